What follows belongs to an exercise in optimizing a design on an open flow for a short achievable clock period and few clock cycles; a production flow would make more cautious choices. Where RTL was checked, it was by simulation tests only, not by an equivalence proof against the original. Order is by start time. A run may have started before the one above it ended, and the first run may already hold edits. Some runs may be left out. An edit can pass the tests and still lose a function that they never use. Only the layout flow was run in runs 2 to 5, 8 and 10; the RTL was not checked for function there. The clock cells of runs 9 to 11 come from the design's own scripts or RTL, not from TritonCTS. No driver is modelled on the clock port, so clock power and skew are understated where the tree is cut down; a real chip needs a root buffer or a tree. Power and IR drop assume default switching activity.

[flow/run.sh]
#!/bin/bash
# synth_recipe.tcl (not shown) runs the flow's synth.tcl, then flattens the netlist and writes it again
# the make line also repeats each setting of config.mk as NAME=value (left out here)
make -C /OpenROAD-flow-scripts/flow DESIGN_CONFIG=/design/flow/config.mk WORK_HOME=/design/flow/orfs CLKGATE_MAP_FILE= SYNTH_SCRIPT=/design/flow/synth_recipe.tcl finish
[flow/config.mk]
export PLATFORM = sky130hd
export DESIGN_NAME = nr_core
export DESIGN_NICKNAME = nr_core
export VERILOG_FILES = /design/flow/design.v
export SDC_FILE = /design/flow/constraint.sdc
export NUM_CORES = 4
export LEC_CHECK = 0
export CAP_MARGIN = 20
export CORE_MARGIN = 2
export CORE_UTILIZATION = 40
export SLEW_MARGIN = 20
[flow/constraint.sdc]
create_clock -name core_clock -period 22.0 [get_ports {clk}]
set_input_delay 4.4000 -clock core_clock [delete_from_list [all_inputs] [get_ports {clk}]]
set_output_delay 4.4000 -clock core_clock [all_outputs]
set_load 0.01 [all_outputs]
[flow/design.v]
module nr_core (
    input  wire        clk,
    input  wire        rst,         
    input  wire        cmd_valid,
    output wire        cmd_ready,
    input  wire [11:0] cmd,
    output reg         rsp_valid,
    output reg         rsp_ok,
    output reg  [31:0] rsp_val
);
    localparam [31:0] CRC_INIT = 32'hFFFFFFFF;
    localparam [31:0] CRC_POLY = 32'hEDB88320;
    reg [31:0] crc_r;    
    reg [16:0] key_r;    
    reg        kv_r;     
    reg        rst_q;    
    reg        cmd_qv;   
    reg [11:0] cmd_q;    
    reg [18:0] fold_s;   
    assign cmd_ready = 1'b1;
    function [31:0] absorb;
        input [31:0] r;
        input [7:0]  b;
        integer i;
        reg [31:0] t;
        begin
            t = r ^ {24'd0, b};
            for (i = 0; i < 8; i = i + 1)
                t = t[0] ? ((t >> 1) ^ CRC_POLY) : (t >> 1);
            absorb = t;
        end
    endfunction
    function [16:0] fold_t0;
        input [4:0] g;
        begin
            case (g)
                5'd0: fold_t0 = 17'd5313;
                5'd1: fold_t0 = 17'd36385;
                5'd2: fold_t0 = 17'd67457;
                5'd3: fold_t0 = 17'd98529;
                5'd4: fold_t0 = 17'd29601;
                5'd5: fold_t0 = 17'd60673;
                5'd6: fold_t0 = 17'd91745;
                5'd7: fold_t0 = 17'd22817;
                5'd8: fold_t0 = 17'd53889;
                5'd9: fold_t0 = 17'd84961;
                5'd10: fold_t0 = 17'd16033;
                5'd11: fold_t0 = 17'd47105;
                5'd12: fold_t0 = 17'd78177;
                5'd13: fold_t0 = 17'd9249;
                5'd14: fold_t0 = 17'd40321;
                5'd15: fold_t0 = 17'd71393;
                5'd16: fold_t0 = 17'd2465;
                5'd17: fold_t0 = 17'd33537;
                5'd18: fold_t0 = 17'd64609;
                5'd19: fold_t0 = 17'd95681;
                5'd20: fold_t0 = 17'd26753;
                5'd21: fold_t0 = 17'd57825;
                5'd22: fold_t0 = 17'd88897;
                5'd23: fold_t0 = 17'd19969;
                5'd24: fold_t0 = 17'd51041;
                5'd25: fold_t0 = 17'd82113;
                5'd26: fold_t0 = 17'd13185;
                5'd27: fold_t0 = 17'd44257;
                5'd28: fold_t0 = 17'd75329;
                5'd29: fold_t0 = 17'd6401;
                5'd30: fold_t0 = 17'd37473;
                5'd31: fold_t0 = 17'd68545;
                default: fold_t0 = 17'd0;
            endcase
        end
    endfunction
    function [16:0] fold_t1;
        input [4:0] g;
        begin
            case (g)
                5'd0: fold_t1 = 17'd0;
                5'd1: fold_t1 = 17'd94304;
                5'd2: fold_t1 = 17'd88608;
                5'd3: fold_t1 = 17'd82912;
                5'd4: fold_t1 = 17'd77216;
                5'd5: fold_t1 = 17'd71520;
                5'd6: fold_t1 = 17'd65824;
                5'd7: fold_t1 = 17'd60128;
                5'd8: fold_t1 = 17'd54432;
                5'd9: fold_t1 = 17'd48736;
                5'd10: fold_t1 = 17'd43040;
                5'd11: fold_t1 = 17'd37344;
                5'd12: fold_t1 = 17'd31648;
                5'd13: fold_t1 = 17'd25952;
                5'd14: fold_t1 = 17'd20256;
                5'd15: fold_t1 = 17'd14560;
                5'd16: fold_t1 = 17'd8864;
                5'd17: fold_t1 = 17'd3168;
                5'd18: fold_t1 = 17'd97472;
                5'd19: fold_t1 = 17'd91776;
                5'd20: fold_t1 = 17'd86080;
                5'd21: fold_t1 = 17'd80384;
                5'd22: fold_t1 = 17'd74688;
                5'd23: fold_t1 = 17'd68992;
                5'd24: fold_t1 = 17'd63296;
                5'd25: fold_t1 = 17'd57600;
                5'd26: fold_t1 = 17'd51904;
                5'd27: fold_t1 = 17'd46208;
                5'd28: fold_t1 = 17'd40512;
                5'd29: fold_t1 = 17'd34816;
                5'd30: fold_t1 = 17'd29120;
                5'd31: fold_t1 = 17'd23424;
                default: fold_t1 = 17'd0;
            endcase
        end
    endfunction
    function [16:0] fold_t2;
        input [4:0] g;
        begin
            case (g)
                5'd0: fold_t2 = 17'd0;
                5'd1: fold_t2 = 17'd17728;
                5'd2: fold_t2 = 17'd35456;
                5'd3: fold_t2 = 17'd53184;
                5'd4: fold_t2 = 17'd70912;
                5'd5: fold_t2 = 17'd88640;
                5'd6: fold_t2 = 17'd6368;
                5'd7: fold_t2 = 17'd24096;
                5'd8: fold_t2 = 17'd41824;
                5'd9: fold_t2 = 17'd59552;
                5'd10: fold_t2 = 17'd77280;
                5'd11: fold_t2 = 17'd95008;
                5'd12: fold_t2 = 17'd12736;
                5'd13: fold_t2 = 17'd30464;
                5'd14: fold_t2 = 17'd48192;
                5'd15: fold_t2 = 17'd65920;
                5'd16: fold_t2 = 17'd83648;
                5'd17: fold_t2 = 17'd1376;
                5'd18: fold_t2 = 17'd19104;
                5'd19: fold_t2 = 17'd36832;
                5'd20: fold_t2 = 17'd54560;
                5'd21: fold_t2 = 17'd72288;
                5'd22: fold_t2 = 17'd90016;
                5'd23: fold_t2 = 17'd7744;
                5'd24: fold_t2 = 17'd25472;
                5'd25: fold_t2 = 17'd43200;
                5'd26: fold_t2 = 17'd60928;
                5'd27: fold_t2 = 17'd78656;
                5'd28: fold_t2 = 17'd96384;
                5'd29: fold_t2 = 17'd14112;
                5'd30: fold_t2 = 17'd31840;
                5'd31: fold_t2 = 17'd49568;
                default: fold_t2 = 17'd0;
            endcase
        end
    endfunction
    wire ex_init = cmd_qv & (cmd_q == 12'h100);
    wire ex_byte = cmd_qv & (cmd_q[11:8] == 4'h2);
    wire ex_fold = cmd_qv & (cmd_q == 12'h300);
    wire [31:0] crc_next = (rst_q | ex_init) ? CRC_INIT :
                           ex_byte ? absorb(crc_r, cmd_q[7:0]) : crc_r;
    wire [31:0] fx = crc_next ^ 32'hFFFF5555;
    wire [18:0] fold_sum = {2'b00, fx[16:0]} + {2'b00, fold_t0(fx[21:17])} +
                           {2'b00, fold_t1(fx[26:22])} + {2'b00, fold_t2(fx[31:27])};
    wire [19:0] fd1 = {1'b0, fold_s} - 20'd100000;
    wire [19:0] fd2 = {1'b0, fold_s} - 20'd200000;
    wire [19:0] fd3 = {1'b0, fold_s} - 20'd300000;
    wire [19:0] fd4 = {1'b0, fold_s} - 20'd400000;
    wire [16:0] fold_key = !fd4[19] ? fd4[16:0] :
                           !fd3[19] ? fd3[16:0] :
                           !fd2[19] ? fd2[16:0] :
                           !fd1[19] ? fd1[16:0] : fold_s[16:0];
    wire        kv_eff  = (kv_r & ~rst_q) | ex_fold;
    wire [16:0] key_eff = ex_fold ? fold_key : key_r;
    always @(posedge clk) begin
        rst_q  <= rst;
        cmd_qv <= cmd_valid & ~rst;
        cmd_q  <= cmd;
        crc_r  <= crc_next;
        fold_s <= fold_sum;
        kv_r   <= kv_eff;
        if (ex_fold)
            key_r <= fold_key;
    end
    wire [3:0] op      = cmd[11:8];
    wire       imm_z   = (cmd[7:0] == 8'd0);
    reg        ok_n;
    reg [31:0] val_n;
    always @(*) begin
        ok_n  = 1'b1;
        val_n = 32'd0;
        case (op)
            4'h2: ;
            4'h1, 4'h3: if (!imm_z) begin ok_n = 1'b0; val_n = 32'd2; end
            4'h4: if (!imm_z) begin ok_n = 1'b0; val_n = 32'd2; end
                  else val_n = ~crc_next;
            4'h5: if (!imm_z) begin ok_n = 1'b0; val_n = 32'd2; end
                  else if (kv_eff) val_n = {15'd0, key_eff};
                  else begin ok_n = 1'b0; val_n = 32'd3; end
            default: begin ok_n = 1'b0; val_n = 32'd1; end
        endcase
    end
    always @(posedge clk) begin
        rsp_valid <= cmd_valid & ~rst;
        rsp_ok    <= ok_n;
        rsp_val   <= val_n;
    end
endmodule
==> impl_metrics.csv, run 1 <==
group,metric,value,unit
power_and_ir_drop,p_leak,4.035,nW
critical_path,crit_family,"adder cells",
yosys,syn_area,0.008330,mm²
drt,routed_wl,21.88,mm
floorplanning,die_w,148.3,µm
global_routing,grt_pass1_wl,35.45,mm
critical_path,worstPathCellList,"xor2_4, xnor3_1, xor2_1, xnor2_1, nor2_1, a211oi_4, inv_1, ha_1, or2_2, nand2_1, o21ai_0, fa_1, inv_1, fa_1, ha_1, and3_1, o2111ai_1, a21oi_1, a21oi_1, o21ai_0, nand4_1, nand2_1, xor2_1",
drt,via_per_inst,5.410,
critical_path,worst_setup_path_start_kind,"register",
clock_network,cts_resized,0,
yosys,postSynthCellCount,1006,
global_routing,grt_start_max_net_pins,60,
status,status,"finished clean",
drt,drc,0,
critical_path,path_class,"reg2reg",
sta,skew,0.007425,ns
finish,fillCellCount,1957,
sta,worst_slew_pin_slew,0.9002,ns
sta,period_share,30.27,%
sta,fmax,0.1502,GHz
clock_network,cts_max_level,4,
drt,vias,7055,
global_routing,antenna_found_initial,0,
drt,antenna_left,0,
yosys,synth_top_area_cell,"dfxtp_1",
yosys,ys_types,80,
yosys,ys_seq_elements,115,
critical_path,arrival,7.00,ns
yosys,seq_area_frac_synth,27.64,%
yosys,syn-num-nets,1095,
floorplanning,die_h,148.3,µm
global_routing,grt_pass1_vias,6514,
placement,place_congestion,0.8936,
finish,syn2layout_area_growth,15.50,%
clock_network,cts.clk_slew.worst_paths,0.05,ns
global_routing,grt-ovfl-total,0,
drt,first_pass_iters,5,
floorplanning,rows,52,
power_and_ir_drop,power.density,72.05,mW/mm²
hold_path,hold_path_class,"reg2reg",
yosys,yosys_warnings,1,
placement,portBuffers,48,
floorplanning,dieArea,0.02200,mm²
global_routing,grt_use_total,20.35,%
yosys,yosys-top-cells-area,"dfxtp_1 (28%), ha_1 (7.7%), xnor2_1 (6.0%), fa_1 (5.5%), nand2_1 (5.3%)",
clock_network,cts_hold_buf,0,
finish,diodes,0,
clock_network,cts_buffer_depth,2,
floorplanning,core_area,0.02036,mm²
sta,holdWs,0.4425,ns
finish,finalInstanceArea,0.009622,mm²
drt,wl_per_cell,16.78,µm
power_and_ir_drop,max-vdd-ir-drop,0.04916,mV
run,maxCapViolations,0,
placement,hpwl,16.06,mm
finish,post-route-util,47.25,%
sta,slew_violations,0,
sta,setup_tns,0,ns
clock_network,clk_latency,0.42,ns
drt,drt_iter0_drc,612,
yosys,synth_top_area_share,27.64,%
sta,relSlewSlack,39.88,%
clock_network,cts_tree,"done",
yosys,synth.most_common_cell,"nand2_1",
floorplanning,floorplan.initialDensity,40.91,%
yosys,synth_edf_count,0,
clock_network,post_cts_buffers,0,
sta,setup_viol,0,
finish,layout-drive-gt1-share,7.157,%
clock_network,cts.sinks,115,
sta,hold_viol_final,0,
placement,placed_area,0.008987,mm²
critical_path,crit_buf_inv,2,
critical_path,cp_slowest_cell,"ha_1",
finish,nNetsFinal,1111,
sta,rsz0062_at_grt,"no",
critical_path,critPathMaxFanout,17,
yosys,ys.flop_type,"dfxtp_1",
sta,min_period,6.659,ns
clock_network,cts_root_buf,"clkbuf_16",
critical_path,cp.required,22.34,ns
yosys,avgSynthCellArea,8.281,µm²
clock_network,cts_buffers,17,
floorplanning,io_pins,50,
yosys,async_flop_share,0,%
critical_path,critPathCaptureType,"register",
yosys,synth_common_cells,"nand2_1 (118), dfxtp_1 (115), nor2_1 (95)",
critical_path,max_stage_delay,0.64,ns
## stage by stage
step / cells / setup WS (ns) / power (mW)
final: 1304 / 15.34 / 0.6932
after global routing: 1304 / 14.72 / 0.7272
after CTS: 1304 / 15.36 / 0.6966
after detailed placement: 1273 / 15.18 / 0.3984
after global placement: 1272 / 14.99 / 0.3984
after floorplan: 1006 / 15.87 / 0.3618
## metal layers
| layer | GRT usage [%] | vias to the layer above | part of all wire [%] | wire [µm] |
|---|---|---|---|---|
| met5 | 0 | - | 0 | 0 |
| met4 | 5.048 | 0 | 1.6 | 351 |
| met3 | 3.650 | 23 | 4.5 | 980 |
| met2 | 31.11 | 198 | 44 | 9607 |
| met1 | 29.72 | 3305 | 50 | 10940 |
| li1 | - | 3529 | - | - |
## where the power goes
part | switching (mW) | total [mW] | leakage (nW) | internal [mW]
Combinational | 0.0869 | 0.155 | 2.79 | 0.0681
Clock | 0.102 | 0.298 | 0.304 | 0.196
Sequential | 0.0211 | 0.240 | 0.938 | 0.219
## worst reg2reg max path, cell delays in order (launching register included)
cell and delay (ns):
dfxtp_1 0.45, xor2_4 0.35, xnor3_1 0.52, xor2_1 0.18
xnor2_1 0.13, nor2_1 0.08, a211oi_4 0.49, inv_1 0.23
ha_1 0.64, or2_2 0.22, nand2_1 0.05, o21ai_0 0.44
fa_1 0.51, inv_1 0.09, fa_1 0.39, ha_1 0.34
and3_1 0.24, o2111ai_1 0.18, a21oi_1 0.29, a21oi_1 0.11
o21ai_0 0.25, nand4_1 0.16, nand2_1 0.10, xor2_1 0.14
## layout by cell type, fill, tap and decap left out, drive strengths merged, types with 6 or more instances in the layout
cell type        n
a211oi          23
a21o             7
a21oi           78
a31oi           13
a41o             8
and2            10
buf              9
clkbuf          20
clkdlybuf4s50   48
clkinv           6
dfxtp          115
fa              23
ha              51
inv             65
mux2i            7
nand2          118
nand2b           8
nand3            9
nor2            95
nor2b            6
nor3            19
o211ai          24
o21a             6
o21ai           61
o22ai            8
o311ai           8
o31ai            7
or3              7
xnor2           65
xor2            31
## layout make-up
cell class | instances | area [µm²] | area share (%)
clock buffer | 20 | 456.7 | 4.746
clock inverter | 11 | 177.7 | 1.847
inverter | 66 | 247.7 | 2.575
multi-input combinational | 765 | 5532 | 57.49
sequential | 115 | 2302 | 23.93
tap | 270 | 337.8 | 3.511
timing repair buffer | 57 | 568.0 | 5.904
## state kept, by name, summed over array words and instances (netlist names)
name       count
rsp_ok         1
key_r         17
crc_r         31
kv_r           1
rst_q          1
rsp_valid      1
rsp_val       32
fold_s        19
cmd_q         12
## kinds of logic after synthesis
logic type                 Yosys count  share of synthesized area, %
adders and majority gates           74                         13.19
xor gates and xnor gates           101                         12.98
muxes                               11                         1.382
DFF                                115                         27.64
other                                1                       0.04502
buffers and inverters              126                         5.993
AOI/OAI and AO/OA                  286                         23.43
and+or+nand+nor                    292                         15.35
## path summary, 6_finish.rpt
path	endpoint	slack, ns	cells after the start	startpoint
worst max-delay path	fold_s[16]	15.34	23	cmd_q[0]
worst min-delay path	key_r[3]	0.44	2	key_r[3]
worst max register to register	fold_s[16]	15.34	23	cmd_q[0]
worst min register to register	key_r[3]	0.44	2	key_r[3]
Testbench counts, summed over its fixed seeds: cycles 3,528.
==> run 2: changes to the inputs <==
--- a/flow/design.v
+++ b/flow/design.v
@@ -16,7 +16,8 @@
     reg        rst_q;    
     reg        cmd_qv;   
     reg [11:0] cmd_q;    
-    reg [18:0] fold_s;   
+    reg [19:0] fold_s;   
+    reg [19:0] fold_c;   
     assign cmd_ready = 1'b1;
     function [31:0] absorb;
         input [31:0] r;
@@ -28,6 +29,27 @@
             for (i = 0; i < 8; i = i + 1)
                 t = t[0] ? ((t >> 1) ^ CRC_POLY) : (t >> 1);
             absorb = t;
+        end
+    endfunction
+    function [20:0] ks_add;
+        input [20:0] a;
+        input [20:0] b;
+        integer i, d;
+        reg [20:0] p, g, pn, gn;
+        begin
+            p = a ^ b;
+            g = a & b;
+            for (d = 1; d < 21; d = d * 2) begin
+                pn = p;
+                gn = g;
+                for (i = d; i < 21; i = i + 1) begin
+                    gn[i] = g[i] | (p[i] & g[i-d]);
+                    pn[i] = p[i] & p[i-d];
+                end
+                p = pn;
+                g = gn;
+            end
+            ks_add = (a ^ b) ^ {g[19:0], 1'b0};
         end
     endfunction
     function [16:0] fold_t0;
@@ -156,16 +178,36 @@
     wire [31:0] crc_next = (rst_q | ex_init) ? CRC_INIT :
                            ex_byte ? absorb(crc_r, cmd_q[7:0]) : crc_r;
     wire [31:0] fx = crc_next ^ 32'hFFFF5555;
-    wire [18:0] fold_sum = {2'b00, fx[16:0]} + {2'b00, fold_t0(fx[21:17])} +
-                           {2'b00, fold_t1(fx[26:22])} + {2'b00, fold_t2(fx[31:27])};
-    wire [19:0] fd1 = {1'b0, fold_s} - 20'd100000;
-    wire [19:0] fd2 = {1'b0, fold_s} - 20'd200000;
-    wire [19:0] fd3 = {1'b0, fold_s} - 20'd300000;
-    wire [19:0] fd4 = {1'b0, fold_s} - 20'd400000;
-    wire [16:0] fold_key = !fd4[19] ? fd4[16:0] :
-                           !fd3[19] ? fd3[16:0] :
-                           !fd2[19] ? fd2[16:0] :
-                           !fd1[19] ? fd1[16:0] : fold_s[16:0];
+    wire [19:0] fa0 = {3'b000, fx[16:0]};
+    wire [19:0] fa1 = {3'b000, fold_t0(fx[21:17])};
+    wire [19:0] fa2 = {3'b000, fold_t1(fx[26:22])};
+    wire [19:0] fa3 = {3'b000, fold_t2(fx[31:27])};
+    wire [19:0] fs1 = fa0 ^ fa1 ^ fa2;
+    wire [19:0] fc1 = {(fa0[18:0] & fa1[18:0]) | (fa0[18:0] & fa2[18:0]) |
+                       (fa1[18:0] & fa2[18:0]), 1'b0};
+    wire [19:0] fs2 = fs1 ^ fc1 ^ fa3;
+    wire [19:0] fc2 = {(fs1[18:0] & fc1[18:0]) | (fs1[18:0] & fa3[18:0]) |
+                       (fc1[18:0] & fa3[18:0]), 1'b0};
+    function [20:0] fold_sub;
+        input [19:0] s;
+        input [19:0] c;
+        input [19:0] k;
+        reg [19:0] t, u;
+        begin
+            t = s ^ c ^ k;
+            u = {(s[18:0] & c[18:0]) | (s[18:0] & k[18:0]) | (c[18:0] & k[18:0]), 1'b0};
+            fold_sub = ks_add({1'b0, t}, {(s[19] & c[19]) | (s[19] & k[19]) | (c[19] & k[19]), u});
+        end
+    endfunction
+    wire [20:0] fd0 = ks_add({1'b0, fold_s}, {1'b0, fold_c});
+    wire [20:0] fd1 = fold_sub(fold_s, fold_c, 20'd948576);    
+    wire [20:0] fd2 = fold_sub(fold_s, fold_c, 20'd848576);    
+    wire [20:0] fd3 = fold_sub(fold_s, fold_c, 20'd748576);    
+    wire [20:0] fd4 = fold_sub(fold_s, fold_c, 20'd648576);    
+    wire [16:0] fold_key = fd4[20] ? fd4[16:0] :
+                           fd3[20] ? fd3[16:0] :
+                           fd2[20] ? fd2[16:0] :
+                           fd1[20] ? fd1[16:0] : fd0[16:0];
     wire        kv_eff  = (kv_r & ~rst_q) | ex_fold;
     wire [16:0] key_eff = ex_fold ? fold_key : key_r;
     always @(posedge clk) begin
@@ -173,7 +215,8 @@
         cmd_qv <= cmd_valid & ~rst;
         cmd_q  <= cmd;
         crc_r  <= crc_next;
-        fold_s <= fold_sum;
+        fold_s <= fs2;
+        fold_c <= fc2;
         kv_r   <= kv_eff;
         if (ex_fold)
             key_r <= fold_key;
==> flow/flow/run.sh (new file) <==
#!/bin/bash
# Own layout flow: the standard flow (standard.sh, unchanged synthesis),
# with the timing repair asked to reach a setup slack of SETUP_MARGIN ns on
# the design's clock, so that gates are sized for a short achieved period.
set -euo pipefail
MARGIN=$(cat flow/margin.txt)
bash standard.sh SETUP_SLACK_MARGIN=$MARGIN finish > standard_flow.log 2>&1
==> flow/flow/margin.txt (new file) <==
17
==> flow/standard.sh (new file) <==
#!/bin/bash
# synth_recipe.tcl (not shown) runs the flow's synth.tcl, then flattens the netlist and writes it again
# the make line also repeats each setting of config.mk as NAME=value (left out here)
make -C /OpenROAD-flow-scripts/flow DESIGN_CONFIG=/design/flow/config.mk WORK_HOME=/design/flow/orfs CLKGATE_MAP_FILE= SYNTH_SCRIPT=/design/flow/synth_recipe.tcl "${@:-finish}"
--- a/flow/config.mk
+++ b/flow/config.mk
@@ -5,6 +5,7 @@
 export SDC_FILE = /design/flow/constraint.sdc
 export NUM_CORES = 4
 export LEC_CHECK = 0
+export ABC_CLOCK_PERIOD_IN_PS = 4000
 export CAP_MARGIN = 20
 export CORE_MARGIN = 2
 export CORE_UTILIZATION = 40
removed: flow/run.sh
==> impl_metrics.csv, run 2 <==
group,metric,value,unit
power_and_ir_drop,p_seq_share,28.2,%
power_and_ir_drop,p_switching,330.0,µW
global_routing,grt_use_total,21.23,%
finish,layout-drive-gt1-share,15.54,%
sta,period_share,24.49,%
yosys,avgSynthCellArea,8.239,µm²
run,maxCapViolations,0,
yosys,syn_area,0.01051,mm²
global_routing,grt-ovfl-total,0,
yosys,synth_edf_count,0,
critical_path,critPathMaxFanout,6,
yosys,yosys-top-cells-area,"dfxtp_1 (24%), ha_1 (11%), xnor2_1 (5.6%), fa_1 (5.0%), a21oi_1 (4.1%)",
placement,portBuffers,48,
drt,via_per_inst,5.554,
yosys,synth_common_cells,"dfxtp_1 (126), inv_1 (112), nand2_1 (108)",
sta,slew_violations,0,
finish,diodes,0,
yosys,async_flop_share,0,%
clock_network,cts_max_level,4,
drt,drt_iter0_drc,685,
finish,syn2layout_area_growth,15.92,%
floorplanning,core_area,0.02591,mm²
clock_network,cts.sinks,126,
sta,skew,0.01392,ns
finish,nNetsFinal,1426,
power_and_ir_drop,max-vdd-ir-drop,0.04336,mV
drt,drc,0,
clock_network,cts.clk_slew.worst_paths,0.06,ns
sta,rsz0062_at_grt,"yes",
power_and_ir_drop,switching_share,38.29,%
clock_network,clk_latency,0.42,ns
power_and_ir_drop,power.density,70.78,mW/mm²
finish,post-route-util,47.00,%
clock_network,cts_buffer_depth,2,
global_routing,grt_pass1_vias,8447,
clock_network,cts_tree,"done",
floorplanning,die_w,166.1,µm
yosys,synth.most_common_cell,"dfxtp_1",
sta,relSlewSlack,30.30,%
drt,first_pass_iters,5,
yosys,postSynthCellCount,1275,
sta,min_period,5.387,ns
yosys,yosys_warnings,1,
yosys,ys_types,94,
sta,worst_slew_pin_slew,1.036,ns
drt,vias,9114,
global_routing,grt_start_max_net_pins,64,
floorplanning,dieArea,0.02757,mm²
finish,mostFrequentLayoutCells,"inv_1 (112), nand2_1 (107), dfxtp_1 (107), ha_1 (91), nor2_1 (90)",
drt,wl_per_cell,18.36,µm
yosys,ys.flop_type,"dfxtp_1",
critical_path,worst_setup_path_start_kind,"primary input",
global_routing,antenna_found_initial,0,
clock_network,cts_buffers,17,
finish,largest_reg_flops,32,
placement,placed_area,0.01122,mm²
drt,antenna_left,0,
global_routing,grt_pass1_wl,47.10,mm
finish,largest_register,"rsp_val",
critical_path,critPathCaptureType,"register",
hold_path,hold_path_class,"reg2reg",
sta,hold_viol_final,0,
power_and_ir_drop,pwr-share-clk,32.4,%
critical_path,cp.required,22.32,ns
placement,place_congestion,0.9273,
critical_path,arrival,5.71,ns
finish,finalInstanceArea,0.01218,mm²
power_and_ir_drop,p_comb_share,39.4,%
placement,placed_cells_incl_taps,1597,
floorplanning,floorplan.initialDensity,40.54,%
yosys,synth_top_area_share,24.01,%
placement,hpwl,22.77,mm
finish,final_cell_count_no_fill,1641,
status,status,"finished clean",
floorplanning,io_pins,50,
finish,final_common_cell,"inv_1",
finish,reg_top3,"rsp_val: 32 flops, crc_r: 30 flops, fold_s: 18 flops",
critical_path,path_class,"in2reg",
floorplanning,die_h,166.1,µm
yosys,seq_area_frac_synth,24.01,%
sta,fmax,0.1856,GHz
sta,setup_viol,0,
power_and_ir_drop,p_leak,5.270,nW
drt,routed_wl,30.12,mm
power_and_ir_drop,internal_power,531.9,µW
clock_network,cts_root_buf,"clkbuf_16",
yosys,synth_top_area_cell,"dfxtp_1",
finish,fillCellCount,2507,
power_and_ir_drop,power,861.9,µW
yosys,syn-num-nets,1408,
sta,setup_tns,0,ns
yosys,ys_seq_elements,126,
floorplanning,rows,59,
==> run 2: changes by cell type after synthesis, moves of 10 or more <==
cell,change
nand2_1,-10
o2bb2ai_1,+11
clkbuf_1,+11
dfxtp_1,+11
o211ai_1,+15
nor3_1,+11
xnor2_1,+10
a211o_1,+10
ha_1,+41
inv_1,+51
==> run 2: logic make-up after synthesis <==
logic type                 synth area share (%)
DFF                                       24.01
muxes                                     1.810
buffers and inverters                     7.480
other                                   0.03570
and+or+nand+nor                           14.49
AOI/OAI and AO/OA                         25.06
xor gates and xnor gates                  11.20
adders and majority gates                 15.91
==> run 2: final timing paths <==
| kind | to | slack (ns) | depth (start not counted) | from |
|---|---|---|---|---|
| worst max-delay path | rsp_val[10] | 16.61 | 7 | cmd[9] |
| worst min-delay path | key_r[16] | 0.46 | 2 | key_r[16] |
| worst max register to register | rsp_val[16] | 17.33 | 13 | fold_s[6] |
| worst min register to register | key_r[16] | 0.46 | 2 | key_r[16] |
==> run 2: stage by stage <==
| step | hold WS [ns] | setup slack, ns |
|---|---|---|
| 2_1_floorplan | 0.4131 | 16.37 |
| 3_5_place_dp | 0.4486 | 15.53 |
| 6_report | 0.4597 | 16.61 |
| 3_3_place_gp | 0.4425 | 15.56 |
| 4_1_cts | 0.4638 | 16.60 |
| 5_1_grt | 0.4865 | 16.53 |
==> run 2: worst max-delay path: stages <==
cell	delay, ns
dlygate4sd2_1	0.30
nand2b_4	0.18
nor3_4	0.27
nand2b_4	0.13
buf_12	0.15
o22a_1	0.20
o31ai_1	0.07
==> run 2: per-layer routing <==
layer / vias up / part of all wire, % / track usage (%)
met3: 33 / 4.7 / 2.669
met1: 4348 / 47 / 30.08
met4: 0 / 1.9 / 5.406
met2: 257 / 47 / 34.30
met5: - / 0 / 0
li1: 4476 / - / -
==> run 2: what timing repair did <==
action,CTS,global route
setup buffers,4,5
gates resized for setup,222,52
gates cloned,2,1
setup endpoints to repair,72,82
hold buffers,0,0
pin swaps,4,3
==> run 2: power by group through the flow <==
stage	Clock (mW)	Combinational, mW	Sequential, mW
4_1_cts	0.283	0.333	0.243
3_5_place_dp	0	0.331	0.249
6_report	0.279	0.339	0.243
2_1_floorplan	0	0.262	0.246
3_3_place_gp	0	0.329	0.248
5_1_grt	0.293	0.373	0.244
==> run 2: layout make-up <==
class	count	area, µm²	area share [%]
Sequential cell	126	2554	20.97
Clock buffer	17	425.4	3.493
Multi-Input combinational cell	953	7455	61.21
Tap cell	335	419.2	3.442
Timing Repair Buffer	76	711.9	5.846
Clock inverter	15	166.4	1.366
Inverter	119	446.7	3.668
==> run 3: changes to the inputs <==
==> flow/run.sh (new file) <==
#!/bin/bash
# synth_recipe.tcl (not shown) runs the flow's synth.tcl, then flattens the netlist and writes it again
# the make line also repeats each setting of config.mk as NAME=value (left out here)
make -C /OpenROAD-flow-scripts/flow DESIGN_CONFIG=/design/flow/config.mk WORK_HOME=/design/flow/orfs CLKGATE_MAP_FILE= SYNTH_SCRIPT=/design/flow/synth_recipe.tcl finish
--- a/flow/config.mk
+++ b/flow/config.mk
@@ -9,4 +9,5 @@
 export CAP_MARGIN = 20
 export CORE_MARGIN = 2
 export CORE_UTILIZATION = 40
+export SETUP_SLACK_MARGIN = 5
 export SLEW_MARGIN = 20
removed: flow/flow/run.sh
removed: flow/flow/margin.txt
removed: flow/standard.sh
==> impl_metrics.csv, run 3 <==
group,metric,value,unit
clock_network,post_cts_buffers,0,
yosys,syn_area,0.01051,mm²
floorplanning,dieArea,0.02757,mm²
yosys,synth_common_cells,"dfxtp_1 (126), inv_1 (112), nand2_1 (108)",
placement,portBuffers,48,
power_and_ir_drop,power,888.0,µW
yosys,avgSynthCellArea,8.239,µm²
drt,wl_per_cell,18.19,µm
power_and_ir_drop,max-vdd-ir-drop,0.06089,mV
sta,fmax,0.1638,GHz
global_routing,gr-usage-met3,3.480,%
critical_path,critPathCapture,"rsp_val[8]",
critical_path,r2r_slack,16.88,ns
clock_network,cts_buffer_depth,2,
finish,diodes,0,
yosys,ys_types,94,
clock_network,cts_max_level,4,
sta,setup_tns,0,ns
drt,drc,0,
clock_network,cts_buffers,17,
floorplanning,floorplan.initialDensity,40.54,%
global_routing,antenna_found_initial,0,
floorplanning,die_h,166.1,µm
power_and_ir_drop,pwr-share-clk,34.6,%
run,maxCapViolations,0,
finish,nNetsFinal,1414,
clock_network,cts_root_buf,"clkbuf_16",
finish,largest_reg_flops,32,
sta,hold_viol_final,0,
critical_path,path_class,"in2reg",
floorplanning,rows,59,
power_and_ir_drop,p_comb_share,38.0,%
critical_path,arrival,6.43,ns
critical_path,worst_setup_path_start_kind,"primary input",
floorplanning,core_area,0.02591,mm²
global_routing,grt_pass1_wl,47.22,mm
finish,post-route-util,45.69,%
drt,first_pass_iters,5,
power_and_ir_drop,p_leak,5.053,nW
finish,final_cell_count_no_fill,1629,
sta,setup_viol,0,
hold_path,hold_path_class,"reg2reg",
placement,place_congestion,0.9203,
critical_path,critPathMaxFanout,30,
clock_network,cts_hold_buf,0,
yosys,async_flop_share,0,%
yosys,synth_top_area_share,24.01,%
finish,largest_register,"rsp_val",
finish,reg_top3,"rsp_val: 32 flops, crc_r: 30 flops, fold_s: 18 flops",
sta,min_period,6.105,ns
status,status,"finished clean",
sta,worst_slew_pin_slew,0.9721,ns
clock_network,cts_resized,0,
drt,routed_wl,29.63,mm
critical_path,critPathCaptureType,"register",
yosys,ys_seq_elements,126,
critical_path,crit_family,"simple AND/OR/NAND/NOR gates",
critical_path,crit_buf_inv,2,
global_routing,grt_pass1_vias,8608,
critical_path,rr_worst_depth,16,
power_and_ir_drop,internal_power,564.6,µW
sta,period_share,27.75,%
drt,drt_iter0_drc,563,
power_and_ir_drop,p_switching,323.4,µW
yosys,synth_top_area_cell,"dfxtp_1",
critical_path,cp.depth,8,
critical_path,r2r_end,"fold_s[13]",
critical_path,rr_startpoint,"fold_s[3]",
critical_path,crit_start,"cmd[0]",
finish,syn2layout_area_growth,12.68,%
sta,relSlewSlack,34.61,%
global_routing,grtUsageMet1,28.98,%
sta,slew_violations,0,
drt,vias,9039,
critical_path,cp_slowest_cell,"clkdlybuf4s50_1",
critical_path,max_stage_delay,0.43,ns
drt,via_per_inst,5.549,
clock_network,cts_tree,"done",
finish,fillCellCount,2540,
yosys,postSynthCellCount,1275,
sta,skew,0.01129,ns
finish,final_common_cell,"dfxtp_1",
drt,antenna_left,0,
global_routing,grt_use_met2,34.67,%
floorplanning,io_pins,50,
yosys,syn-num-nets,1408,
placement,placed_cells_incl_taps,1597,
global_routing,grt_use_total,21.28,%
yosys,synth_edf_count,0,
yosys,yosys-top-cells-area,"dfxtp_1 (24%), ha_1 (11%), xnor2_1 (5.6%), fa_1 (5.0%), a21oi_1 (4.1%)",
critical_path,worstPathCellList,"clkdlybuf4s50_1, nor4_1, nand2_1, nor3_1, nand2b_1, buf_4, o22a_1, o41ai_1",
clock_network,clk_latency,0.43,ns
global_routing,grt-ovfl-total,0,
global_routing,grt_busiest_layer,"met2",
yosys,synth.most_common_cell,"dfxtp_1",
clock_network,cts.sinks,126,
placement,hpwl,22.86,mm
power_and_ir_drop,p_seq_share,27.4,%
yosys,ys.flop_type,"dfxtp_1",
floorplanning,die_w,166.1,µm
sta,rsz0062_at_grt,"no",
global_routing,grt_start_max_net_pins,64,
clock_network,cts.clk_slew.worst_paths,0.06,ns
power_and_ir_drop,power.density,75.02,mW/mm²
critical_path,cp.required,22.32,ns
finish,mostFrequentLayoutCells,"dfxtp_1 (126), inv_1 (112), nand2_1 (108), nor2_1 (104), ha_1 (92)",
yosys,seq_area_frac_synth,24.01,%
yosys,yosys_warnings,1,
finish,layout-drive-gt1-share,7.728,%
power_and_ir_drop,switching_share,36.42,%
[run 3: cell counts after synthesis]
No cell type changed its count.
[run 3: cell families after synthesis]
| kind of cell | Yosys count | share of synthesized area [%] |
|---|---|---|
| AO/OA/AOI/OAI | 372 | 25.06 |
| multiplexers | 17 | 1.810 |
| flip-flops | 126 | 24.01 |
| AND/OR/NAND/NOR | 326 | 14.49 |
| adder cells (fa/ha/maj) | 118 | 15.91 |
| other | 1 | 0.03570 |
| XOR/XNOR | 119 | 11.20 |
| buffers and inverters | 196 | 7.480 |
[run 3: per-layer routing]
layer,vias up,share of wire [%]
met4,0,1.9
met3,38,5.3
li1,4459,-
met1,4290,46
met5,-,0
met2,252,47
[run 3: stage by stage]
step	hold WS (ns)	cell area, µm²	setup WS, ns
after global routing	0.4763	11840	15.75
after detailed placement	0.4487	11190	15.48
after floorplan	0.4131	10510	16.16
after CTS	0.4621	11840	15.92
after global placement	0.4358	11190	15.47
final	0.4546	11840	15.89
[run 3: layout make-up]
class	instances	area (µm²)	area share, %
Clock inverter	15	222.7	1.881
Tap cell	335	419.2	3.541
Clock buffer	17	425.4	3.594
Inverter	119	446.7	3.773
Multi-Input combinational cell	953	7201	60.83
Timing Repair Buffer	64	600.6	5.073
Sequential cell	126	2522	21.31
[run 3: power groups by stage]
stage	registers (mW)	clock network [mW]	logic (mW)
after global placement	0.248	0	0.329
final	0.244	0.307	0.337
after CTS	0.244	0.313	0.334
after detailed placement	0.249	0	0.331
after global routing	0.245	0.324	0.371
after floorplan	0.246	0	0.262
[run 3: worst min-delay path by stage]
| stage | from | to | slack, ns | depth (start not counted) |
|---|---|---|---|---|
| 3_5_place_dp | key_r[8] | key_r[8] | 0.45 | 2 |
| 6_report | fold_s[1] | key_r[1] | 0.45 | 2 |
| 2_1_floorplan | fold_s[1] | key_r[1] | 0.41 | 2 |
| 3_3_place_gp | key_r[14] | key_r[14] | 0.44 | 1 |
| 5_1_grt | key_r[16] | key_r[16] | 0.48 | 2 |
| 4_1_cts | fold_s[1] | key_r[1] | 0.46 | 2 |
[run 3: worst min-delay path: cells and delay by family (launching register included)]
| kind | cells | cell delay, ns |
|---|---|---|
| DFF | 1 | 0.30 |
| and+or+nand+nor | 2 | 0.11 |
==> run 4: changes to the inputs <==
==> flow/flow/run.sh (new file) <==
#!/bin/bash
# Own layout flow: the standard flow (standard.sh, unchanged synthesis),
# with the timing repair asked to reach a setup slack of flow/margin.txt ns
# on the design's clock, so that gates are sized for a short achieved
# period, and plain buffers (not delay cells) on the ports.
set -euo pipefail
MARGIN=$(cat flow/margin.txt)
bash standard.sh SETUP_SLACK_MARGIN=$MARGIN \
  "BUFFER_PORTS_ARGS=-buffer_cell sky130_fd_sc_hd__buf_4" \
  finish > standard_flow.log 2>&1
==> flow/flow/margin.txt (new file) <==
17
==> flow/standard.sh (new file) <==
#!/bin/bash
# synth_recipe.tcl (not shown) runs the flow's synth.tcl, then flattens the netlist and writes it again
# the make line also repeats each setting of config.mk as NAME=value (left out here)
make -C /OpenROAD-flow-scripts/flow DESIGN_CONFIG=/design/flow/config.mk WORK_HOME=/design/flow/orfs CLKGATE_MAP_FILE= SYNTH_SCRIPT=/design/flow/synth_recipe.tcl "${@:-finish}"
==> flow/config.mk (replaced) <==
export PLATFORM = sky130hd
export DESIGN_NAME = nr_core
export DESIGN_NICKNAME = nr_core
export VERILOG_FILES = /design/flow/design.v
export SDC_FILE = /design/flow/constraint.sdc
export NUM_CORES = 4
export LEC_CHECK = 0
export ABC_CLOCK_PERIOD_IN_PS = 2000
export CAP_MARGIN = 20
export CORE_MARGIN = 2
export CORE_UTILIZATION = 40
export SLEW_MARGIN = 20
removed: flow/run.sh
==> impl_metrics.csv, run 4 <==
group,metric,value,unit
status,status,"finished clean",
yosys,synth_top_area_share,24.01,%
power_and_ir_drop,power.density,71.51,mW/mm²
global_routing,grt-ovfl-total,0,
power_and_ir_drop,p_switching,330.7,µW
clock_network,cts_tree,"done",
sta,worst_slew_pin_slew,1.114,ns
power_and_ir_drop,max-vdd-ir-drop,0.03987,mV
yosys,synth_edf_count,0,
finish,syn2layout_area_growth,14.83,%
global_routing,grt_use_total,21.27,%
critical_path,rr_worst_depth,12,
hold_path,hold_depth,1,
clock_network,cts.sinks,126,
sta,min_period,5.386,ns
clock_network,cts_buffers,17,
yosys,ys_types,94,
sta,holdWs,0.4627,ns
global_routing,grt_pass1_wl,47.44,mm
global_routing,grt_pass1_vias,8631,
drt,antenna_left,0,
power_and_ir_drop,pwr-share-clk,32.6,%
drt,via_per_inst,5.571,
sta,hold_viol_final,0,
power_and_ir_drop,internal_power,531.9,µW
sta,fmax,0.1857,GHz
yosys,postSynthCellCount,1275,
critical_path,r2r_end,"fold_s[6]",
yosys,ys_seq_elements,126,
hold_path,hp-start,"key_r[5]",
critical_path,cp.required,22.34,ns
drt,wl_per_cell,18.32,µm
floorplanning,die_w,166.1,µm
floorplanning,io_pins,50,
drt,first_pass_iters,7,
yosys,synth_common_cells,"dfxtp_1 (126), inv_1 (112), nand2_1 (108)",
critical_path,arrival,5.73,ns
drt,drt_iter0_drc,725,
yosys,avgSynthCellArea,8.239,µm²
clock_network,clk_latency,0.43,ns
sta,relSlewSlack,25.03,%
sta,setup_tns,0,ns
yosys,seq_area_frac_synth,24.01,%
power_and_ir_drop,switching_share,38.34,%
floorplanning,core_area,0.02591,mm²
drt,routed_wl,29.94,mm
drt,drc,0,
global_routing,grt_busiest_layer,"met2",
critical_path,worst_setup_path_start_kind,"primary input",
sta,rsz0062_at_grt,"yes",
global_routing,gr-usage-met3,3.408,%
clock_network,cts.clk_slew.worst_paths,0.06,ns
placement,hpwl,22.91,mm
power_and_ir_drop,p_seq_share,28.2,%
clock_network,cts_max_level,4,
floorplanning,dieArea,0.02757,mm²
finish,reg_top3,"rsp_val: 32 flops, crc_r: 30 flops, fold_s: 18 flops",
yosys,syn-num-nets,1408,
finish,diodes,0,
critical_path,r2r_slack,17.25,ns
clock_network,cts_hold_buf,0,
clock_network,cts_root_buf,"clkbuf_16",
sta,setup_viol,0,
finish,mostFrequentLayoutCells,"inv_1 (112), nand2_1 (107), nor2_1 (104), dfxtp_1 (94), ha_1 (91)",
hold_path,hold_path_class,"reg2reg",
yosys,synth_top_area_cell,"dfxtp_1",
finish,final_common_cell,"inv_1",
floorplanning,die_h,166.1,µm
yosys,yosys_warnings,1,
placement,place_congestion,0.9388,
floorplanning,floorplan.initialDensity,40.54,%
sta,period_share,24.48,%
sta,skew,0.02241,ns
critical_path,rr_startpoint,"cmd_q[5]",
clock_network,cts_buffer_depth,2,
global_routing,antenna_found_initial,0,
yosys,syn_area,0.01051,mm²
critical_path,critPathMaxFanout,15,
yosys,synth.most_common_cell,"dfxtp_1",
floorplanning,rows,59,
global_routing,grtUsageMet1,29.61,%
power_and_ir_drop,p_comb_share,39.2,%
yosys,ys.flop_type,"dfxtp_1",
placement,portBuffers,48,
global_routing,grt_start_max_net_pins,64,
finish,largest_reg_flops,32,
yosys,async_flop_share,0,%
power_and_ir_drop,p_leak,5.220,nW
finish,layout-drive-gt1-share,15.47,%
finish,largest_register,"rsp_val",
hold_path,min_to,"key_r[5]",
sta,slew_violations,0,
finish,nNetsFinal,1419,
critical_path,path_class,"in2reg",
global_routing,grt_use_met2,33.57,%
drt,vias,9103,
run,maxCapViolations,0,
yosys,yosys-top-cells-area,"dfxtp_1 (24%), ha_1 (11%), xnor2_1 (5.6%), fa_1 (5.0%), a21oi_1 (4.1%)",
critical_path,critPathCaptureType,"register",
[run 4: cell counts after synthesis]
Identical to the previous run, type by type.
[run 4: cell families after synthesis]
family          share of synthesized area, %
other cells                          0.03570
flops                                  24.01
compound gates                         25.06
mux                                    1.810
fa+ha+maj                              15.91
simple gates                           14.49
buf+inv                                7.480
xor+xnor                               11.20
[run 4: worst max path at each step]
stage,endpoint,start,slack [ns]
after global routing,rsp_val[31],cmd[5],16.52
after CTS,rsp_val[8],cmd[5],16.65
after floorplan,rsp_val[16],cmd[6],16.37
final,rsp_val[31],cmd[5],16.61
after global placement,rsp_val[21],cmd[6],15.83
after detailed placement,rsp_val[29],cmd[6],15.82
[run 4: power groups by stage]
stage / Combinational [mW] / Clock [mW] / Sequential (mW)
2_1_floorplan: 0.262 / 0 / 0.246
3_3_place_gp: 0.328 / 0 / 0.248
3_5_place_dp: 0.330 / 0 / 0.248
4_1_cts: 0.333 / 0.286 / 0.243
5_1_grt: 0.371 / 0.297 / 0.244
6_report: 0.338 / 0.281 / 0.243
[run 4: metal layers]
metal / vias up / wire [µm]
met5: - / 0
met4: 0 / 748
met3: 40 / 1569
met2: 284 / 13830
met1: 4316 / 13790
li1: 4463 / -
[run 4: final cells by class]
cell class,count,area [µm²]
Clock buffer,17,425.4
Multi-Input combinational cell,954,7371
Inverter,119,446.7
Clock inverter,15,166.4
Tap cell,335,419.2
Fill cell,2502,13850
Sequential cell,126,2570
Timing Repair Buffer,68,664.4
[run 4: critical path: stages]
cell      delay (ns)
buf_6           0.10
nor4_4          0.30
nand2_2         0.13
nor3_4          0.33
nand2b_4        0.15
buf_8           0.19
nor2_1          0.12
[run 4: metrics by stage]
stage	std cells	worst slack (ns)	utilization, %	total power, mW	instance area (µm²)
floorplan	1275	16.37	-	0.5082	10570
global placement	1597	15.83	42.86	0.5765	11100
detailed placement	1597	15.82	42.86	0.5784	11100
CTS	1633	16.65	46.22	0.8626	11980
global route	1634	16.52	46.55	0.9121	12060
finish	1634	16.61	46.55	0.8626	12060
[run 4: what timing repair did]
action | 4_1_cts | 5_1_grt
setup buffers | 3 | 1
gates resized for setup | 79 | 18
pin swaps | 10 | 4
setup endpoints to repair | 66 | 77
gates cloned | 1 | 0
==> run 5: changes to the inputs <==
--- a/flow/config.mk
+++ b/flow/config.mk
@@ -5,7 +5,7 @@
 export SDC_FILE = /design/flow/constraint.sdc
 export NUM_CORES = 4
 export LEC_CHECK = 0
-export ABC_CLOCK_PERIOD_IN_PS = 2000
+export ABC_CLOCK_PERIOD_IN_PS = 10
 export CAP_MARGIN = 20
 export CORE_MARGIN = 2
 export CORE_UTILIZATION = 40
==> impl_metrics.csv, run 5 <==
group,metric,value,unit
drt,antenna_left,0,
floorplanning,io_pins,50,
clock_network,clk_latency,0.43,ns
placement,placed_cells_incl_taps,1597,
finish,finalInstanceArea,0.01206,mm²
clock_network,cts_max_level,4,
sta,setup_tns,0,ns
finish,reg_top3,"rsp_val: 32 flops, crc_r: 30 flops, fold_s: 18 flops",
finish,regArea,0.002570,mm²
yosys,yosys-top-cells-area,"dfxtp_1 (24%), ha_1 (11%), xnor2_1 (5.6%), fa_1 (5.0%), a21oi_1 (4.1%)",
clock_network,cts.sinks,126,
finish,diodes,0,
critical_path,path_class,"in2reg",
floorplanning,die_w,166.1,µm
global_routing,antenna_found_initial,0,
run,maxCapViolations,0,
clock_network,cts_buffers,17,
power_and_ir_drop,pwr-share-clk,32.6,%
yosys,synth_edf_count,0,
sta,hold_viol_final,0,
power_and_ir_drop,p_seq_share,28.2,%
finish,multi_input_area,0.007371,mm²
finish,syn2layout_area_growth,14.83,%
critical_path,arrival,5.73,ns
yosys,async_flop_share,0,%
power_and_ir_drop,p_comb_share,39.2,%
yosys,ys.flop_type,"dfxtp_1",
yosys,ys_types,94,
drt,first_pass_iters,7,
drt,drc,0,
yosys,synth_common_cells,"dfxtp_1 (126), inv_1 (112), nand2_1 (108)",
placement,placed_area,0.01110,mm²
sta,rsz0062_at_grt,"yes",
finish,final_common_cell,"inv_1",
sta,slew_violations,0,
power_and_ir_drop,switching_share,38.34,%
yosys,seq_area_frac_synth,24.01,%
yosys,synth.most_common_cell,"dfxtp_1",
clock_network,cts_tree,"done",
yosys,synth_top_area_cell,"dfxtp_1",
critical_path,critPathMaxFanout,15,
power_and_ir_drop,power,862.6,µW
sta,setup_viol,0,
floorplanning,floorplan.initialDensity,40.54,%
power_and_ir_drop,internal_power,531.9,µW
sta,worst_slew_pin_slew,1.114,ns
critical_path,critPathCaptureType,"register",
yosys,avgSynthCellArea,8.239,µm²
global_routing,grt-ovfl-total,0,
sta,period_share,24.48,%
power_and_ir_drop,p_leak,5.220,nW
sta,relSlewSlack,25.03,%
power_and_ir_drop,max-vdd-ir-drop,0.03987,mV
critical_path,max_stage_delay,0.33,ns
floorplanning,die_h,166.1,µm
sta,min_period,5.386,ns
floorplanning,dieArea,0.02757,mm²
floorplanning,core_area,0.02591,mm²
drt,via_per_inst,5.571,
finish,fillCellCount,2502,
placement,portBuffers,48,
global_routing,grt_use_total,21.27,%
yosys,syn_area,0.01051,mm²
finish,mostFrequentLayoutCells,"inv_1 (112), nand2_1 (107), nor2_1 (104), dfxtp_1 (94), ha_1 (91)",
status,status,"finished clean",
clock_network,cts_root_buf,"clkbuf_16",
yosys,postSynthCellCount,1275,
critical_path,cp.required,22.34,ns
yosys,ys_seq_elements,126,
finish,nNetsFinal,1419,
yosys,syn-num-nets,1408,
finish,layout-drive-gt1-share,15.47,%
power_and_ir_drop,power.density,71.51,mW/mm²
sta,fmax,0.1857,GHz
drt,drt_iter0_drc,725,
hold_path,hold_path_class,"reg2reg",
power_and_ir_drop,p_switching,330.7,µW
critical_path,worstPathCellList,"buf_6, nor4_4, nand2_2, nor3_4, nand2b_4, buf_8, nor2_1",
sta,holdWs,0.4627,ns
finish,final_cell_count_no_fill,1634,
global_routing,grt_start_max_net_pins,64,
clock_network,cts_buffer_depth,2,
clock_network,cts.clk_slew.worst_paths,0.06,ns
finish,largest_register,"rsp_val",
drt,vias,9103,
sta,skew,0.02241,ns
critical_path,crit_buf_inv,2,
placement,hpwl,22.91,mm
global_routing,grt_pass1_wl,47.44,mm
drt,routed_wl,29.94,mm
finish,largest_reg_flops,32,
placement,place_congestion,0.9388,
critical_path,worst_setup_path_start_kind,"primary input",
floorplanning,rows,59,
yosys,yosys_warnings,1,
critical_path,crit_family,"simple AND/OR/NAND/NOR gates",
drt,wl_per_cell,18.32,µm
yosys,synth_top_area_share,24.01,%
global_routing,grt_pass1_vias,8631,
critical_path,cp_slowest_cell,"nor3_4",
clock_network,cts_hold_buf,0,
## run 5: cell counts after synthesis
No cell type changed its count.
## run 5: per-stage QoR
stage | setup slack (ns) | util [%]
after floorplan | 16.37 | -
after global placement | 15.83 | 42.86
after detailed placement | 15.82 | 42.86
after CTS | 16.65 | 46.22
after global routing | 16.52 | 46.55
final | 16.61 | 46.55
## run 5: logic make-up after synthesis
| family | share of synthesized area [%] |
|---|---|
| multiplexers | 1.810 |
| adder cells (fa/ha/maj) | 15.91 |
| other | 0.03570 |
| AO/OA/AOI/OAI | 25.06 |
| AND/OR/NAND/NOR | 14.49 |
| XOR/XNOR | 11.20 |
| flip-flops | 24.01 |
| buffers and inverters | 7.480 |
## run 5: routing by layer
layer | track usage, % | wire length, µm | vias up
li1 | - | - | 4463
met1 | 29.61 | 13790 | 4316
met2 | 33.57 | 13830 | 284
met3 | 3.408 | 1569 | 40
met4 | 7.259 | 748 | 0
met5 | 0 | 0 | -
## run 5: cell type report
| cell class | instances | area share (%) |
|---|---|---|
| Sequential cell | 126 | 21.30 |
| Multi-Input combinational cell | 954 | 61.10 |
| Clock buffer | 17 | 3.527 |
| Inverter | 119 | 3.703 |
| Timing Repair Buffer | 68 | 5.508 |
| Tap cell | 335 | 3.475 |
| Clock inverter | 15 | 1.380 |
## run 5: path summary, 6_finish.rpt
path | startpoint | end | slack, ns | cells past startpoint
min | key_r[5] | key_r[5] | 0.46 | 1
min reg2reg | key_r[5] | key_r[5] | 0.46 | 1
max reg2reg | cmd_q[5] | fold_s[6] | 17.25 | 12
max | cmd[5] | rsp_val[31] | 16.61 | 7
## run 5: worst reg2reg max path: stages, from the launching register on
cell      delay (ns)
dfxtp_1         0.44
xor2_4          0.35
xnor3_1         0.56
xnor2_1         0.21
nor2_1          0.07
a211oi_2        0.79
inv_2           0.38
nand2_1         0.21
mux2_2          0.34
a21oi_1         0.31
fa_1            0.48
inv_1           0.09
fa_1            0.40
## run 5: power by group through the flow
stage	registers [mW]	logic [mW]	clock network, mW
final	0.243	0.338	0.281
after global placement	0.248	0.328	0
after global routing	0.244	0.371	0.297
after CTS	0.243	0.333	0.286
after detailed placement	0.248	0.330	0
after floorplan	0.246	0.262	0
## run 5: repair_timing
item                       in CTS  in global routing
pin swaps                      10                  4
gates cloned                    1                  0
gates resized for setup        79                 18
setup endpoints to repair      66                 77
setup buffers                   3                  1
==> run 6: changes to the inputs <==
--- a/flow/design.v
+++ b/flow/design.v
@@ -221,27 +221,58 @@
         if (ex_fold)
             key_r <= fold_key;
     end
-    wire [3:0] op      = cmd[11:8];
-    wire       imm_z   = (cmd[7:0] == 8'd0);
-    reg        ok_n;
-    reg [31:0] val_n;
-    always @(*) begin
-        ok_n  = 1'b1;
-        val_n = 32'd0;
-        case (op)
-            4'h2: ;
-            4'h1, 4'h3: if (!imm_z) begin ok_n = 1'b0; val_n = 32'd2; end
-            4'h4: if (!imm_z) begin ok_n = 1'b0; val_n = 32'd2; end
-                  else val_n = ~crc_next;
-            4'h5: if (!imm_z) begin ok_n = 1'b0; val_n = 32'd2; end
-                  else if (kv_eff) val_n = {15'd0, key_eff};
-                  else begin ok_n = 1'b0; val_n = 32'd3; end
-            default: begin ok_n = 1'b0; val_n = 32'd1; end
-        endcase
-    end
+    wire        ok_n;
+    wire [31:0] val_n;
+    wire [31:0] key_w = {15'd0, key_eff};
+    nr_resp_ok u_ok (.cmd(cmd), .kv(kv_eff), .ok(ok_n));
+    nr_resp_slice #(.LSB(0))  u_v0 (.cmd(cmd), .crc(crc_next[7:0]),   .kv(kv_eff), .key(key_w[7:0]),   .val(val_n[7:0]));
+    nr_resp_slice #(.LSB(8))  u_v1 (.cmd(cmd), .crc(crc_next[15:8]),  .kv(kv_eff), .key(key_w[15:8]),  .val(val_n[15:8]));
+    nr_resp_slice #(.LSB(16)) u_v2 (.cmd(cmd), .crc(crc_next[23:16]), .kv(kv_eff), .key(key_w[23:16]), .val(val_n[23:16]));
+    nr_resp_slice #(.LSB(24)) u_v3 (.cmd(cmd), .crc(crc_next[31:24]), .kv(kv_eff), .key(key_w[31:24]), .val(val_n[31:24]));
     always @(posedge clk) begin
         rsp_valid <= cmd_valid & ~rst;
         rsp_ok    <= ok_n;
         rsp_val   <= val_n;
     end
 endmodule
+module nr_resp_ok (
+    input  wire [11:0] cmd,
+    input  wire        kv,
+    output reg         ok
+);
+    wire [3:0] op    = cmd[11:8];
+    wire       imm_z = (cmd[7:0] == 8'd0);
+    always @(*) begin
+        case (op)
+            4'h2:             ok = 1'b1;
+            4'h1, 4'h3, 4'h4: ok = imm_z;
+            4'h5:             ok = imm_z & kv;
+            default:          ok = 1'b0;
+        endcase
+    end
+endmodule
+module nr_resp_slice #(
+    parameter LSB = 0
+) (
+    input  wire [11:0] cmd,
+    input  wire [7:0]  crc,
+    input  wire        kv,
+    input  wire [7:0]  key,
+    output wire [7:0]  val
+);
+    wire [3:0] op    = cmd[11:8];
+    wire       imm_z = (cmd[7:0] == 8'd0);
+    wire rdcrc = (op == 4'h4) & imm_z;
+    wire rdkey = (op == 4'h5) & imm_z & kv;
+    wire [1:0] err = (op == 4'h0 || op > 4'h5) ? 2'd1 :
+                     (op != 4'h2 && !imm_z)    ? 2'd2 :
+                     (op == 4'h5 && !kv)       ? 2'd3 : 2'd0;
+    genvar j;
+    generate
+        for (j = 0; j < 8; j = j + 1) begin : g_bit
+            wire k = (LSB + j <= 16) ? key[j] : 1'b0;
+            wire e = (LSB + j <= 1)  ? err[j] : 1'b0;
+            assign val[j] = (rdcrc & ~crc[j]) | (rdkey & k) | e;
+        end
+    endgenerate
+endmodule
--- a/flow/config.mk
+++ b/flow/config.mk
@@ -5,8 +5,11 @@
 export SDC_FILE = /design/flow/constraint.sdc
 export NUM_CORES = 4
 export LEC_CHECK = 0
-export ABC_CLOCK_PERIOD_IN_PS = 10
 export CAP_MARGIN = 20
 export CORE_MARGIN = 2
 export CORE_UTILIZATION = 40
+export CTS_CLUSTER_DIAMETER = 300
+export CTS_CLUSTER_SIZE = 40
 export SLEW_MARGIN = 20
+export SYNTH_HIERARCHICAL = 1
+export SYNTH_MINIMUM_KEEP_SIZE = 0
==> impl_metrics.csv, run 6 <==
group,metric,value,unit
floorplanning,dieArea,0.02930,mm²
critical_path,critPathCaptureType,"primary output",
critical_path,cp.required,17.60,ns
yosys,syn-num-nets,1498,
critical_path,crit_family,"flip-flops",
sta,min_period,5.282,ns
yosys,avgSynthCellArea,8.249,µm²
run,maxCapViolations,0,
clock_network,cts_buffers,17,
sta,setup_viol,0,
clock_network,cts_buffer_depth,2,
drt,vias,10009,
yosys,syn_area,0.01118,mm²
sta,setup_tns,0,ns
drt,drt_iter0_drc,824,
critical_path,arrival,0.88,ns
sta,period_share,24.01,%
placement,placed_area,0.01188,mm²
power_and_ir_drop,p_leak,5.486,nW
status,status,"finished clean",
drt,drc,0,
finish,syn2layout_area_growth,17.15,%
finish,nNetsFinal,1510,
drt,first_pass_iters,5,
floorplanning,io_pins,50,
yosys,yosys_warnings,8,
clock_network,cts_hold_buf,0,
global_routing,grt-ovfl-total,0,
placement,portBuffers,48,
critical_path,worstPathCellList,"buf_6",
clock_network,clk_latency,0.43,ns
clock_network,cts.sinks,126,
critical_path,max_stage_delay,0.36,ns
power_and_ir_drop,p_comb_share,37.6,%
hold_path,hold_path_class,"reg2reg",
global_routing,grt_pass1_vias,9296,
floorplanning,core_area,0.02763,mm²
drt,via_per_inst,5.693,
floorplanning,die_w,171.2,µm
sta,skew,0.01842,ns
placement,post-place-ws,16.24,ns
yosys,postSynthCellCount,1355,
sta,slew_violations,0,
critical_path,critPathMaxFanout,1,
floorplanning,floorplan.initialDensity,40.45,%
critical_path,worst_setup_path_start_kind,"register",
global_routing,antenna_found_initial,0,
power_and_ir_drop,p_switching,316.8,µW
floorplanning,die_h,171.2,µm
drt,routed_wl,34.13,mm
finish,mostFrequentLayoutCells,"inv_1 (119), nand2_1 (113), nor2_1 (108), ha_1 (98), dfxtp_1 (92)",
finish,multi_input_area,0.008234,mm²
critical_path,crit_buf_inv,1,
sta,fmax,0.1893,GHz
sta,hold_viol_final,0,
global_routing,grt_start_max_net_pins,45,
power_and_ir_drop,p_seq_share,28.7,%
clock_network,cts_tree,"done",
finish,layout-drive-gt1-share,17.46,%
clock_network,cts_root_buf,"clkbuf_16",
placement,hpwl,26.15,mm
finish,regArea,0.002565,mm²
power_and_ir_drop,pwr-share-clk,33.7,%
sta,worst_slew_pin_slew,1.010,ns
critical_path,path_class,"reg2out",
power_and_ir_drop,switching_share,37.51,%
finish,fillCellCount,2670,
drt,antenna_left,0,
clock_network,cts_max_level,4,
sta,layout_setup_ws,16.72,ns
critical_path,cp_slowest_cell,"dfxtp_2",
global_routing,grt_pass1_wl,53.37,mm
placement,place_congestion,0.9176,
sta,relSlewSlack,31.77,%
floorplanning,rows,61,
global_routing,grt_use_total,23.65,%
power_and_ir_drop,power.density,64.49,mW/mm²
finish,reg_top3,"crc_r: 32 flops, rsp_val: 32 flops, key_r: 17 flops",
sta,rsz0062_at_grt,"yes",
drt,wl_per_cell,19.41,µm
finish,final_common_cell,"inv_1",
clock_network,cts.clk_slew.worst_paths,0.07,ns
power_and_ir_drop,internal_power,527.7,µW
finish,diodes,0,
power_and_ir_drop,max-vdd-ir-drop,0.03276,mV
finish,finalInstanceArea,0.01309,mm²
run 6: metal layers:
layer	track usage [%]	wire length, µm	vias up
li1	-	-	4815
met1	32.61	15610	4803
met2	37.52	15670	337
met3	4.048	2033	54
met4	7.701	818	0
met5	0	0	-
run 6: metrics by stage:
stage	hold slack (ns)	power (mW)	instances	utilization [%]
finish	0.4638	0.8444	1758	47.39
global route	0.4819	0.8881	1758	47.39
CTS	0.4605	0.8387	1756	46.58
detailed placement	0.4424	0.5515	1714	42.99
global placement	0.4355	0.5493	1714	42.99
floorplan	0.4119	0.4779	1355	-
run 6: area by class of cell:
cell class	count	share of cell area (%)
inverters	124	3.583
repair buffers	71	5.829
well taps	378	3.612
clock inverters	14	1.108
multi-input cells	1026	62.89
flip-flops and latches	126	19.59
clock buffers	18	3.354
repair inverters	1	0.03822
run 6: path summary, 6_finish.rpt:
check         startpoint  slack [ns]     endpoint  cells past startpoint
max reg2reg     crc_r[0]       17.10    fold_s[7]                     13
max          rsp_val[11]       16.72  rsp_val[11]                      1
min             key_r[0]        0.46     key_r[0]                      2
min reg2reg     key_r[0]        0.46     key_r[0]                      2
run 6: what timing repair did:
action / in CTS / in global routing
setup endpoints to repair: 72 / 82
cloned: 1 / 0
pin swaps: 14 / 9
gates resized for setup: 100 / 35
setup buffers: 9 / 2
run 6: power groups by stage:
| stage | combinational [mW] | clock (mW) | sequential [mW] |
|---|---|---|---|
| floorplan | 0.233 | 0 | 0.245 |
| global placement | 0.303 | 0 | 0.247 |
| detailed placement | 0.305 | 0 | 0.247 |
| CTS | 0.310 | 0.287 | 0.242 |
| global route | 0.349 | 0.297 | 0.243 |
| finish | 0.318 | 0.285 | 0.242 |
Testbench counts for the RTL of run 6, summed over its fixed seeds: cycles 3,528.
==> run 7: changes to the inputs <==
--- a/flow/config.mk
+++ b/flow/config.mk
@@ -8,8 +8,6 @@
 export CAP_MARGIN = 20
 export CORE_MARGIN = 2
 export CORE_UTILIZATION = 40
-export CTS_CLUSTER_DIAMETER = 300
-export CTS_CLUSTER_SIZE = 40
 export SLEW_MARGIN = 20
 export SYNTH_HIERARCHICAL = 1
 export SYNTH_MINIMUM_KEEP_SIZE = 0
==> impl_metrics.csv, run 7 <==
group,metric,value,unit
status,status,"finished clean",
global_routing,gr-usage-met3,4.048,%
power_and_ir_drop,p_switching,316.8,µW
run,maxCapViolations,0,
drt,wl_per_cell,19.41,µm
clock_network,cts_tree,"done",
drt,via_per_inst,5.693,
hold_path,hold_path_class,"reg2reg",
clock_network,cts_buffers,17,
placement,placed_area,0.01188,mm²
floorplanning,dieArea,0.02930,mm²
floorplanning,core_area,0.02763,mm²
critical_path,critPathMaxFanout,1,
global_routing,grt_use_met2,37.52,%
global_routing,grt_pass1_vias,9296,
sta,relSlewSlack,31.77,%
finish,layout-drive-gt1-share,17.46,%
drt,drc,0,
placement,hpwl,26.15,mm
drt,first_pass_iters,5,
sta,rsz0062_at_grt,"yes",
finish,syn2layout_area_growth,17.15,%
power_and_ir_drop,p_comb_share,37.6,%
sta,hold_viol_final,0,
yosys,avgSynthCellArea,8.249,µm²
critical_path,crit_buf_inv,1,
finish,diodes,0,
yosys,syn-num-nets,1498,
critical_path,worst_setup_path_start_kind,"register",
drt,antenna_left,0,
critical_path,arrival,0.88,ns
clock_network,cts.sinks,126,
sta,slew_violations,0,
finish,fillCellCount,2670,
power_and_ir_drop,power.density,64.49,mW/mm²
sta,holdWs,0.4638,ns
placement,post-place-ws,16.24,ns
critical_path,cp.required,17.60,ns
sta,fmax,0.1893,GHz
global_routing,grtUsageMet1,32.61,%
power_and_ir_drop,pwr-share-clk,33.7,%
power_and_ir_drop,p_leak,5.486,nW
drt,vias,10009,
yosys,syn_area,0.01118,mm²
global_routing,grt_start_max_net_pins,45,
finish,final_common_cell,"inv_1",
floorplanning,io_pins,50,
critical_path,crit_family,"flip-flops",
yosys,postSynthCellCount,1355,
sta,min_period,5.282,ns
global_routing,grt_pass1_wl,53.37,mm
sta,worst_slew_pin_slew,1.010,ns
critical_path,max_stage_delay,0.36,ns
global_routing,grt_use_total,23.65,%
critical_path,path_class,"reg2out",
power_and_ir_drop,switching_share,37.51,%
drt,routed_wl,34.13,mm
floorplanning,floorplan.initialDensity,40.45,%
finish,finalInstanceArea,0.01309,mm²
clock_network,clk_latency,0.43,ns
floorplanning,rows,61,
clock_network,cts_max_level,4,
sta,skew,0.01842,ns
critical_path,cp_slowest_cell,"dfxtp_2",
power_and_ir_drop,internal_power,527.7,µW
floorplanning,die_h,171.2,µm
power_and_ir_drop,max-vdd-ir-drop,0.03276,mV
critical_path,critPathCaptureType,"primary output",
power_and_ir_drop,p_seq_share,28.7,%
clock_network,cts_root_buf,"clkbuf_16",
critical_path,worstPathCellList,"buf_6",
global_routing,antenna_found_initial,0,
sta,period_share,24.01,%
clock_network,cts_buffer_depth,2,
sta,setup_viol,0,
placement,portBuffers,48,
finish,reg_top3,"crc_r: 32 flops, rsp_val: 32 flops, key_r: 17 flops",
finish,post-route-util,47.39,%
placement,place_congestion,0.9176,
yosys,yosys_warnings,8,
clock_network,cts.clk_slew.worst_paths,0.07,ns
global_routing,grt_busiest_layer,"met2",
finish,mostFrequentLayoutCells,"inv_1 (119), nand2_1 (113), nor2_1 (108), ha_1 (98), dfxtp_1 (92)",
drt,drt_iter0_drc,824,
finish,nNetsFinal,1510,
sta,setup_tns,0,ns
floorplanning,die_w,171.2,µm
sta,layout_setup_ws,16.72,ns
global_routing,grt-ovfl-total,0,
-- run 7: cell counts in the layout (fill, tap and decap cells not counted) --
Identical to the previous run, type by type.
-- run 7: area by class of cell --
class,count,area [µm²],area share (%)
Tap cell,378,473.0,3.612
Inverter,124,469.2,3.583
Sequential cell,126,2565,19.59
Timing Repair Buffer,71,763.2,5.829
Clock inverter,14,145.1,1.108
Multi-Input combinational cell,1026,8234,62.89
Timing Repair inverter,1,5.005,0.03822
Clock buffer,18,439.2,3.354
-- run 7: final timing paths --
path / end / slack, ns / cells past startpoint / startpoint
worst max-delay path: rsp_val[11] / 16.72 / 1 / rsp_val[11]
worst max register to register: fold_s[7] / 17.10 / 13 / crc_r[0]
worst min register to register: key_r[0] / 0.46 / 2 / key_r[0]
worst min-delay path: key_r[0] / 0.46 / 2 / key_r[0]
-- run 7: power groups by stage --
stage	Combinational, mW	Clock, mW	Sequential [mW]
after floorplan	0.233	0	0.245
after global placement	0.303	0	0.247
after detailed placement	0.305	0	0.247
after CTS	0.310	0.287	0.242
after global routing	0.349	0.297	0.243
final	0.318	0.285	0.242
-- run 7: what timing repair did --
action / CTS / global route
hold buffers: 0 / 0
pin swaps: 14 / 9
endpoints found under the setup margin: 72 / 82
setup buffers: 9 / 2
gates resized for setup: 100 / 35
cloned: 1 / 0
-- run 7: stage by stage --
stage               total power [mW]  instances
global placement              0.5493       1714
CTS                           0.8387       1756
detailed placement            0.5515       1714
floorplan                     0.4779       1355
finish                        0.8444       1758
global route                  0.8881       1758
-- run 7: per-layer routing --
metal	vias to the layer above	share of wire, %
met5	-	0
met4	0	2.4
met3	54	6.0
met2	337	46
met1	4803	46
li1	4815	-
==> run 8: changes to the inputs <==
--- a/flow/design.v
+++ b/flow/design.v
@@ -223,56 +223,75 @@
     end
     wire        ok_n;
     wire [31:0] val_n;
-    wire [31:0] key_w = {15'd0, key_eff};
-    nr_resp_ok u_ok (.cmd(cmd), .kv(kv_eff), .ok(ok_n));
-    nr_resp_slice #(.LSB(0))  u_v0 (.cmd(cmd), .crc(crc_next[7:0]),   .kv(kv_eff), .key(key_w[7:0]),   .val(val_n[7:0]));
-    nr_resp_slice #(.LSB(8))  u_v1 (.cmd(cmd), .crc(crc_next[15:8]),  .kv(kv_eff), .key(key_w[15:8]),  .val(val_n[15:8]));
-    nr_resp_slice #(.LSB(16)) u_v2 (.cmd(cmd), .crc(crc_next[23:16]), .kv(kv_eff), .key(key_w[23:16]), .val(val_n[23:16]));
-    nr_resp_slice #(.LSB(24)) u_v3 (.cmd(cmd), .crc(crc_next[31:24]), .kv(kv_eff), .key(key_w[31:24]), .val(val_n[31:24]));
+    wire [16:0] kk = key_eff & {17{kv_eff}};
+    genvar gi, gj;
+    generate
+        for (gi = 0; gi < 4; gi = gi + 1) begin : g_slice
+            wire zl, zh, op4, op45, sel;
+            nr_zero4  u_zl  (.a(cmd[3:0]), .z(zl));
+            nr_zero4  u_zh  (.a(cmd[7:4]), .z(zh));
+            nr_op4    u_op4 (.op(cmd[11:8]), .y(op4));
+            nr_op45   u_op45(.op(cmd[11:9]), .y(op45));
+            for (gj = 0; gj < 8; gj = gj + 1) begin : g_bit
+                localparam integer B = gi * 8 + gj;
+                if (B == 0) begin : g_b0
+                    nr_val0 u (.zl(zl), .zh(zh), .op(cmd[11:8]), .crc(crc_next[0]),
+                               .kk(kk[0]), .kv(kv_eff), .y(val_n[0]));
+                end else if (B == 1) begin : g_b1
+                    nr_val1 u (.zl(zl), .zh(zh), .op(cmd[11:8]), .crc(crc_next[1]),
+                               .kk(kk[1]), .kv(kv_eff), .y(val_n[1]));
+                end else if (B <= 16) begin : g_bk
+                    nr_valk u (.zl(zl), .zh(zh), .op45(op45), .sel(cmd[8]),
+                               .crc(crc_next[B]), .kk(kk[B]), .y(val_n[B]));
+                end else begin : g_bc
+                    nr_valc u (.zl(zl), .zh(zh), .op4(op4), .crc(crc_next[B]),
+                               .y(val_n[B]));
+                end
+            end
+        end
+    endgenerate
+    wire zl_ok, zh_ok;
+    nr_zero4 u_zl_ok (.a(cmd[3:0]), .z(zl_ok));
+    nr_zero4 u_zh_ok (.a(cmd[7:4]), .z(zh_ok));
+    nr_ok    u_ok    (.zl(zl_ok), .zh(zh_ok), .op(cmd[11:8]), .kv(kv_eff), .y(ok_n));
     always @(posedge clk) begin
         rsp_valid <= cmd_valid & ~rst;
         rsp_ok    <= ok_n;
         rsp_val   <= val_n;
     end
 endmodule
-module nr_resp_ok (
-    input  wire [11:0] cmd,
-    input  wire        kv,
-    output reg         ok
-);
-    wire [3:0] op    = cmd[11:8];
-    wire       imm_z = (cmd[7:0] == 8'd0);
-    always @(*) begin
-        case (op)
-            4'h2:             ok = 1'b1;
-            4'h1, 4'h3, 4'h4: ok = imm_z;
-            4'h5:             ok = imm_z & kv;
-            default:          ok = 1'b0;
-        endcase
-    end
-endmodule
-module nr_resp_slice #(
-    parameter LSB = 0
-) (
-    input  wire [11:0] cmd,
-    input  wire [7:0]  crc,
-    input  wire        kv,
-    input  wire [7:0]  key,
-    output wire [7:0]  val
-);
-    wire [3:0] op    = cmd[11:8];
-    wire       imm_z = (cmd[7:0] == 8'd0);
-    wire rdcrc = (op == 4'h4) & imm_z;
-    wire rdkey = (op == 4'h5) & imm_z & kv;
-    wire [1:0] err = (op == 4'h0 || op > 4'h5) ? 2'd1 :
-                     (op != 4'h2 && !imm_z)    ? 2'd2 :
-                     (op == 4'h5 && !kv)       ? 2'd3 : 2'd0;
-    genvar j;
-    generate
-        for (j = 0; j < 8; j = j + 1) begin : g_bit
-            wire k = (LSB + j <= 16) ? key[j] : 1'b0;
-            wire e = (LSB + j <= 1)  ? err[j] : 1'b0;
-            assign val[j] = (rdcrc & ~crc[j]) | (rdkey & k) | e;
-        end
-    endgenerate
-endmodule
+module nr_zero4 (input wire [3:0] a, output wire z);
+    assign z = ~|a;
+endmodule
+module nr_op4 (input wire [3:0] op, output wire y);
+    assign y = (op == 4'h4);
+endmodule
+module nr_op45 (input wire [2:0] op, output wire y);
+    assign y = (op == 3'b010);
+endmodule
+module nr_valc (input wire zl, input wire zh, input wire op4, input wire crc,
+                output wire y);
+    assign y = zl & zh & op4 & ~crc;
+endmodule
+module nr_valk (input wire zl, input wire zh, input wire op45, input wire sel,
+                input wire crc, input wire kk, output wire y);
+    assign y = zl & zh & op45 & (sel ? kk : ~crc);
+endmodule
+module nr_val0 (input wire zl, input wire zh, input wire [3:0] op, input wire crc,
+                input wire kk, input wire kv, output wire y);
+    wire imm_z = zl & zh;
+    wire bad_op = (op == 4'h0) | (op > 4'h5);
+    assign y = bad_op | (imm_z & (((op == 4'h4) & ~crc) | ((op == 4'h5) & (kk | ~kv))));
+endmodule
+module nr_val1 (input wire zl, input wire zh, input wire [3:0] op, input wire crc,
+                input wire kk, input wire kv, output wire y);
+    wire imm_z = zl & zh;
+    wire imm_op = (op == 4'h1) | (op == 4'h3) | (op == 4'h4) | (op == 4'h5);
+    assign y = imm_z ? (((op == 4'h4) & ~crc) | ((op == 4'h5) & (kk | ~kv))) : imm_op;
+endmodule
+module nr_ok (input wire zl, input wire zh, input wire [3:0] op, input wire kv,
+              output wire y);
+    wire imm_z = zl & zh;
+    assign y = (op == 4'h2) |
+               (imm_z & ((op == 4'h1) | (op == 4'h3) | (op == 4'h4) | ((op == 4'h5) & kv)));
+endmodule
==> impl_metrics.csv, run 8 <==
group,metric,value,unit
critical_path,rr_startpoint,"cmd_q[5]",
yosys,syn_area,0.01163,mm²
placement,post-place-ws,16.41,ns
critical_path,critPathCaptureType,"primary output",
yosys,syn-num-nets,1534,
critical_path,crit_family,"flip-flops",
clock_network,clk_latency,0.43,ns
drt,drc,0,
critical_path,cp_slowest_cell,"dfxtp_2",
clock_network,cts_max_level,4,
yosys,avgSynthCellArea,8.360,µm²
yosys,ys_types,99,
sta,setup_tns,0,ns
sta,period_share,24.09,%
yosys,yosys_warnings,7,
clock_network,cts.clk_slew.worst_paths,0.07,ns
drt,first_pass_iters,6,
critical_path,r2r_end,"fold_s[8]",
sta,rsz0062_at_grt,"yes",
run,maxCapViolations,0,
critical_path,rr_worst_depth,14,
critical_path,max_stage_delay,0.35,ns
placement,hpwl,28.17,mm
finish,final_common_cell,"nand2_1",
clock_network,cts_root_buf,"clkbuf_16",
sta,slew_violations,0,
clock_network,cts_buffers,17,
yosys,yosys-top-cells-area,"dfxtp_1 (22%), ha_1 (11%), fa_1 (5.2%), xnor2_1 (5.0%), nand2_1 (4.9%)",
power_and_ir_drop,power,864.8,µW
drt,routed_wl,36.74,mm
global_routing,grt_use_total,23.76,%
drt,wl_per_cell,19.97,µm
finish,finalInstanceArea,0.01355,mm²
yosys,synth_edf_count,0,
sta,skew,0.01815,ns
critical_path,crit_buf_inv,1,
sta,worst_slew_pin_slew,1.001,ns
sta,setup_viol,0,
floorplanning,die_h,174.5,µm
critical_path,arrival,0.90,ns
sta,relSlewSlack,33.02,%
critical_path,critPathCapture,"rsp_val[24]",
drt,vias,10645,
power_and_ir_drop,p_leak,5.719,nW
yosys,synth_common_cells,"nand2_1 (152), dfxtp_1 (126), inv_1 (120)",
critical_path,worst_setup_path_start_kind,"register",
global_routing,antenna_found_initial,0,
sta,fmax,0.1887,GHz
floorplanning,die_w,174.5,µm
drt,via_per_inst,5.785,
clock_network,cts_hold_buf,0,
critical_path,cp.depth,1,
clock_network,cts_buffer_depth,2,
yosys,synth.most_common_cell,"nand2_1",
global_routing,grt-ovfl-total,0,
critical_path,cp.required,17.60,ns
power_and_ir_drop,power.density,63.83,mW/mm²
drt,drt_iter0_drc,972,
clock_network,cts_tree,"done",
sta,layout_setup_ws,16.70,ns
yosys,seq_area_frac_synth,21.69,%
yosys,async_flop_share,0,%
yosys,postSynthCellCount,1391,
placement,portBuffers,48,
floorplanning,rows,62,
sta,min_period,5.299,ns
clock_network,cts.sinks,126,
finish,multi_input_area,0.008559,mm²
finish,regArea,0.002564,mm²
global_routing,grt_pass1_wl,56.70,mm
yosys,ys.flop_type,"dfxtp_1",
critical_path,path_class,"reg2out",
yosys,synth_top_area_cell,"dfxtp_1",
floorplanning,core_area,0.02870,mm²
hold_path,hold_path_class,"reg2reg",
global_routing,grt_start_max_net_pins,43,
critical_path,r2r_slack,17.16,ns
finish,nNetsFinal,1586,
power_and_ir_drop,max-vdd-ir-drop,0.05949,mV
finish,diodes,0,
floorplanning,floorplan.initialDensity,40.51,%
global_routing,grt_pass1_vias,9848,
placement,place_congestion,0.9368,
finish,reg_top3,"crc_r: 32 flops, rsp_val: 32 flops, key_r: 17 flops",
finish,syn2layout_area_growth,16.51,%
floorplanning,dieArea,0.03045,mm²
finish,layout-drive-gt1-share,17.58,%
critical_path,worstPathCellList,"buf_6",
yosys,synth_top_area_share,21.69,%
critical_path,critPathMaxFanout,1,
floorplanning,io_pins,50,
critical_path,crit_start,"rsp_val[24]",
sta,hold_viol_final,0,
status,status,"finished clean",
finish,mostFrequentLayoutCells,"nand2_1 (152), inv_1 (118), ha_1 (98), nor2_1 (93), dfxtp_1 (93)",
yosys,ys_seq_elements,126,
finish,fillCellCount,2792,
drt,antenna_left,0,
placement,placed_area,0.01235,mm²
==> run 8: area by class of cell <==
type	count	area share (%)
inverters	126	3.546
repair buffers	92	6.603
well taps	384	3.546
clock buffers	17	3.140
flip-flops and latches	126	18.92
clock inverters	15	1.062
multi-input cells	1080	63.18
==> run 8: repair_timing <==
item,4_1_cts,5_1_grt
pin swaps,7,9
endpoints found under the setup margin,52,71
setup buffers,7,27
endpoints found under the hold margin,0,0
gates resized for setup,70,34
==> run 8: stage by stage <==
| step | hold WS (ns) | utilization [%] | instances |
|---|---|---|---|
| 2_1_floorplan | 0.4049 | - | 1391 |
| 5_1_grt | 0.4553 | 47.20 | 1840 |
| 3_5_place_dp | 0.4293 | 43.03 | 1773 |
| 3_3_place_gp | 0.4164 | 43.03 | 1773 |
| 4_1_cts | 0.4445 | 45.87 | 1812 |
| 6_report | 0.4399 | 47.20 | 1840 |
==> run 8: worst min path at each step <==
stage	slack [ns]	end	from	cells after the start
6_report	0.44	key_r[4]	key_r[4]	2
4_1_cts	0.44	key_r[3]	key_r[3]	2
2_1_floorplan	0.40	key_r[16]	key_r[16]	2
3_5_place_dp	0.43	key_r[0]	key_r[0]	2
3_3_place_gp	0.42	key_r[16]	key_r[16]	2
5_1_grt	0.46	key_r[4]	key_r[4]	2
==> run 8: modules after synthesis, one instance, submodules excluded, a selection <==
module / cells inside / cell area, µm² / times used / flip-flops and latches
nr_core: 1278 / 10800 / 1 / 126
nr_op4: 1 / 15.01 / 2 / 0
nr_op45: 1 / 12.51 / 3 / 0
nr_valc: 1 / 10.01 / 15 / 0
nr_valk: 4 / 23.77 / 15 / 0
nr_zero4: 1 / 12.51 / 10 / 0
==> run 8: layer usage <==
| metal | track usage [%] | up-vias | routed length (µm) | part of all wire [%] |
|---|---|---|---|---|
| li1 | - | 5060 | - | - |
| met1 | 33.88 | 5084 | 16900 | 46 |
| met2 | 37.33 | 434 | 16700 | 45 |
| met3 | 2.668 | 67 | 2051 | 5.6 |
| met4 | 7.951 | 0 | 1090 | 3.0 |
| met5 | 0 | - | 0 | 0 |
==> run 8: worst min-delay path, stage by stage, from the launching register on <==
cell and delay (ns):
dfxtp_1 0.31, nand2_1 0.06, nand2_1 0.05
==> run 8: power breakdown <==
group / switching (mW) / leakage [nW] / internal (mW) / total [mW]
Clock: 0.123 / 0.280 / 0.150 / 0.273
Combinational: 0.208 / 4.40 / 0.140 / 0.348
Sequential: 0.00722 / 1.04 / 0.236 / 0.243
Total: 0.339 / 5.72 / 0.526 / 0.865
==> run 8: kinds of logic after synthesis <==
kind of cell	share of synthesized area [%]
XOR/XNOR	11.10
multiplexers	1.829
AO/OA/AOI/OAI	22.22
adder cells (fa/ha/maj)	15.71
flip-flops	21.69
buffers and inverters	6.703
other	0.03225
AND/OR/NAND/NOR	20.71
==> run 9: changes to the inputs <==
--- a/flow/design.v
+++ b/flow/design.v
@@ -223,75 +223,89 @@
     end
     wire        ok_n;
     wire [31:0] val_n;
-    wire [16:0] kk = key_eff & {17{kv_eff}};
+    wire [16:0] kk   = key_eff & {17{kv_eff}};
+    wire [31:0] ncrc = ~crc_next;
+    wire op2, op_bad, op_imm, err3, ok_g;
+    nr_opdec u_opdec (.op(cmd[11:8]), .kv(kv_eff), .op2(op2), .op_bad(op_bad),
+                      .op_imm(op_imm), .err3(err3), .ok_g(ok_g));
     genvar gi, gj;
     generate
-        for (gi = 0; gi < 4; gi = gi + 1) begin : g_slice
-            wire zl, zh, op4, op45, sel;
-            nr_zero4  u_zl  (.a(cmd[3:0]), .z(zl));
-            nr_zero4  u_zh  (.a(cmd[7:4]), .z(zh));
-            nr_op4    u_op4 (.op(cmd[11:8]), .y(op4));
-            nr_op45   u_op45(.op(cmd[11:9]), .y(op45));
-            for (gj = 0; gj < 8; gj = gj + 1) begin : g_bit
-                localparam integer B = gi * 8 + gj;
-                if (B == 0) begin : g_b0
-                    nr_val0 u (.zl(zl), .zh(zh), .op(cmd[11:8]), .crc(crc_next[0]),
-                               .kk(kk[0]), .kv(kv_eff), .y(val_n[0]));
-                end else if (B == 1) begin : g_b1
-                    nr_val1 u (.zl(zl), .zh(zh), .op(cmd[11:8]), .crc(crc_next[1]),
-                               .kk(kk[1]), .kv(kv_eff), .y(val_n[1]));
-                end else if (B <= 16) begin : g_bk
-                    nr_valk u (.zl(zl), .zh(zh), .op45(op45), .sel(cmd[8]),
-                               .crc(crc_next[B]), .kk(kk[B]), .y(val_n[B]));
-                end else begin : g_bc
-                    nr_valc u (.zl(zl), .zh(zh), .op4(op4), .crc(crc_next[B]),
-                               .y(val_n[B]));
+        for (gi = 0; gi < 5; gi = gi + 1) begin : g_grp
+            wire n01, n23, n45, n67, imm_nz, n9b, n89b;
+            nr_nor2  u_n01 (.a(cmd[0]), .b(cmd[1]), .y(n01));
+            nr_nor2  u_n23 (.a(cmd[2]), .b(cmd[3]), .y(n23));
+            nr_nor2  u_n45 (.a(cmd[4]), .b(cmd[5]), .y(n45));
+            nr_nor2  u_n67 (.a(cmd[6]), .b(cmd[7]), .y(n67));
+            nr_nand4 u_nz  (.a(n01), .b(n23), .c(n45), .d(n67), .y(imm_nz));
+            nr_nor2  u_n9b (.a(cmd[9]), .b(cmd[11]), .y(n9b));
+            nr_nor3  u_n89b(.a(cmd[8]), .b(cmd[9]), .c(cmd[11]), .y(n89b));
+            if (gi < 4) begin : g_val
+                for (gj = 0; gj < 8; gj = gj + 1) begin : g_bit
+                    localparam integer B = gi * 8 + gj;
+                    wire q;
+                    if (B >= 17) begin : g_c
+                        nr_nand3 u_q  (.a(n89b), .b(cmd[10]), .c(ncrc[B]), .y(q));
+                        nr_nor2  u_y  (.a(imm_nz), .b(q), .y(val_n[B]));
+                    end else begin : g_k
+                        wire m;
+                        nr_mux2  u_m  (.s(cmd[8]), .a(ncrc[B]), .b(kk[B]), .y(m));
+                        nr_nand3 u_q  (.a(n9b), .b(cmd[10]), .c(m), .y(q));
+                        if (B >= 2) begin : g_plain
+                            nr_nor2 u_y (.a(imm_nz), .b(q), .y(val_n[B]));
+                        end else if (B == 0) begin : g_b0
+                            nr_val0 u_y (.imm_nz(imm_nz), .q(q), .op_bad(op_bad),
+                                         .err3(err3), .y(val_n[B]));
+                        end else begin : g_b1
+                            nr_val1 u_y (.imm_nz(imm_nz), .q(q), .op_imm(op_imm),
+                                         .err3(err3), .y(val_n[B]));
+                        end
+                    end
                 end
+            end else begin : g_ok
+                nr_ok u_ok (.imm_nz(imm_nz), .op2(op2), .ok_g(ok_g), .y(ok_n));
             end
         end
     endgenerate
-    wire zl_ok, zh_ok;
-    nr_zero4 u_zl_ok (.a(cmd[3:0]), .z(zl_ok));
-    nr_zero4 u_zh_ok (.a(cmd[7:4]), .z(zh_ok));
-    nr_ok    u_ok    (.zl(zl_ok), .zh(zh_ok), .op(cmd[11:8]), .kv(kv_eff), .y(ok_n));
     always @(posedge clk) begin
         rsp_valid <= cmd_valid & ~rst;
         rsp_ok    <= ok_n;
         rsp_val   <= val_n;
     end
 endmodule
-module nr_zero4 (input wire [3:0] a, output wire z);
-    assign z = ~|a;
+module nr_nor2 (input wire a, input wire b, output wire y);
+    assign y = ~(a | b);
 endmodule
-module nr_op4 (input wire [3:0] op, output wire y);
-    assign y = (op == 4'h4);
+module nr_nor3 (input wire a, input wire b, input wire c, output wire y);
+    assign y = ~(a | b | c);
 endmodule
-module nr_op45 (input wire [2:0] op, output wire y);
-    assign y = (op == 3'b010);
+module nr_nand3 (input wire a, input wire b, input wire c, output wire y);
+    assign y = ~(a & b & c);
 endmodule
-module nr_valc (input wire zl, input wire zh, input wire op4, input wire crc,
+module nr_nand4 (input wire a, input wire b, input wire c, input wire d, output wire y);
+    assign y = ~(a & b & c & d);
+endmodule
+module nr_mux2 (input wire s, input wire a, input wire b, output wire y);
+    assign y = s ? b : a;
+endmodule
+module nr_opdec (input wire [3:0] op, input wire kv, output wire op2,
+                 output wire op_bad, output wire op_imm, output wire err3,
+                 output wire ok_g);
+    wire op5 = (op == 4'h5);
+    wire op_ok = (op == 4'h1) | (op == 4'h3) | (op == 4'h4);
+    assign op2    = (op == 4'h2);
+    assign op_imm = op_ok | op5;
+    assign op_bad = ~(op_imm | op2);
+    assign err3   = op5 & ~kv;
+    assign ok_g   = op_ok | (op5 & kv);
+endmodule
+module nr_val0 (input wire imm_nz, input wire q, input wire op_bad, input wire err3,
+                output wire y);
+    assign y = op_bad | (~imm_nz & (~q | err3));
+endmodule
+module nr_val1 (input wire imm_nz, input wire q, input wire op_imm, input wire err3,
                 output wire y);
-    assign y = zl & zh & op4 & ~crc;
+    assign y = imm_nz ? op_imm : (~q | err3);
 endmodule
-module nr_valk (input wire zl, input wire zh, input wire op45, input wire sel,
-                input wire crc, input wire kk, output wire y);
-    assign y = zl & zh & op45 & (sel ? kk : ~crc);
-endmodule
-module nr_val0 (input wire zl, input wire zh, input wire [3:0] op, input wire crc,
-                input wire kk, input wire kv, output wire y);
-    wire imm_z = zl & zh;
-    wire bad_op = (op == 4'h0) | (op > 4'h5);
-    assign y = bad_op | (imm_z & (((op == 4'h4) & ~crc) | ((op == 4'h5) & (kk | ~kv))));
-endmodule
-module nr_val1 (input wire zl, input wire zh, input wire [3:0] op, input wire crc,
-                input wire kk, input wire kv, output wire y);
-    wire imm_z = zl & zh;
-    wire imm_op = (op == 4'h1) | (op == 4'h3) | (op == 4'h4) | (op == 4'h5);
-    assign y = imm_z ? (((op == 4'h4) & ~crc) | ((op == 4'h5) & (kk | ~kv))) : imm_op;
-endmodule
-module nr_ok (input wire zl, input wire zh, input wire [3:0] op, input wire kv,
-              output wire y);
-    wire imm_z = zl & zh;
-    assign y = (op == 4'h2) |
-               (imm_z & ((op == 4'h1) | (op == 4'h3) | (op == 4'h4) | ((op == 4'h5) & kv)));
+module nr_ok (input wire imm_nz, input wire op2, input wire ok_g, output wire y);
+    assign y = op2 | (~imm_nz & ok_g);
 endmodule
==> flow/flow/run.sh (replaced) <==
#!/bin/bash
set -euo pipefail
FLOW=$PWD/flow
ARGS=(SETUP_SLACK_MARGIN=$(cat flow/margin.txt)
      "BUFFER_PORTS_ARGS=-buffer_cell sky130_fd_sc_hd__buf_4")
bash standard.sh "${ARGS[@]}" place > flow_place.log 2>&1
bash standard.sh "${ARGS[@]}" RUN_SCRIPT=$FLOW/cts_own.tcl RUN_LOG_NAME_STEM=4_1_cts_own run \
  > flow_cts.log 2>&1
bash standard.sh "${ARGS[@]}" finish > flow_finish.log 2>&1
==> flow/flow/clock_buffers.txt (new file) <==
4 1
==> flow/flow/cts_own.tcl (new file) <==
# Replaces ORFS's CTS step (scripts/cts.tcl): the same steps, with the clock
# tree built by build_clock_tree (tree.tcl) instead of TritonCTS: a shallow
# tree whose shape flow/clock_buffers.txt gives (root buffers, leaf buffers
# per root).
utl::set_metrics_stage "cts__{}"
source $::env(SCRIPTS_DIR)/load.tcl
erase_non_stage_variables cts
load_design 3_place.odb 3_place.sdc

source [file join [file dirname [info script]] tree.tcl]
build_clock_tree {*}[string trim [exec cat [file join [file dirname [info script]] clock_buffers.txt]]]
set_propagated_clock [all_clocks]

set_placement_padding -global \
  -left $::env(CELL_PAD_IN_SITES_DETAIL_PLACEMENT) \
  -right $::env(CELL_PAD_IN_SITES_DETAIL_PLACEMENT)
detailed_placement
estimate_parasitics -placement
report_clock_latency

repair_timing_helper
detailed_placement
check_placement -verbose
estimate_parasitics -placement
report_clock_latency
report_worst_slack -max

report_metrics 4 "cts final"
orfs_write_db $::env(RESULTS_DIR)/4_1_cts.odb
orfs_write_sdc $::env(RESULTS_DIR)/4_cts.sdc
exit
==> flow/flow/tree.tcl (new file) <==
# Clock tree for this design: the clock port drives NROOT clkbuf_16 buffers;
# each drives NLEAF clkbuf_16 buffers (or, with NLEAF 1, the registers
# directly); each leaf buffer drives the clock pins of one group of
# registers.  Groups split the registers by position, halving alternately in
# x and y; each buffer sits at the centre of the registers it serves.
proc split_groups { items n } {
  set groups [list $items]
  set axis 1
  while { [llength $groups] < $n } {
    set next {}
    foreach g $groups {
      set s [lsort -integer -index $axis $g]
      set h [expr {[llength $s] / 2}]
      lappend next [lrange $s 0 [expr {$h - 1}]] [lrange $s $h end]
    }
    set groups $next
    set axis [expr {3 - $axis}]
  }
  return $groups
}

proc centre { g } {
  set sx 0; set sy 0
  foreach e $g { incr sx [lindex $e 1]; incr sy [lindex $e 2] }
  set n [llength $g]
  return [list [expr {$sx / $n}] [expr {$sy / $n}]]
}

proc add_clock_buffer { name in_net g } {
  set block [ord::get_db_block]
  set master [[ord::get_db] findMaster sky130_fd_sc_hd__clkbuf_16]
  set inst [odb::dbInst_create $block $master $name]
  set net [odb::dbNet_create $block "${name}_net"]
  $net setSigType CLOCK
  [$inst findITerm A] connect $in_net
  [$inst findITerm X] connect $net
  lassign [centre $g] x y
  $inst setLocation $x $y
  $inst setPlacementStatus PLACED
  return $net
}

proc build_clock_tree { nroot nleaf } {
  set block [ord::get_db_block]
  set clk [$block findNet clk]
  set sinks {}
  foreach it [$clk getITerms] {
    set box [[$it getInst] getBBox]
    lappend sinks [list $it [expr {([$box xMin] + [$box xMax]) / 2}] [expr {([$box yMin] + [$box yMax]) / 2}]]
  }
  set k 0
  foreach g [split_groups $sinks [expr {$nroot * $nleaf}]] {
    lappend leaves $g
  }
  for {set r 0} {$r < $nroot} {incr r} {
    set sub [lrange $leaves [expr {$r * $nleaf}] [expr {($r + 1) * $nleaf - 1}]]
    set all {}
    foreach g $sub { set all [concat $all $g] }
    set rnet [add_clock_buffer "clkroot_$r" $clk $all]
    if { $nleaf == 1 } {
      set lnets [list $rnet]
    } else {
      set lnets {}
      set l 0
      foreach g $sub {
        lappend lnets [add_clock_buffer "clkleaf_${r}_$l" $rnet $g]
        incr l
      }
    }
    foreach g $sub lnet $lnets {
      foreach e $g {
        set it [lindex $e 0]
        $it disconnect
        $it connect $lnet
      }
      puts "clock tree: [$lnet getName] drives [llength $g] registers"
    }
  }
}
--- a/flow/config.mk
+++ b/flow/config.mk
@@ -7,7 +7,8 @@
 export LEC_CHECK = 0
 export CAP_MARGIN = 20
 export CORE_MARGIN = 2
-export CORE_UTILIZATION = 40
+export CORE_UTILIZATION = 60
+export PLACE_DENSITY = 0.72
 export SLEW_MARGIN = 20
 export SYNTH_HIERARCHICAL = 1
 export SYNTH_MINIMUM_KEEP_SIZE = 0
==> impl_metrics.csv, run 9 <==
group,metric,value,unit
yosys,syn-num-nets,1480,
critical_path,worstPathCellList,"buf_16, mux2_4, nand3_1, nor3b_4, a21oi_2",
global_routing,grt_pass1_wl,47.65,mm
yosys,synth-simple-area-share,17.09,%
critical_path,cp.required,22.08,ns
floorplanning,die_h,139.7,µm
drt,first_pass_iters,6,
critical_path,crit_buf_inv,1,
power_and_ir_drop,p_leak,5.472,nW
floorplanning,io_pins,50,
yosys,syn_area,0.01105,mm²
sta,setup_viol,0,
yosys,yosys.area_share.xor_xnor,10.68,%
sta,relSlewSlack,44.29,%
clock_network,clk_latency,0.18,ns
yosys,async_flop_share,0,%
global_routing,grt_pass1_vias,8731,
drt,vias,9761,
hold_path,hold_depth,2,
placement,portBuffers,48,
power_and_ir_drop,power.density,56.01,mW/mm²
finish,diodes,0,
finish,finalInstanceArea,0.01225,mm²
yosys,muxShareOfSynthArea,3.714,%
finish,reg_top3,"crc_r: 32 flops, rsp_val: 32 flops, key_r: 17 flops",
floorplanning,dieArea,0.01952,mm²
sta,skew,0.01617,ns
yosys,avgSynthCellArea,8.264,µm²
yosys,synth_common_cells,"nor2_1 (148), dfxtp_1 (126), inv_1 (114)",
global_routing,grt_use_total,29.81,%
yosys,synth_comb_area_leader,"compound AO/OA/AOI/OAI gates",
global_routing,grt-ovfl-total,0,
critical_path,critPathMaxFanout,5,
critical_path,crit_family,"multiplexers",
floorplanning,rows,49,
hold_path,hp-start,"key_r[1]",
finish,final_common_cell,"nor2_1",
yosys,synth_top_area_cell,"dfxtp_1",
run,maxCapViolations,0,
placement,place_congestion,0.9615,
yosys,synth_top_area_share,22.83,%
drt,via_per_inst,6.127,
sta,setup_tns,0,ns
sta,slew_violations,0,
sta,holdWs,0.4471,ns
drt,antenna_left,0,
yosys,ys_types,97,
drt,wl_per_cell,19.51,µm
finish,nNetsFinal,1509,
sta,min_period,5.078,ns
critical_path,arrival,5.15,ns
critical_path,cp.depth,5,
sta,rsz0062_at_grt,"yes",
floorplanning,floorplan.initialDensity,61.30,%
yosys,synth.most_common_cell,"nor2_1",
critical_path,rr_worst_depth,14,
finish,syn2layout_area_growth,10.87,%
placement,post-place-ws,16.43,ns
critical_path,r2r_slack,17.23,ns
finish,layout-drive-gt1-share,16.13,%
placement,hpwl,23.28,mm
critical_path,worst_setup_path_start_kind,"primary input",
sta,fmax,0.1969,GHz
drt,routed_wl,31.08,mm
finish,post-route-util,67.96,%
floorplanning,core_area,0.01802,mm²
hold_path,hold_path_class,"reg2reg",
finish,mostFrequentLayoutCells,"nor2_1 (138), inv_1 (114), nand2_1 (113), ha_1 (98), dfxtp_1 (95)",
critical_path,rr_startpoint,"cmd_q[4]",
yosys,postSynthCellCount,1337,
yosys,synth_fa_ha_area_share,16.53,%
critical_path,critPathCaptureType,"register",
yosys,ys_seq_elements,126,
critical_path,r2r_end,"fold_s[6]",
global_routing,antenna_found_initial,0,
critical_path,cp_slowest_cell,"mux2_4",
hold_path,min_to,"key_r[1]",
drt,drt_iter0_drc,811,
yosys,synth_compound_area_share,22.45,%
sta,layout_setup_ws,16.92,ns
yosys,yosys_warnings,7,
placement,placed_area,0.01150,mm²
critical_path,path_class,"in2reg",
yosys,seq_area_frac_synth,22.83,%
yosys,yosys-top-cells-area,"dfxtp_1 (23%), ha_1 (11%), fa_1 (5.4%), nor2_1 (5.0%), xnor2_1 (4.8%)",
yosys,synth_edf_count,0,
global_routing,grt_start_max_net_pins,48,
sta,hold_viol_final,0,
power_and_ir_drop,max-vdd-ir-drop,0.05683,mV
status,status,"finished clean",
sta,period_share,23.08,%
sta,worst_slew_pin_slew,0.8325,ns
drt,drc,0,
floorplanning,die_w,139.7,µm
critical_path,max_stage_delay,0.30,ns
clock_network,cts.clk_slew.worst_paths,0.12,ns
yosys,ys.flop_type,"dfxtp_1",
[run 9: changes by cell type after synthesis, moves of 11 or more]
cell	before	now
nor2_1	93	148
nand2_1	152	113
nor3_1	37	15
a21oi_1	70	87
and4b_1	18	1
mux2_4	0	17
nand3_1	37	51
a21oi_2	16	3
or2_1	15	2
nor4_2	11	0
[run 9: cell families (layout without fill, tap and decap cells)]
logic type / count (synthesis) / count (layout)
other: 1 / 1
flip-flops: 126 / 126
XOR/XNOR: 104 / 104
AND/OR/NAND/NOR: 410 / 410
adder cells (fa/ha/maj): 128 / 128
AO/OA/AOI/OAI: 358 / 358
buffers and inverters: 178 / 205
multiplexers: 32 / 32
[run 9: through the flow]
step | power, mW | std cells
final | 0.6862 | 1593
after global routing | 0.7248 | 1593
after detailed placement | 0.5812 | 1567
after global placement | 0.5781 | 1567
after floorplan | 0.5060 | 1337
[run 9: cell type report]
cell class | count | area, µm²
multi-input cells | 1033 | 7948
repair buffers | 78 | 890.9
fillers | 1536 | 5774
inverters | 123 | 464.2
well taps | 229 | 286.5
plain buffers | 4 | 100.1
flip-flops and latches | 126 | 2561
[run 9: per-layer routing]
metal	vias up	GRT usage (%)	share of wire [%]
li1	4693	-	-
met1	4660	44.33	44
met2	366	47.55	46
met3	42	2.925	7.2
met4	0	5.421	2.2
met5	-	0	0
[run 9: worst max path at each step]
stage,startpoint,end,slack [ns]
floorplan,cmd[7],rsp_val[1],16.84
global placement,cmd[5],rsp_val[1],16.47
detailed placement,cmd[5],rsp_val[1],16.43
CTS,rsp_val[31],rsp_val[31],16.95
global route,cmd[4],rsp_val[1],16.89
finish,cmd[8],rsp_val[1],16.92
[run 9: Yosys stat by module, one instance, submodules excluded]
module    cells inside  cell area, µm²  flip-flops and latches  times used
nr_core           1211           10270                     126           1
nr_nand3             1           5.005                       0          32
nr_nor3              1           10.01                       0           2
nr_ok                2           11.26                       0           1
nr_nor2              1           3.754                       0          53
nr_opdec            10           65.06                       0           1
nr_nand4             1           6.256                       0           5
nr_val0              2           13.76                       0           1
nr_val1              3           25.02                       0           1
nr_mux2              1           15.01                       0          17
[run 9: tightest hold or removal path: stages, from the launching register on]
cell     delay (ns)
dfxtp_1        0.32
nand2_1        0.04
nand2_1        0.05
[run 9: where the power goes]
part / leakage [nW] / switching [mW] / internal [mW]
Combinational: 4.38 / 0.209 / 0.142
Clock: 0.0493 / 0.0583 / 0.0340
Sequential: 1.04 / 0.00694 / 0.236
Testbench counts for the RTL of run 9, summed over its fixed seeds: cycles 3,528.
==> run 10: changes to the inputs <==
--- a/flow/design.v
+++ b/flow/design.v
@@ -16,16 +16,17 @@
     reg        rst_q;    
     reg        cmd_qv;   
     reg [11:0] cmd_q;    
+    reg [7:0]  crc_x;    
     reg [19:0] fold_s;   
     reg [19:0] fold_c;   
     assign cmd_ready = 1'b1;
     function [31:0] absorb;
-        input [31:0] r;
-        input [7:0]  b;
+        input [23:0] r;
+        input [7:0]  x;
         integer i;
         reg [31:0] t;
         begin
-            t = r ^ {24'd0, b};
+            t = {r, x};
             for (i = 0; i < 8; i = i + 1)
                 t = t[0] ? ((t >> 1) ^ CRC_POLY) : (t >> 1);
             absorb = t;
@@ -176,7 +177,7 @@
     wire ex_byte = cmd_qv & (cmd_q[11:8] == 4'h2);
     wire ex_fold = cmd_qv & (cmd_q == 12'h300);
     wire [31:0] crc_next = (rst_q | ex_init) ? CRC_INIT :
-                           ex_byte ? absorb(crc_r, cmd_q[7:0]) : crc_r;
+                           ex_byte ? absorb(crc_r[31:8], crc_x) : crc_r;
     wire [31:0] fx = crc_next ^ 32'hFFFF5555;
     wire [19:0] fa0 = {3'b000, fx[16:0]};
     wire [19:0] fa1 = {3'b000, fold_t0(fx[21:17])};
@@ -214,6 +215,7 @@
         rst_q  <= rst;
         cmd_qv <= cmd_valid & ~rst;
         cmd_q  <= cmd;
+        crc_x  <= crc_next[7:0] ^ cmd[7:0];
         crc_r  <= crc_next;
         fold_s <= fs2;
         fold_c <= fc2;
@@ -225,18 +227,23 @@
     wire [31:0] val_n;
     wire [16:0] kk   = key_eff & {17{kv_eff}};
     wire [31:0] ncrc = ~crc_next;
-    wire op2, op_bad, op_imm, err3, ok_g;
-    nr_opdec u_opdec (.op(cmd[11:8]), .kv(kv_eff), .op2(op2), .op_bad(op_bad),
-                      .op_imm(op_imm), .err3(err3), .ok_g(ok_g));
+    wire nop2, nop_bad, nop_imm, err3, nok_g;
+    nr_opdec u_opdec (.op(cmd[11:8]), .kv(kv_eff), .nop2(nop2), .nop_bad(nop_bad),
+                      .nop_imm(nop_imm), .err3(err3), .nok_g(nok_g));
     genvar gi, gj;
     generate
         for (gi = 0; gi < 5; gi = gi + 1) begin : g_grp
-            wire n01, n23, n45, n67, imm_nz, n9b, n89b;
+            wire n01, n23, n45, n67, imm_nz, imm_z, n9b, n89b;
             nr_nor2  u_n01 (.a(cmd[0]), .b(cmd[1]), .y(n01));
             nr_nor2  u_n23 (.a(cmd[2]), .b(cmd[3]), .y(n23));
             nr_nor2  u_n45 (.a(cmd[4]), .b(cmd[5]), .y(n45));
             nr_nor2  u_n67 (.a(cmd[6]), .b(cmd[7]), .y(n67));
             nr_nand4 u_nz  (.a(n01), .b(n23), .c(n45), .d(n67), .y(imm_nz));
+            if (gi == 0) begin : g_z
+                nr_and4 u_z (.a(n01), .b(n23), .c(n45), .d(n67), .y(imm_z));
+            end else begin : g_noz
+                assign imm_z = 1'b0;
+            end
             nr_nor2  u_n9b (.a(cmd[9]), .b(cmd[11]), .y(n9b));
             nr_nor3  u_n89b(.a(cmd[8]), .b(cmd[9]), .c(cmd[11]), .y(n89b));
             if (gi < 4) begin : g_val
@@ -249,20 +256,22 @@
                     end else begin : g_k
                         wire m;
                         nr_mux2  u_m  (.s(cmd[8]), .a(ncrc[B]), .b(kk[B]), .y(m));
-                        nr_nand3 u_q  (.a(n9b), .b(cmd[10]), .c(m), .y(q));
                         if (B >= 2) begin : g_plain
-                            nr_nor2 u_y (.a(imm_nz), .b(q), .y(val_n[B]));
-                        end else if (B == 0) begin : g_b0
-                            nr_val0 u_y (.imm_nz(imm_nz), .q(q), .op_bad(op_bad),
-                                         .err3(err3), .y(val_n[B]));
-                        end else begin : g_b1
-                            nr_val1 u_y (.imm_nz(imm_nz), .q(q), .op_imm(op_imm),
-                                         .err3(err3), .y(val_n[B]));
+                            nr_nand3 u_q (.a(n9b), .b(cmd[10]), .c(m), .y(q));
+                            nr_nor2  u_y (.a(imm_nz), .b(q), .y(val_n[B]));
+                        end else begin : g_low
+                            nr_a31oi u_q (.a1(n9b), .a2(cmd[10]), .a3(m), .b1(err3), .y(q));
+                            if (B == 0) begin : g_b0
+                                nr_o21ai u_y (.a1(imm_nz), .a2(q), .b1(nop_bad), .y(val_n[B]));
+                            end else begin : g_b1
+                                nr_o22ai u_y (.a1(imm_nz), .a2(q), .b1(imm_z), .b2(nop_imm),
+                                              .y(val_n[B]));
+                            end
                         end
                     end
                 end
             end else begin : g_ok
-                nr_ok u_ok (.imm_nz(imm_nz), .op2(op2), .ok_g(ok_g), .y(ok_n));
+                nr_o21ai u_ok (.a1(imm_nz), .a2(nok_g), .b1(nop2), .y(ok_n));
             end
         end
     endgenerate
@@ -287,25 +296,27 @@
 module nr_mux2 (input wire s, input wire a, input wire b, output wire y);
     assign y = s ? b : a;
 endmodule
-module nr_opdec (input wire [3:0] op, input wire kv, output wire op2,
-                 output wire op_bad, output wire op_imm, output wire err3,
-                 output wire ok_g);
+module nr_opdec (input wire [3:0] op, input wire kv, output wire nop2,
+                 output wire nop_bad, output wire nop_imm, output wire err3,
+                 output wire nok_g);
     wire op5 = (op == 4'h5);
     wire op_ok = (op == 4'h1) | (op == 4'h3) | (op == 4'h4);
-    assign op2    = (op == 4'h2);
-    assign op_imm = op_ok | op5;
-    assign op_bad = ~(op_imm | op2);
-    assign err3   = op5 & ~kv;
-    assign ok_g   = op_ok | (op5 & kv);
-endmodule
-module nr_val0 (input wire imm_nz, input wire q, input wire op_bad, input wire err3,
-                output wire y);
-    assign y = op_bad | (~imm_nz & (~q | err3));
-endmodule
-module nr_val1 (input wire imm_nz, input wire q, input wire op_imm, input wire err3,
-                output wire y);
-    assign y = imm_nz ? op_imm : (~q | err3);
+    wire op2 = (op == 4'h2);
+    assign nop2    = ~op2;
+    assign nop_imm = ~(op_ok | op5);
+    assign nop_bad = ~nop_imm | op2;
+    assign err3    = op5 & ~kv;
+    assign nok_g   = ~(op_ok | (op5 & kv));
+endmodule
+module nr_and4 (input wire a, input wire b, input wire c, input wire d, output wire y);
+    assign y = a & b & c & d;
+endmodule
+module nr_a31oi (input wire a1, input wire a2, input wire a3, input wire b1, output wire y);
+    assign y = ~((a1 & a2 & a3) | b1);
+endmodule
+module nr_o21ai (input wire a1, input wire a2, input wire b1, output wire y);
+    assign y = ~((a1 | a2) & b1);
 endmodule
-module nr_ok (input wire imm_nz, input wire op2, input wire ok_g, output wire y);
-    assign y = op2 | (~imm_nz & ok_g);
+module nr_o22ai (input wire a1, input wire a2, input wire b1, input wire b2, output wire y);
+    assign y = ~((a1 | a2) & (b1 | b2));
 endmodule
==> flow/flow/clock_buffers.txt (replaced) <==
4 2
==> impl_metrics.csv, run 10 <==
group,metric,value,unit
status,status,"finished clean",
critical_path,cp.required,17.60,ns
placement,post-place-ws,16.52,ns
sta,relSlewSlack,36.17,%
floorplanning,die_w,141.8,µm
floorplanning,dieArea,0.02011,mm²
sta,period_share,23.39,%
placement,portBuffers,48,
clock_network,clk_latency,0.27,ns
sta,worst_slew_pin_slew,0.9451,ns
power_and_ir_drop,p_leak,5.595,nW
yosys,yosys_warnings,7,
floorplanning,io_pins,50,
critical_path,path_class,"reg2out",
finish,layout-drive-gt1-share,13.36,%
drt,drc,0,
sta,min_period,5.145,ns
placement,place_congestion,0.9782,
hold_path,hold_path_class,"reg2reg",
floorplanning,core_area,0.01864,mm²
yosys,synth_top_area_cell,"dfxtp_1",
drt,via_per_inst,6.208,
critical_path,crit_buf_inv,1,
drt,first_pass_iters,5,
yosys,synth_common_cells,"nor2_1 (142), dfxtp_1 (134), nand2_1 (133)",
sta,hold_viol_final,0,
floorplanning,floorplan.initialDensity,61.13,%
critical_path,worst_setup_path_start_kind,"register",
sta,layout_setup_ws,16.85,ns
yosys,seq_area_frac_synth,23.54,%
placement,hpwl,25.23,mm
yosys,synth_edf_count,0,
finish,reg_top3,"crc_r: 32 flops, rsp_val: 32 flops, key_r: 17 flops",
finish,diodes,0,
sta,skew,0.007875,ns
global_routing,antenna_found_initial,0,
yosys,avgSynthCellArea,8.228,µm²
critical_path,critPathMaxFanout,1,
yosys,async_flop_share,0,%
power_and_ir_drop,max-vdd-ir-drop,0.03762,mV
yosys,ys.flop_type,"dfxtp_1",
sta,setup_viol,0,
yosys,postSynthCellCount,1385,
drt,antenna_left,0,
drt,wl_per_cell,20.39,µm
critical_path,cp_slowest_cell,"dfxtp_2",
yosys,synth.most_common_cell,"nor2_1",
sta,rsz0062_at_grt,"yes",
global_routing,grt-ovfl-total,0,
drt,vias,10095,
yosys,syn_area,0.01140,mm²
critical_path,crit_family,"flip-flops",
finish,final_common_cell,"nor2_1",
floorplanning,rows,50,
yosys,synth_top_area_share,23.54,%
power_and_ir_drop,power.density,63.04,mW/mm²
global_routing,grt_use_total,32.76,%
yosys,ys_types,104,
critical_path,max_stage_delay,0.36,ns
yosys,syn-num-nets,1528,
yosys,yosys-top-cells-area,"dfxtp_1 (24%), ha_1 (11%), fa_1 (5.3%), xnor2_1 (5.1%), nor2_1 (4.7%)",
global_routing,grt_pass1_vias,9394,
sta,fmax,0.1943,GHz
finish,syn2layout_area_growth,8.937,%
finish,nNetsFinal,1537,
run,maxCapViolations,0,
sta,slew_violations,0,
floorplanning,die_h,141.8,µm
yosys,ys_seq_elements,134,
global_routing,grt_pass1_wl,52.21,mm
global_routing,grt_start_max_net_pins,51,
drt,drt_iter0_drc,1031,
finish,mostFrequentLayoutCells,"nor2_1 (136), nand2_1 (133), inv_1 (108), dfxtp_1 (101), ha_1 (98)",
critical_path,arrival,0.75,ns
critical_path,critPathCaptureType,"primary output",
drt,routed_wl,33.16,mm
clock_network,cts.clk_slew.worst_paths,0.08,ns
sta,setup_tns,0,ns
critical_path,worstPathCellList,"buf_6",
## run 10: changes by cell type after synthesis, sizes merged, moves of 5 or more
cell    before  now
buf         26   44
o21ai       70   77
dfxtp      126  134
and2         8    3
a21o        26   13
o21bai      13    5
xor2        24   31
nand2      115  133
nand4       11    6
a21oi       90   76
nor2       151  143
a21boi       3    8
a211o       16   10
## run 10: layout make-up
type,instances,area [µm²]
well taps,234,292.8
multi-input cells,1062,7975
repair buffers,65,673.1
flip-flops and latches,134,2724
inverters,119,449.2
plain buffers,12,300.3
fillers,1613,6228
## run 10: final timing paths
path                                  start           to  slack (ns)  cells after the start
worst min register to register     key_r[0]     key_r[0]        0.43                      2
worst min-delay path               key_r[0]     key_r[0]        0.43                      2
worst max-delay path            rsp_val[31]  rsp_val[31]       16.85                      1
worst max register to register    rsp_valid    fold_s[6]       17.24                     15
## run 10: logic make-up (layout without fill, tap and decap cells)
| kind of cell | Yosys count | in the layout | synth area share (%) |
|---|---|---|---|
| AOI/OAI and AO/OA | 357 | 357 | 21.83 |
| xor gates and xnor gates | 114 | 114 | 10.55 |
| adders and majority gates | 128 | 128 | 16.03 |
| buffers and inverters | 189 | 196 | 6.950 |
| DFF | 134 | 134 | 23.54 |
| muxes | 31 | 31 | 3.491 |
| other | 1 | 1 | 0.03291 |
| and+or+nand+nor | 431 | 431 | 17.58 |
## run 10: stage by stage
step	total power, mW	hold slack (ns)	utilization, %	std cells	instance area [µm²]
3_5_place_dp	0.6011	0.4196	63.15	1604	11770
6_report	0.7826	0.4334	66.59	1626	12410
5_1_grt	0.8281	0.4567	66.59	1626	12410
2_1_floorplan	0.5218	0.4047	-	1385	11400
3_3_place_gp	0.5973	0.4149	63.15	1604	11770
## run 10: metal layers
layer	part of all wire, %	vias up	GRT usage, %
li1	-	4835	-
met1	45	4782	48.52
met2	44	398	50.43
met3	7.4	80	3.645
met4	3.4	0	9.579
met5	0	-	0
## run 10: power breakdown
part / internal [mW] / total (mW) / switching [mW]
combinational: 0.139 / 0.349 / 0.210
clock: 0.0969 / 0.173 / 0.0761
sequential: 0.251 / 0.260 / 0.00899
## run 10: Yosys stat by module, one instance, submodules excluded, excerpt
module	area [µm²]	cells	times used	flops+latches
nr_opdec	67.56	11	1	0
nr_mux2	15.01	1	17	0
nr_nor3	10.01	1	2	0
nr_nand4	6.256	1	5	0
nr_a31oi	6.256	1	2	0
nr_nand3	5.005	1	30	0
nr_o21ai	5.005	1	2	0
nr_nor2	3.754	1	53	0
==> run 11: changes to the inputs <==
==> flow/design.v: back to that of run 9 <==
==> flow/flow/clock_buffers.txt (replaced) <==
4 1
--- a/flow/config.mk
+++ b/flow/config.mk
@@ -7,8 +7,8 @@
 export LEC_CHECK = 0
 export CAP_MARGIN = 20
 export CORE_MARGIN = 2
-export CORE_UTILIZATION = 60
-export PLACE_DENSITY = 0.72
+export CORE_UTILIZATION = 72
+export PLACE_DENSITY = 0.84
 export SLEW_MARGIN = 20
 export SYNTH_HIERARCHICAL = 1
 export SYNTH_MINIMUM_KEEP_SIZE = 0
==> impl_metrics.csv, run 11 <==
group,metric,value,unit
critical_path,max_stage_delay,0.16,ns
status,status,"finished clean",
drt,first_pass_iters,7,
power_and_ir_drop,switching_share,40.33,%
floorplanning,core_area,0.01509,mm²
sta,skew,0.01315,ns
finish,mostFrequentLayoutCells,"nor2_1 (133), inv_1 (114), nand2_1 (113), ha_1 (98), dfxtp_1 (94)",
global_routing,grt_start_max_net_pins,48,
sta,period_share,23.19,%
sta,rsz0062_at_grt,"yes",
floorplanning,die_h,127.9,µm
global_routing,grt_pass1_vias,9306,
power_and_ir_drop,max-vdd-ir-drop,0.04344,mV
power_and_ir_drop,power.density,56.41,mW/mm²
drt,routed_wl,33.61,mm
placement,place_congestion,0.9862,
critical_path,critPathCaptureType,"register",
finish,layout-drive-gt1-share,16.92,%
critical_path,worst_setup_path_start_kind,"primary input",
yosys,syn-num-nets,1480,
global_routing,grt-ovfl-total,0,
drt,drc,0,
power_and_ir_drop,pwr-share-clk,13.4,%
sta,min_period,5.101,ns
floorplanning,rows,45,
yosys,yosys-top-cells-area,"dfxtp_1 (23%), ha_1 (11%), fa_1 (5.4%), nor2_1 (5.0%), xnor2_1 (4.8%)",
yosys,synth_common_cells,"nor2_1 (148), dfxtp_1 (126), inv_1 (114)",
critical_path,arrival,5.20,ns
floorplanning,io_pins,50,
floorplanning,die_w,127.9,µm
placement,placed_area,0.01144,mm²
placement,hpwl,23.05,mm
critical_path,crit_family,"buffers and inverters",
critical_path,cp_slowest_cell,"buf_6",
yosys,synth_top_area_share,22.83,%
yosys,avgSynthCellArea,8.264,µm²
critical_path,critPathMaxFanout,6,
power_and_ir_drop,internal_power,412.1,µW
clock_network,cts.clk_slew.worst_paths,0.12,ns
finish,reg_top3,"crc_r: 32 flops, rsp_val: 32 flops, key_r: 17 flops",
run,maxCapViolations,0,
yosys,synth.most_common_cell,"nor2_1",
power_and_ir_drop,p_seq_share,35.2,%
floorplanning,floorplan.initialDensity,73.23,%
critical_path,cp_common_cell,"buf_6",
yosys,async_flop_share,0,%
yosys,seq_area_frac_synth,22.83,%
drt,vias,10288,
sta,relSlewSlack,23.17,%
finish,finalInstanceArea,0.01224,mm²
yosys,ys_types,97,
yosys,yosys_warnings,7,
sta,fmax,0.1960,GHz
hold_path,hold_path_class,"reg2reg",
yosys,synth_edf_count,0,
global_routing,antenna_found_initial,0,
critical_path,path_class,"in2reg",
drt,wl_per_cell,21.64,µm
drt,drt_iter0_drc,1187,
yosys,syn_area,0.01105,mm²
critical_path,worstPathCellList,"buf_4, nor2_2, nand4_1, buf_6, buf_6, nor2_4",
finish,nNetsFinal,1510,
global_routing,grt_use_total,38.50,%
placement,portBuffers,48,
critical_path,crit_buf_inv,3,
sta,hold_viol_final,0,
sta,slew_violations,0,
yosys,postSynthCellCount,1337,
finish,diodes,0,
critical_path,cp.required,22.10,ns
finish,final_common_cell,"nor2_1",
clock_network,clk_latency,0.18,ns
finish,syn2layout_area_growth,10.80,%
power_and_ir_drop,p_comb_share,51.4,%
drt,antenna_left,0,
sta,setup_tns,0,ns
floorplanning,dieArea,0.01635,mm²
power_and_ir_drop,p_switching,278.5,µW
sta,worst_slew_pin_slew,1.148,ns
power_and_ir_drop,p_leak,5.473,nW
global_routing,grt_pass1_wl,50.48,mm
yosys,ys.flop_type,"dfxtp_1",
yosys,ys_seq_elements,126,
drt,via_per_inst,6.625,
yosys,synth_top_area_cell,"dfxtp_1",
sta,setup_viol,0,
## run 11: cell count changes in the layout (fill, tap and decap cells not counted), sizes merged, moves of 6 or more
cell,change
nor2,+8
dfxtp,-8
a21oi,+14
nand2,-18
buf,+13
a21o,+13
o21bai,+8
clkbuf,-7
a211o,+6
xor2,-7
o21ai,-7
## run 11: modules after synthesis, one instance, submodules excluded
module	area, µm²	cells inside	flops+latches
nr_core	10270	1211	126
nr_opdec	65.06	10	0
nr_val1	25.02	3	0
nr_mux2	15.01	1	0
nr_val0	13.76	2	0
nr_ok	11.26	2	0
nr_nor3	10.01	1	0
nr_nand4	6.256	1	0
nr_nand3	5.005	1	0
nr_nor2	3.754	1	0
## run 11: metal layers
| layer | up-vias | share of wire (%) | global-route usage, % |
|---|---|---|---|
| met3 | 123 | 9.9 | 3.881 |
| met5 | - | 0 | 0 |
| met4 | 0 | 4.3 | 12.80 |
| li1 | 4694 | - | - |
| met2 | 637 | 46 | 62.03 |
| met1 | 4834 | 40 | 54.53 |
## run 11: cell type report
type	count	area (µm²)
multi-input combinational	1033	7996
fill	976	2846
sequential	126	2565
timing repair buffer	79	882.1
inverter	123	464.2
tap	188	235.2
buffer	4	100.1
## run 11: path summary, 6_finish.rpt
check	from	endpoint	slack (ns)	cells after the start
setup / recovery	cmd[0]	rsp_val[3]	16.90	6
hold / removal	key_r[12]	key_r[12]	0.45	2
setup reg to reg	cmd_q[6]	fold_s[8]	17.25	13
hold reg to reg	key_r[12]	key_r[12]	0.45	2
## run 11: cell families (layout without fill, tap and decap cells)
group / count (synthesis) / after routing / synth area share [%]
AO/OA/AOI/OAI: 358 / 358 / 22.46
XOR/XNOR: 104 / 104 / 10.68
adder cells (fa/ha/maj): 128 / 128 / 16.53
buffers and inverters: 178 / 206 / 6.670
flip-flops: 126 / 126 / 22.83
multiplexers: 32 / 32 / 3.714
other: 1 / 1 / 0.03394
AND/OR/NAND/NOR: 410 / 410 / 17.09
## run 11: worst register-to-register path, cell delays in order, from the launching register on
cell and delay, ns:
dfxtp_1 0.40, nor4_1 0.37, nand4_1 0.36, o31ai_4 0.85, a21oi_1 0.17, o21ai_4 0.27, inv_2 0.32, nand2_1 0.25
a21oi_1 0.12, a311o_1 0.35, o21ai_0 0.15, fa_1 0.50, inv_1 0.12, fa_1 0.40
## run 11: through the flow
stage / worst slack, ns / instances / hold WS (ns) / utilization [%] / total power [mW]
final: 16.90 / 1553 / 0.4495 / 81.14 / 0.6907
after global routing: 16.91 / 1553 / 0.4741 / 81.14 / 0.7277
after detailed placement: 16.45 / 1525 / 0.4202 / 75.82 / 0.5807
after global placement: 16.47 / 1525 / 0.4166 / 75.82 / 0.5736
after floorplan: 16.84 / 1337 / 0.4047 / - / 0.5060
## run 11: power by group through the flow
stage	clock network (mW)	logic, mW	registers (mW)
finish	0.0923	0.355	0.243
global route	0.0999	0.384	0.244
CTS	0.0913	0.340	0.243
detailed placement	0	0.333	0.248
global placement	0	0.326	0.248
floorplan	0	0.260	0.246
Testbench counts for the RTL of run 11, summed over its fixed seeds: cycles 3,528.

==> static timing again, ports no longer ideal <==
How much do the figures lean on ideal ports? The routed layouts below were timed once more, with nothing changed but the port constraints.
Step 1: set_driving_cell puts a clkbuf_16 on clk and a buf_2 on each other input, an assumption about the parent block.
Step 2 times the ports against the registers' clock, not the clock port: input delays grow and output delays shrink by t, the midpoint of the rising clock arrivals with the driver on.
Three values: ideal, step 1, step 2; two values: the first two.
run	shift t [ns]	slack for setup (ns)	worst hold slack (ns)	latest minus earliest clock arrival (ns)	worst register clock-pin slew, ns
run 1	0.456	15.341 / 15.341 / 15.186	0.443 / 0.443 / 0.443	0.007 / 0.008	0.06 / 0.06
run 2	0.456	16.613 / 16.617 / 16.161	0.460 / 0.460 / 0.460	0.014 / 0.014	0.06 / 0.06
run 3	0.463	15.894 / 15.911 / 15.448	0.455 / 0.455 / 0.455	0.011 / 0.012	0.06 / 0.06
run 4	0.462	16.614 / 16.621 / 16.159	0.463 / 0.463 / 0.463	0.024 / 0.024	0.07 / 0.07
run 5	0.462	16.614 / 16.621 / 16.159	0.463 / 0.463 / 0.463	0.024 / 0.024	0.07 / 0.07
run 6	0.465	16.718 / 16.674 / 16.361	0.464 / 0.464 / 0.464	0.019 / 0.019	0.07 / 0.07
run 7	0.465	16.718 / 16.674 / 16.361	0.464 / 0.464 / 0.464	0.019 / 0.019	0.07 / 0.07
run 8	0.471	16.701 / 16.655 / 16.514	0.440 / 0.440 / 0.440	0.018 / 0.018	0.07 / 0.07
run 9	0.268	16.922 / 16.807 / 16.539	0.447 / 0.447 / 0.447	0.017 / 0.017	0.12 / 0.12
run 10	0.364	16.854 / 16.759 / 16.617	0.433 / 0.433 / 0.433	0.009 / 0.009	0.08 / 0.08
run 11	0.262	16.899 / 16.750 / 16.488	0.449 / 0.450 / 0.450	0.013 / 0.013	0.12 / 0.12
After both steps setup and hold are still met in every run listed.
